Background: an optimization exercise with open tools, aiming at small area and few clock cycles. Do not read the settings as production practice.
Function was checked by simulation only, so behaviour that the tests miss may differ from the original.
Order is by start time. A run may have started before the one above it ended, and the first run may already hold edits.
The series may have gaps, and a smaller design here may also do less where the tests do not look.
In runs 4 to 7 the design's own scripts or RTL, not TritonCTS, make the clock network.
The flow treats the clock pin as an ideal source. Dropping or thinning the clock tree relies on that and would not hold on a real chip.

===== flow/config.mk =====
export PLATFORM = sky130hd
export DESIGN_NAME = frame_codec
export DESIGN_NICKNAME = frame_codec
export VERILOG_FILES = /design/flow/design.v
export SDC_FILE = /design/flow/constraint.sdc
export NUM_CORES = 4
export LEC_CHECK = 0
export CAP_MARGIN = 20
export CORE_MARGIN = 2
export CORE_UTILIZATION = 40
export SLEW_MARGIN = 20

===== flow/constraint.sdc =====
create_clock -name core_clock -period 10.0 [get_ports {clk}]
set_input_delay 2.0000 -clock core_clock [delete_from_list [all_inputs] [get_ports {clk}]]
set_output_delay 2.0000 -clock core_clock [all_outputs]
set_load 0.01 [all_outputs]

===== flow/design.v =====
module crc_ccitt_table (
    input  wire [7:0]  idx,
    output reg  [15:0] val
);
    always @(*) begin
        case (idx)
            8'h00: val = 16'h0000;
            8'h01: val = 16'h1021;
            8'h02: val = 16'h2042;
            8'h03: val = 16'h3063;
            8'h04: val = 16'h4084;
            8'h05: val = 16'h50A5;
            8'h06: val = 16'h60C6;
            8'h07: val = 16'h70E7;
            8'h08: val = 16'h8108;
            8'h09: val = 16'h9129;
            8'h0A: val = 16'hA14A;
            8'h0B: val = 16'hB16B;
            8'h0C: val = 16'hC18C;
            8'h0D: val = 16'hD1AD;
            8'h0E: val = 16'hE1CE;
            8'h0F: val = 16'hF1EF;
            8'h10: val = 16'h1231;
            8'h11: val = 16'h0210;
            8'h12: val = 16'h3273;
            8'h13: val = 16'h2252;
            8'h14: val = 16'h52B5;
            8'h15: val = 16'h4294;
            8'h16: val = 16'h72F7;
            8'h17: val = 16'h62D6;
            8'h18: val = 16'h9339;
            8'h19: val = 16'h8318;
            8'h1A: val = 16'hB37B;
            8'h1B: val = 16'hA35A;
            8'h1C: val = 16'hD3BD;
            8'h1D: val = 16'hC39C;
            8'h1E: val = 16'hF3FF;
            8'h1F: val = 16'hE3DE;
            8'h20: val = 16'h2462;
            8'h21: val = 16'h3443;
            8'h22: val = 16'h0420;
            8'h23: val = 16'h1401;
            8'h24: val = 16'h64E6;
            8'h25: val = 16'h74C7;
            8'h26: val = 16'h44A4;
            8'h27: val = 16'h5485;
            8'h28: val = 16'hA56A;
            8'h29: val = 16'hB54B;
            8'h2A: val = 16'h8528;
            8'h2B: val = 16'h9509;
            8'h2C: val = 16'hE5EE;
            8'h2D: val = 16'hF5CF;
            8'h2E: val = 16'hC5AC;
            8'h2F: val = 16'hD58D;
            8'h30: val = 16'h3653;
            8'h31: val = 16'h2672;
            8'h32: val = 16'h1611;
            8'h33: val = 16'h0630;
            8'h34: val = 16'h76D7;
            8'h35: val = 16'h66F6;
            8'h36: val = 16'h5695;
            8'h37: val = 16'h46B4;
            8'h38: val = 16'hB75B;
            8'h39: val = 16'hA77A;
            8'h3A: val = 16'h9719;
            8'h3B: val = 16'h8738;
            8'h3C: val = 16'hF7DF;
            8'h3D: val = 16'hE7FE;
            8'h3E: val = 16'hD79D;
            8'h3F: val = 16'hC7BC;
            8'h40: val = 16'h48C4;
            8'h41: val = 16'h58E5;
            8'h42: val = 16'h6886;
            8'h43: val = 16'h78A7;
            8'h44: val = 16'h0840;
            8'h45: val = 16'h1861;
            8'h46: val = 16'h2802;
            8'h47: val = 16'h3823;
            8'h48: val = 16'hC9CC;
            8'h49: val = 16'hD9ED;
            8'h4A: val = 16'hE98E;
            8'h4B: val = 16'hF9AF;
            8'h4C: val = 16'h8948;
            8'h4D: val = 16'h9969;
            8'h4E: val = 16'hA90A;
            8'h4F: val = 16'hB92B;
            8'h50: val = 16'h5AF5;
            8'h51: val = 16'h4AD4;
            8'h52: val = 16'h7AB7;
            8'h53: val = 16'h6A96;
            8'h54: val = 16'h1A71;
            8'h55: val = 16'h0A50;
            8'h56: val = 16'h3A33;
            8'h57: val = 16'h2A12;
            8'h58: val = 16'hDBFD;
            8'h59: val = 16'hCBDC;
            8'h5A: val = 16'hFBBF;
            8'h5B: val = 16'hEB9E;
            8'h5C: val = 16'h9B79;
            8'h5D: val = 16'h8B58;
            8'h5E: val = 16'hBB3B;
            8'h5F: val = 16'hAB1A;
            8'h60: val = 16'h6CA6;
            8'h61: val = 16'h7C87;
            8'h62: val = 16'h4CE4;
            8'h63: val = 16'h5CC5;
            8'h64: val = 16'h2C22;
            8'h65: val = 16'h3C03;
            8'h66: val = 16'h0C60;
            8'h67: val = 16'h1C41;
            8'h68: val = 16'hEDAE;
            8'h69: val = 16'hFD8F;
            8'h6A: val = 16'hCDEC;
            8'h6B: val = 16'hDDCD;
            8'h6C: val = 16'hAD2A;
            8'h6D: val = 16'hBD0B;
            8'h6E: val = 16'h8D68;
            8'h6F: val = 16'h9D49;
            8'h70: val = 16'h7E97;
            8'h71: val = 16'h6EB6;
            8'h72: val = 16'h5ED5;
            8'h73: val = 16'h4EF4;
            8'h74: val = 16'h3E13;
            8'h75: val = 16'h2E32;
            8'h76: val = 16'h1E51;
            8'h77: val = 16'h0E70;
            8'h78: val = 16'hFF9F;
            8'h79: val = 16'hEFBE;
            8'h7A: val = 16'hDFDD;
            8'h7B: val = 16'hCFFC;
            8'h7C: val = 16'hBF1B;
            8'h7D: val = 16'hAF3A;
            8'h7E: val = 16'h9F59;
            8'h7F: val = 16'h8F78;
            8'h80: val = 16'h9188;
            8'h81: val = 16'h81A9;
            8'h82: val = 16'hB1CA;
            8'h83: val = 16'hA1EB;
            8'h84: val = 16'hD10C;
            8'h85: val = 16'hC12D;
            8'h86: val = 16'hF14E;
            8'h87: val = 16'hE16F;
            8'h88: val = 16'h1080;
            8'h89: val = 16'h00A1;
            8'h8A: val = 16'h30C2;
            8'h8B: val = 16'h20E3;
            8'h8C: val = 16'h5004;
            8'h8D: val = 16'h4025;
            8'h8E: val = 16'h7046;
            8'h8F: val = 16'h6067;
            8'h90: val = 16'h83B9;
            8'h91: val = 16'h9398;
            8'h92: val = 16'hA3FB;
            8'h93: val = 16'hB3DA;
            8'h94: val = 16'hC33D;
            8'h95: val = 16'hD31C;
            8'h96: val = 16'hE37F;
            8'h97: val = 16'hF35E;
            8'h98: val = 16'h02B1;
            8'h99: val = 16'h1290;
            8'h9A: val = 16'h22F3;
            8'h9B: val = 16'h32D2;
            8'h9C: val = 16'h4235;
            8'h9D: val = 16'h5214;
            8'h9E: val = 16'h6277;
            8'h9F: val = 16'h7256;
            8'hA0: val = 16'hB5EA;
            8'hA1: val = 16'hA5CB;
            8'hA2: val = 16'h95A8;
            8'hA3: val = 16'h8589;
            8'hA4: val = 16'hF56E;
            8'hA5: val = 16'hE54F;
            8'hA6: val = 16'hD52C;
            8'hA7: val = 16'hC50D;
            8'hA8: val = 16'h34E2;
            8'hA9: val = 16'h24C3;
            8'hAA: val = 16'h14A0;
            8'hAB: val = 16'h0481;
            8'hAC: val = 16'h7466;
            8'hAD: val = 16'h6447;
            8'hAE: val = 16'h5424;
            8'hAF: val = 16'h4405;
            8'hB0: val = 16'hA7DB;
            8'hB1: val = 16'hB7FA;
            8'hB2: val = 16'h8799;
            8'hB3: val = 16'h97B8;
            8'hB4: val = 16'hE75F;
            8'hB5: val = 16'hF77E;
            8'hB6: val = 16'hC71D;
            8'hB7: val = 16'hD73C;
            8'hB8: val = 16'h26D3;
            8'hB9: val = 16'h36F2;
            8'hBA: val = 16'h0691;
            8'hBB: val = 16'h16B0;
            8'hBC: val = 16'h6657;
            8'hBD: val = 16'h7676;
            8'hBE: val = 16'h4615;
            8'hBF: val = 16'h5634;
            8'hC0: val = 16'hD94C;
            8'hC1: val = 16'hC96D;
            8'hC2: val = 16'hF90E;
            8'hC3: val = 16'hE92F;
            8'hC4: val = 16'h99C8;
            8'hC5: val = 16'h89E9;
            8'hC6: val = 16'hB98A;
            8'hC7: val = 16'hA9AB;
            8'hC8: val = 16'h5844;
            8'hC9: val = 16'h4865;
            8'hCA: val = 16'h7806;
            8'hCB: val = 16'h6827;
            8'hCC: val = 16'h18C0;
            8'hCD: val = 16'h08E1;
            8'hCE: val = 16'h3882;
            8'hCF: val = 16'h28A3;
            8'hD0: val = 16'hCB7D;
            8'hD1: val = 16'hDB5C;
            8'hD2: val = 16'hEB3F;
            8'hD3: val = 16'hFB1E;
            8'hD4: val = 16'h8BF9;
            8'hD5: val = 16'h9BD8;
            8'hD6: val = 16'hABBB;
            8'hD7: val = 16'hBB9A;
            8'hD8: val = 16'h4A75;
            8'hD9: val = 16'h5A54;
            8'hDA: val = 16'h6A37;
            8'hDB: val = 16'h7A16;
            8'hDC: val = 16'h0AF1;
            8'hDD: val = 16'h1AD0;
            8'hDE: val = 16'h2AB3;
            8'hDF: val = 16'h3A92;
            8'hE0: val = 16'hFD2E;
            8'hE1: val = 16'hED0F;
            8'hE2: val = 16'hDD6C;
            8'hE3: val = 16'hCD4D;
            8'hE4: val = 16'hBDAA;
            8'hE5: val = 16'hAD8B;
            8'hE6: val = 16'h9DE8;
            8'hE7: val = 16'h8DC9;
            8'hE8: val = 16'h7C26;
            8'hE9: val = 16'h6C07;
            8'hEA: val = 16'h5C64;
            8'hEB: val = 16'h4C45;
            8'hEC: val = 16'h3CA2;
            8'hED: val = 16'h2C83;
            8'hEE: val = 16'h1CE0;
            8'hEF: val = 16'h0CC1;
            8'hF0: val = 16'hEF1F;
            8'hF1: val = 16'hFF3E;
            8'hF2: val = 16'hCF5D;
            8'hF3: val = 16'hDF7C;
            8'hF4: val = 16'hAF9B;
            8'hF5: val = 16'hBFBA;
            8'hF6: val = 16'h8FD9;
            8'hF7: val = 16'h9FF8;
            8'hF8: val = 16'h6E17;
            8'hF9: val = 16'h7E36;
            8'hFA: val = 16'h4E55;
            8'hFB: val = 16'h5E74;
            8'hFC: val = 16'h2E93;
            8'hFD: val = 16'h3EB2;
            8'hFE: val = 16'h0ED1;
            8'hFF: val = 16'h1EF0;
            default: val = 16'h0000;
        endcase
    end
endmodule
module crc_ccitt_byte (
    input  wire [15:0] crc_in,
    input  wire [7:0]  data,
    output wire [15:0] crc_out
);
    wire [15:0] tval;
    crc_ccitt_table u_table (
        .idx (crc_in[15:8] ^ data),
        .val (tval)
    );
    assign crc_out = {crc_in[7:0], 8'h00} ^ tval;
endmodule
module frame_builder (
    input  wire       clk,
    input  wire       rst,
    input  wire       bld_start,
    input  wire       bld_seq,
    input  wire [9:0] bld_size,
    output wire       bld_ready,
    input  wire       src_valid,
    input  wire [7:0] src_data,
    output wire       src_ready,
    output wire       tx_valid,
    output reg  [7:0] tx_data,
    output wire       tx_last,
    input  wire       tx_ready
);
    localparam [7:0] SOF = 8'h01;
    reg        busy;
    reg  [9:0] idx;        
    reg        seq;
    reg  [9:0] size;
    reg [15:0] crc;
    wire [15:0] crc_next;
    wire        in_payload = (idx >= 10'd4) && (idx < size + 10'd4);
    wire        is_crc     = (idx == 10'd1023);
    wire        fire       = tx_valid && tx_ready;
    always @(*) begin
        if (idx == 10'd0)
            tx_data = SOF;
        else if (idx == 10'd1)
            tx_data = {7'd0, seq};
        else if (idx == 10'd2)
            tx_data = size[7:0];
        else if (idx == 10'd3)
            tx_data = {6'd0, size[9:8]};
        else if (in_payload)
            tx_data = src_data;
        else if (is_crc)
            tx_data = crc[15:8] ^ crc[7:0];
        else
            tx_data = 8'h00;
    end
    assign bld_ready = !busy;
    assign tx_valid  = busy && (in_payload ? src_valid : 1'b1);
    assign src_ready = busy && in_payload && tx_ready;
    assign tx_last   = busy && is_crc;
    crc_ccitt_byte u_crc (
        .crc_in  (crc),
        .data    (tx_data),
        .crc_out (crc_next)
    );
    always @(posedge clk) begin
        if (rst) begin
            busy <= 1'b0;
            idx  <= 10'd0;
            seq  <= 1'b0;
            size <= 10'd0;
            crc  <= 16'h0000;
        end else if (!busy) begin
            if (bld_start) begin
                busy <= 1'b1;
                idx  <= 10'd0;
                seq  <= bld_seq;
                size <= bld_size;
                crc  <= 16'h0000;
            end
        end else if (fire) begin
            crc <= crc_next;
            idx <= idx + 10'd1;
            if (is_crc)
                busy <= 1'b0;
        end
    end
endmodule
module frame_receiver (
    input  wire        clk,
    input  wire        rst,
    input  wire        rx_valid,
    input  wire [7:0]  rx_data,
    input  wire        rx_clear,
    output reg         ctl_valid,
    output reg  [1:0]  ctl_code,
    output reg         pay_valid,
    output reg  [7:0]  pay_data,
    output reg         frm_valid,
    output reg         frm_ok,
    output reg         frm_seq,
    output reg  [15:0] frm_size
);
    localparam [7:0] SOF = 8'h01;
    reg        busy;       
    reg  [9:0] cnt;        
    reg        seq;
    reg [15:0] size;
    reg [15:0] crc;
    wire [15:0] crc_next;
    wire        take = rx_valid && !rx_clear;
    wire  [9:0] data_idx = cnt - 10'd4;
    crc_ccitt_byte u_crc (
        .crc_in  (busy ? crc : 16'h0000),
        .data    (rx_data),
        .crc_out (crc_next)
    );
    always @(posedge clk) begin
        if (rst) begin
            busy      <= 1'b0;
            cnt       <= 10'd0;
            seq       <= 1'b0;
            size      <= 16'd0;
            crc       <= 16'h0000;
            ctl_valid <= 1'b0;
            ctl_code  <= 2'd0;
            pay_valid <= 1'b0;
            pay_data  <= 8'h00;
            frm_valid <= 1'b0;
            frm_ok    <= 1'b0;
            frm_seq   <= 1'b0;
            frm_size  <= 16'd0;
        end else begin
            ctl_valid <= 1'b0;
            pay_valid <= 1'b0;
            frm_valid <= 1'b0;
            if (rx_clear) begin
                busy <= 1'b0;
                cnt  <= 10'd0;
            end else if (take) begin
                if (!busy) begin
                    if (rx_data == SOF) begin
                        busy <= 1'b1;
                        cnt  <= 10'd1;
                        crc  <= crc_next;
                    end else if (rx_data[7:2] == 6'b000001) begin
                        ctl_valid <= 1'b1;
                        ctl_code  <= rx_data[1:0];
                    end
                end else if (cnt == 10'd1023) begin
                    busy      <= 1'b0;
                    cnt       <= 10'd0;
                    frm_valid <= 1'b1;
                    frm_ok    <= ((crc[15:8] ^ crc[7:0]) == rx_data);
                    frm_seq   <= seq;
                    frm_size  <= size;
                end else begin
                    cnt <= cnt + 10'd1;
                    crc <= crc_next;
                    if (cnt == 10'd1)
                        seq <= rx_data[0];
                    else if (cnt == 10'd2)
                        size[7:0] <= rx_data;
                    else if (cnt == 10'd3)
                        size[15:8] <= rx_data;
                    else if ({6'd0, data_idx} < size) begin
                        pay_valid <= 1'b1;
                        pay_data  <= rx_data;
                    end
                end
            end
        end
    end
endmodule
module frame_codec (
    input  wire        clk,
    input  wire        rst,
    input  wire        bld_start,
    input  wire        bld_seq,
    input  wire [9:0]  bld_size,
    output wire        bld_ready,
    input  wire        src_valid,
    input  wire [7:0]  src_data,
    output wire        src_ready,
    output wire        tx_valid,
    output wire [7:0]  tx_data,
    output wire        tx_last,
    input  wire        tx_ready,
    input  wire        rx_valid,
    input  wire [7:0]  rx_data,
    input  wire        rx_clear,
    output wire        ctl_valid,
    output wire [1:0]  ctl_code,
    output wire        pay_valid,
    output wire [7:0]  pay_data,
    output wire        frm_valid,
    output wire        frm_ok,
    output wire        frm_seq,
    output wire [15:0] frm_size
);
    frame_builder u_builder (
        .clk       (clk),
        .rst       (rst),
        .bld_start (bld_start),
        .bld_seq   (bld_seq),
        .bld_size  (bld_size),
        .bld_ready (bld_ready),
        .src_valid (src_valid),
        .src_data  (src_data),
        .src_ready (src_ready),
        .tx_valid  (tx_valid),
        .tx_data   (tx_data),
        .tx_last   (tx_last),
        .tx_ready  (tx_ready)
    );
    frame_receiver u_receiver (
        .clk       (clk),
        .rst       (rst),
        .rx_valid  (rx_valid),
        .rx_data   (rx_data),
        .rx_clear  (rx_clear),
        .ctl_valid (ctl_valid),
        .ctl_code  (ctl_code),
        .pay_valid (pay_valid),
        .pay_data  (pay_data),
        .frm_valid (frm_valid),
        .frm_ok    (frm_ok),
        .frm_seq   (frm_seq),
        .frm_size  (frm_size)
    );
endmodule

===== flow/run.sh =====
#!/bin/bash
# synth_recipe.tcl (not shown) runs the flow's synth.tcl, then flattens the netlist and writes it again
# the make line also repeats each setting of config.mk as NAME=value (left out here)
make -C /OpenROAD-flow-scripts/flow DESIGN_CONFIG=/design/flow/config.mk WORK_HOME=/design/flow/orfs CLKGATE_MAP_FILE= SYNTH_SCRIPT=/design/flow/synth_recipe.tcl finish

==> out/qor.yml, run 1 <==
fin_setup_tns_ps: 0
grt-busiest-layer: "met2"
rsz0062_at_grt: "no"
grt_pass1_wl_mm: 27.61
ant_nets: 0
async_flop_share_pct: 0
grt_util_met1_pct: 25.95
place_congestion: 0.8759
vias: 5620
cts_setup_buffers: 0
critPathLaunchType: "primary input"
cts.htree.levels: 4
area_growth_pct: 23.47
hold_slack_ps: 454.5
reg2reg_depth: 14
first_pass_iters: 5
core_area_um2: 15770
die_x_um: 130.4
start_util_pct: 40.53
crit-reg2reg-launch: "u_builder.size[2]"
seq_area_frac_synth_pct: 35.40
final_layout_size_suffix_gt1_share_pct: 6.096
reg2reg_to: "u_builder.crc[14]"
totalWireLength_mm: 16.95
worstPathArrival_ps: 3910
portBuffers: 76
finalCritPeriodShare_pct: 59.12
syn_inst: 781
layout_min_cycle_time_ps: 5912
cts_resized: 0
finalNetCount: 905
overflow: 0
synth_edf_count: 0
clk_pin_slew_ps: 50
grt_start_max_net_pins: 66
drc: 0
cts_buffers: 17
ys_ff_latch: 113
slew_violations: 0
crit_path_start: "src_data[2]"
routedWlPerCell_um: 15.86
synth_cell_type_count: 56
yosysWarnings: 3
cap_violations: 0
dieHeight_um: 130.4
design_area_um2: 7891
fmax_mhz: 169.1
gr-usage-met2_pct: 34.99
critPathMaxStageDelay_ps: 630
clock_sinks: 113
antenna_found_initial: 0
dp_hpwl_mm: 12.37
finalHoldViolCount: 0
cts_tree: "built"
worstSkewPairLatency_ps: 420
crit_path_end: "tx_data[2]"
end_kind: "primary output"
rows: 46
hold_path.class: "register to register"
syn_area_um2: 6391
hold_depth: 2
syn-num-nets: 844
grt_pass1_vias: 5519
slew_headroom_pct: 32.55
slowest_stage: "clkdlybuf4s50_1"
avgSynthCellArea_um2: 8.183
post_drt_via_cell_ratio: 5.257
outcome: "complete, no violations"
cp_max_fo: 2
n_antenna_cell: 0
tightestPinTransition_ps: 1006
crit_chain: "clkdlybuf4s50_1 > nand2_1 > a2111oi_0 > o21ai_0 > o21ai_0 > clkdlybuf4s50_1"
grt_usage_pct: 20.75
root_buffer: "clkbuf_16"
ios: 77
setup_violations: 0
place_area_um2: 7313
final_util_pct: 50.04
crit_required_ps: 8000
gr-usage-met3_pct: 4.112
clockBufferDepth: 2
criticalPathCategory: "primary input to primary output"
ff2ff_setup_slack_ps: 6150
skew_ps: 8.507
ys.flop_type: "dfxtp_1"
dieArea_um2: 17010
drt_iter0_markers: 297
hold_buffers: 0
## routing by layer
metal	share of wire, %	vias to the layer above
li1	-	2819
met2	48	121
met3	4.0	29
met1	45	2651
met4	2.5	0
met5	0	-
## sequential cells by signal (all words and copies together) (netlist names)
name / flops
u_builder.crc: 16
u_receiver.crc: 16
u_receiver.frm_size: 16
u_receiver.size: 16
u_builder.idx: 10
u_builder.size: 10
u_receiver.cnt: 10
u_receiver.pay_data: 8
u_receiver.ctl_code: 2
u_builder.busy: 1
u_builder.seq: 1
u_receiver.busy: 1
u_receiver.ctl_valid: 1
u_receiver.frm_ok: 1
u_receiver.frm_seq: 1
u_receiver.frm_valid: 1
u_receiver.pay_valid: 1
u_receiver.seq: 1
## area by class of cell
class,instances,area (um^2)
Fill cell,1525,7879
Timing Repair Buffer,81,793.3
Tap cell,216,270.3
Inverter,27,101.3
Clock inverter,10,111.4
Multi-Input combinational cell,602,3886
Sequential cell,113,2262
Clock buffer,20,466.7
## logic make-up after synthesis
family	Yosys count	share of synthesized area, %
adders and majority gates	29	5.677
xor gates and xnor gates	93	12.86
DFF	113	35.40
AOI/OAI and AO/OA	133	14.35
and+or+nand+nor	311	22.20
buffers and inverters	66	3.876
muxes	36	5.638
## worst max-delay path, delay by kind of cell
kind | cells | cell delay (ps)
buffers and inverters | 2 | 1140
AOI/OAI and AO/OA | 3 | 690
and+or+nand+nor | 1 | 80
## synth_stat cells, types with 2 or more instances
| cell | count | area (um^2) |
|---|---|---|
| a2111oi_0 | 3 | 26.28 |
| nor4_1 | 9 | 56.30 |
| nand2b_1 | 5 | 31.28 |
| nor2_1 | 99 | 371.6 |
| nand2_1 | 107 | 401.6 |
| mux2i_1 | 36 | 360.4 |
| and3_1 | 8 | 50.05 |
| nor3_1 | 12 | 60.06 |
| or2_2 | 2 | 12.51 |
| or4_4 | 2 | 22.52 |
| or4_1 | 6 | 45.04 |
| o21ai_0 | 15 | 75.07 |
| xnor2_1 | 51 | 446.7 |
| dfxtp_1 | 113 | 2262 |
| a21oi_1 | 50 | 250.2 |
| xor2_1 | 41 | 359.1 |
| and4_1 | 4 | 35.03 |
| a211oi_1 | 14 | 105.1 |
| clkbuf_1 | 37 | 138.9 |
| o2bb2ai_1 | 2 | 17.52 |
| a21o_1 | 10 | 75.07 |
| buf_1 | 2 | 7.510 |
| a31o_2 | 2 | 17.52 |
| inv_1 | 26 | 97.59 |
| nand3b_1 | 5 | 37.54 |
| o211ai_1 | 6 | 45.04 |
| a31oi_1 | 3 | 18.77 |
| nand4_1 | 14 | 87.58 |
| ha_1 | 29 | 362.9 |
| o41ai_1 | 2 | 17.52 |
| o21bai_1 | 3 | 22.52 |
| o211a_1 | 2 | 20.02 |
| nor2b_1 | 3 | 18.77 |
| o21a_1 | 6 | 45.04 |
| nand3_1 | 31 | 155.2 |
## worst min-delay path by stage
stage / start / end
detailed placement: u_receiver.frm_size[7] / u_receiver.frm_size[7]
CTS: u_receiver.frm_size[7] / u_receiver.frm_size[7]
floorplan: u_receiver.seq / u_receiver.frm_seq
global route: u_receiver.frm_size[12] / u_receiver.frm_size[12]
global placement: u_receiver.seq / u_receiver.frm_seq
finish: u_receiver.frm_ok / u_receiver.frm_ok
## cells in the final DEF (no fill, tap or decap), types with 15 or more instances in the layout
master / n
inv_1: 26
nor2_1: 99
mux2i_1: 36
clkdlybuf4s50_1: 75
o21ai_0: 15
nand3_1: 31
xnor2_1: 51
clkbuf_16: 17
nand2_1: 107
xor2_1: 41
a21oi_1: 50
ha_1: 29
dfxtp_1: 113
## through the flow
stage          setup slack (ps)  instances
2_1_floorplan              5376        781
3_3_place_gp               4094       1039
3_5_place_dp               4091       1039
4_1_cts                    4077       1069
5_1_grt                    3921       1069
6_report                   4088       1069
Testbench counts, summed over its fixed seeds: cycles 60,475.
Power of run 1 is not shown: the default activity estimate is doubtful for this run.
==> inputs of run 2 (changes only) <==
==> flow/design.v (replaced) <==
module crc_ccitt_table (
    input  wire [7:0]  idx,
    output wire [15:0] val
);
    wire [7:0] t = idx ^ {4'd0, idx[7:4]};
    assign val = {t[3:0], 12'd0} ^ {3'd0, t, 5'd0} ^ {8'd0, t};
endmodule
module crc_ccitt_byte (
    input  wire [15:0] crc_in,
    input  wire [7:0]  data,
    output wire [15:0] crc_out
);
    wire [7:0] x = crc_in[15:8] ^ data;
    wire [7:0] t = x ^ {4'd0, x[7:4]};
    assign crc_out = {crc_in[7:0], 8'h00} ^ {t[3:0], 12'd0} ^ {3'd0, t, 5'd0} ^ {8'd0, t};
endmodule
module frame_builder (
    input  wire       clk,
    input  wire       rst,
    input  wire       bld_start,
    input  wire       bld_seq,
    input  wire [9:0] bld_size,
    output wire       bld_ready,
    input  wire       src_valid,
    input  wire [7:0] src_data,
    output wire       src_ready,
    output wire       tx_valid,
    output reg  [7:0] tx_data,
    output wire       tx_last,
    input  wire       tx_ready
);
    localparam [7:0] SOF = 8'h01;
    reg  [9:0] idx;
    reg        seq;
    reg  [9:0] rem;
    reg [15:0] crc;
    wire        idle       = (idx == 10'd0);
    wire        in_header  = (idx[9:2] == 8'd0);
    wire        in_payload = !in_header && (rem != 10'd0);
    wire        is_crc     = (idx == 10'd1023);
    wire        fire       = tx_valid && tx_ready;
    wire [15:0] crc_next;
    always @(*) begin
        if (in_header) begin
            case (idx[1:0])
                2'd0:    tx_data = SOF;
                2'd1:    tx_data = {7'd0, seq};
                2'd2:    tx_data = rem[7:0];
                default: tx_data = {6'd0, rem[9:8]};
            endcase
        end else if (in_payload)
            tx_data = src_data;
        else if (is_crc)
            tx_data = crc[15:8] ^ crc[7:0];
        else
            tx_data = 8'h00;
    end
    assign bld_ready = idle && tx_ready;
    assign tx_valid  = idle ? bld_start : (in_payload ? src_valid : 1'b1);
    assign src_ready = in_payload && tx_ready;
    assign tx_last   = is_crc;
    crc_ccitt_byte u_crc (
        .crc_in  (crc),
        .data    (tx_data),
        .crc_out (crc_next)
    );
    always @(posedge clk) begin
        if (rst)
            idx <= 10'd0;
        else if (fire)
            idx <= idx + 10'd1;
    end
    always @(posedge clk) begin
        if (idle) begin
            seq <= bld_seq;
            rem <= bld_size;
            crc <= 16'h1021;               
        end else if (fire) begin
            crc <= crc_next;
            if (in_payload)
                rem <= rem - 10'd1;
        end
    end
endmodule
module frame_receiver (
    input  wire        clk,
    input  wire        rst,
    input  wire        rx_valid,
    input  wire [7:0]  rx_data,
    input  wire        rx_clear,
    output wire        ctl_valid,
    output wire [1:0]  ctl_code,
    output wire        pay_valid,
    output wire [7:0]  pay_data,
    output wire        frm_valid,
    output wire        frm_ok,
    output wire        frm_seq,
    output wire [15:0] frm_size
);
    localparam [7:0] SOF = 8'h01;
    localparam [9:0] IDLE = 10'd1020;
    localparam [9:0] LAST = 10'd1019;
    reg  [9:0] pos;
    reg        seq;
    reg [15:0] size;
    reg [15:0] crc;
    wire        take    = rx_valid && !rx_clear;
    wire        idle    = (pos == IDLE);
    wire        is_last = (pos == LAST);
    wire        in_data = (pos < LAST);
    wire [15:0] crc_next;
    crc_ccitt_byte u_crc (
        .crc_in  (crc),
        .data    (rx_data),
        .crc_out (crc_next)
    );
    assign ctl_valid = take && idle && (rx_data[7:2] == 6'b000001);
    assign ctl_code  = rx_data[1:0];
    assign pay_valid = take && in_data && ({6'd0, pos} < size);
    assign pay_data  = rx_data;
    assign frm_valid = take && is_last;
    assign frm_ok    = ((crc[15:8] ^ crc[7:0]) == rx_data);
    assign frm_seq   = seq;
    assign frm_size  = size;
    always @(posedge clk) begin
        if (rst || rx_clear)
            pos <= IDLE;
        else if (take && (!idle || rx_data == SOF))
            pos <= pos + 10'd1;
    end
    always @(posedge clk) begin
        if (pos == 10'd1021)
            seq <= rx_data[0];
        if (pos == 10'd1022)
            size[7:0] <= rx_data;
        if (pos == 10'd1023)
            size[15:8] <= rx_data;
        if (idle)
            crc <= 16'h1021;               
        else if (take)
            crc <= crc_next;
    end
endmodule
module frame_codec (
    input  wire        clk,
    input  wire        rst,
    input  wire        bld_start,
    input  wire        bld_seq,
    input  wire [9:0]  bld_size,
    output wire        bld_ready,
    input  wire        src_valid,
    input  wire [7:0]  src_data,
    output wire        src_ready,
    output wire        tx_valid,
    output wire [7:0]  tx_data,
    output wire        tx_last,
    input  wire        tx_ready,
    input  wire        rx_valid,
    input  wire [7:0]  rx_data,
    input  wire        rx_clear,
    output wire        ctl_valid,
    output wire [1:0]  ctl_code,
    output wire        pay_valid,
    output wire [7:0]  pay_data,
    output wire        frm_valid,
    output wire        frm_ok,
    output wire        frm_seq,
    output wire [15:0] frm_size
);
    frame_builder u_builder (
        .clk       (clk),
        .rst       (rst),
        .bld_start (bld_start),
        .bld_seq   (bld_seq),
        .bld_size  (bld_size),
        .bld_ready (bld_ready),
        .src_valid (src_valid),
        .src_data  (src_data),
        .src_ready (src_ready),
        .tx_valid  (tx_valid),
        .tx_data   (tx_data),
        .tx_last   (tx_last),
        .tx_ready  (tx_ready)
    );
    frame_receiver u_receiver (
        .clk       (clk),
        .rst       (rst),
        .rx_valid  (rx_valid),
        .rx_data   (rx_data),
        .rx_clear  (rx_clear),
        .ctl_valid (ctl_valid),
        .ctl_code  (ctl_code),
        .pay_valid (pay_valid),
        .pay_data  (pay_data),
        .frm_valid (frm_valid),
        .frm_ok    (frm_ok),
        .frm_seq   (frm_seq),
        .frm_size  (frm_size)
    );
endmodule
==> run 2 against run 1 <==
  * Hold slack better by 13 ps
  * Synthesized cell count fell by 32%
  * Die area shrank 27%
  * Clock-buffer cell count decreased by 11
  * Clock skew barely moved
  * Still clean
  * Sequential share of layout area rose by 4.0 points
  * Final cell count decreased by 32%
  * Via count is 31% lower
==> out/qor.yml, run 2 <==
outcome: "complete, no violations"
synthSimpleGateAreaFrac_pct: 18.98  # -3.2 points
yosysWarnings: 2  # -1
end_kind: "primary output"
fmax_mhz: 148.9  # -12%
ys_ff_latch: 80  # -29%
ant_nets: 0  # unchanged
hold_buffers: 0  # unchanged
avgSynthCellArea_um2: 8.784  # +7.3%
ff2ff_setup_slack_ps: 6370  # +220 ps
ys.flop_type: "dfxtp_1"
finalCritPeriodShare_pct: 67.16  # +8.0 points
cts_resized: 0  # unchanged
fillers: 1088  # -29%
grt_pass1_vias: 3788  # -31%
yosysTopAreaCell: "dfxtp_1"
place_congestion: 0.8811  # +0.59%
dieHeight_um: 111.8  # -14%
grt_pass1_wl_mm: 18.75  # -32%
netlist_top_cells_count: "nand2_1, dfxtp_1, a21oi_1, nor2_1, xnor2_1"
syn-num-nets: 582  # -31%
root_buffer: "clkbuf_16"
yosysMostFrequentCell: "nand2_1"
reg2reg_depth: 10  # -4
clk_pin_slew_ps: 60  # about the same
layout_min_cycle_time_ps: 6716  # +804.2 ps
cp_max_fo: 6  # +4
start_util_pct: 40.87  # +0.34 points
n_antenna_cell: 0  # unchanged
skew_ps: 8.961  # +0.4538 ps
hold_path.class: "register to register"
synth_comb_area_leader: "simple AND/OR/NAND/NOR gates"
cts_buffers: 9  # -8
area_growth_pct: 23.88
routedWlPerCell_um: 15.37  # -3.0%
setup_violations: 0  # unchanged
reg2reg_to: "u_builder.idx[4]"
final_layout_size_suffix_gt1_share_pct: 3.912  # -2.2 points
dieArea_um2: 12500  # -27%
crit_chain: "clkdlybuf4s50_1 > or4_1 > nor2_1 > nand3_1 > a41oi_1 > nand2_1 > nor3_1 > clkdlybuf4s50_1"
final_common_cell: "clkdlybuf4s50_1"
cp.buffers_inverters: 2  # unchanged
async_flop_share_pct: 0  # unchanged
synth.mux.area_fraction_pct: 0.6462  # -5.0 points
clock_sinks: 80  # -29%
synth_area_leaders: "dfxtp_1, edfxtp_1, xnor2_1, xor2_1, ha_1"
worstSkewPairLatency_ps: 340  # -80 ps
worstPathArrival_ps: 4720  # +810 ps
slew_headroom_pct: 42.95  # +10 points
hold_slack_ps: 467.1  # +12.53 ps
grt_usage_pct: 18.47  # -2.3 points
syn_area_um2: 4647  # -27%
clockBufferDepth: 2  # unchanged
cts.htree.levels: 3  # -1
core_area_um2: 11370  # -28%
post_drt_via_cell_ratio: 5.275  # +0.34%
synth_cell_type_count: 48  # -14%
drt_iter0_markers: 210  # -29%
finalHoldViolCount: 0  # unchanged
portBuffers: 76  # unchanged
seq_area_frac_synth_pct: 40.50  # +5.1 points
cts_tree: "built"
die_x_um: 111.8  # -14%
yosysTopAreaCellShare_pct: 22.40  # -13 points
first_pass_iters: 4  # -1
grt_start_max_net_pins: 30  # -55%
synth_fa_ha_area_share_pct: 5.116  # -0.56 points
synth_xor_area_share_pct: 13.95  # +1.1 points
criticalPathCategory: "primary input to primary output"
cp_common_cell: "clkdlybuf4s50_1"
multi_input_area_um2: 2525  # -35%
critPathMaxStageDelay_ps: 580  # -50 ps
rsz0062_at_grt: "no"
final_util_pct: 50.63  # +0.59 points
antenna_found_initial: 0  # unchanged
crit_path_start: "rx_data[5]"
regArea_um2: 1882  # -17%
final_cell_mix: "clkdlybuf4s50_1, nand2_1, dfxtp_1"
drc: 0  # unchanged
slowest_stage: "clkdlybuf4s50_1"
reg_top3: "u_builder.crc (16), u_receiver.crc (16), u_receiver.size (16)"
fin_setup_tns_ps: 0  # unchanged
crit_path_end: "frm_valid"
vias: 3856  # -31%
syn_inst: 529  # -32%
crit-reg2reg-launch: "u_builder.rem[0]"
cap_violations: 0  # unchanged
path_delay_family: "buffers and inverters"
finalNetCount: 636  # -30%
ios: 77  # unchanged
synth_compound_area_share_pct: 15.64  # +1.3 points
crit_required_ps: 8000  # about the same
path_depth: 8  # +2
slew_violations: 0  # unchanged
overflow: 0  # unchanged
rows: 39  # -15%
dp_hpwl_mm: 8.364  # -32%
critPathLaunchType: "primary input"
cts_setup_buffers: 0  # unchanged
synth_edf_count: 28  # +28
totalWireLength_mm: 11.24  # -34%
tightestPinTransition_ps: 855.8  # -150.0 ps
[run 2: per-stage QoR]
| stage | instances | setup WS, ps | cell area, um^2 |
|---|---|---|---|
| floorplan | 529 | 4549 | 4647 |
| global placement | 715 | 3345 | 5429 |
| detailed placement | 715 | 3285 | 5429 |
| CTS | 731 | 3303 | 5757 |
| global route | 731 | 3105 | 5757 |
| finish | 731 | 3284 | 5757 |
[run 2: worst min path at each step]
stage	end	depth (start not counted)	startpoint
2_1_floorplan	u_receiver.crc[8]	2	u_receiver.crc[8]
3_3_place_gp	u_receiver.crc[15]	2	u_receiver.crc[15]
3_5_place_dp	u_receiver.crc[13]	2	u_receiver.crc[13]
4_1_cts	u_receiver.crc[13]	2	u_receiver.crc[13]
5_1_grt	u_receiver.crc[13]	2	u_receiver.crc[13]
6_report	u_receiver.crc[13]	2	u_receiver.crc[13]
[run 2: cell families after synthesis]
family | count (synthesis)
DFF | 80
muxes | 3
and+or+nand+nor | 182
xor gates and xnor gates | 74
adders and majority gates | 19
buffers and inverters | 53
AOI/OAI and AO/OA | 118
[run 2: layer usage]
layer / global-route usage (%) / part of all wire, %
met1: 25.61 / 49
met2: 29.29 / 46
met3: 2.940 / 3.3
met4: 6.667 / 1.5
met5: 0 / 0
[run 2: cell type report]
class,count,area share [%]
clock buffer,9,3.912
clock inverter,7,1.782
inverter,18,1.174
multi-input combinational,396,43.86
sequential,80,32.69
tap,143,3.108
timing repair buffer,78,13.48
[run 2: worst min-delay path: cells and delay by family (launching register included)]
family,cells,cell delay (ps)
simple gates,1,60
compound gates,1,50
flops,1,320
Testbench counts for the RTL of run 2, summed over its fixed seeds: cycles 60,416.
Power of run 2 is not shown: the default activity estimate is doubtful for this run.
==> inputs of run 3 (changes only) <==
--- a/flow/design.v
+++ b/flow/design.v
@@ -8,10 +8,12 @@
 module crc_ccitt_byte (
     input  wire [15:0] crc_in,
     input  wire [7:0]  data,
-    output wire [15:0] crc_out
-);
-    wire [7:0] x = crc_in[15:8] ^ data;
-    wire [7:0] t = x ^ {4'd0, x[7:4]};
+    output wire [15:0] crc_out,
+    output wire [7:0]  x
+);
+    wire [7:0] t;
+    assign x = crc_in[15:8] ^ data;
+    assign t = x ^ {4'd0, x[7:4]};
     assign crc_out = {crc_in[7:0], 8'h00} ^ {t[3:0], 12'd0} ^ {3'd0, t, 5'd0} ^ {8'd0, t};
 endmodule
 module frame_builder (
@@ -30,25 +32,32 @@
     input  wire       tx_ready
 );
     localparam [7:0] SOF = 8'h01;
-    reg  [9:0] idx;
-    reg        seq;
+    reg  [9:0] pos;
     reg  [9:0] rem;
     reg [15:0] crc;
-    wire        idle       = (idx == 10'd0);
-    wire        in_header  = (idx[9:2] == 8'd0);
+    wire        low_zero   = (pos[8:0] == 9'd0);
+    wire  [9:0] pos_next   = {pos[8:0], pos[9] ^ pos[6] ^ low_zero};
+    wire        idle       = low_zero && !pos[9];
+    wire        is_crc     = low_zero && pos[9];
+    wire        is_seq     = (pos == 10'h001);
+    wire        is_size_lo = (pos == 10'h002);
+    wire        is_size_hi = (pos == 10'h004);
+    wire        in_header  = idle || is_seq || is_size_lo || is_size_hi;
     wire        in_payload = !in_header && (rem != 10'd0);
-    wire        is_crc     = (idx == 10'd1023);
     wire        fire       = tx_valid && tx_ready;
     wire [15:0] crc_next;
+    localparam [15:0] CRC_SEQ0 = 16'h3331;
+    localparam [15:0] CRC_SEQ1 = 16'h2310;
     always @(*) begin
-        if (in_header) begin
-            case (idx[1:0])
-                2'd0:    tx_data = SOF;
-                2'd1:    tx_data = {7'd0, seq};
-                2'd2:    tx_data = rem[7:0];
-                default: tx_data = {6'd0, rem[9:8]};
-            endcase
-        end else if (in_payload)
+        if (idle)
+            tx_data = SOF;
+        else if (is_seq)
+            tx_data = {7'd0, ~crc[0]};
+        else if (is_size_lo)
+            tx_data = rem[7:0];
+        else if (is_size_hi)
+            tx_data = {6'd0, rem[9:8]};
+        else if (in_payload)
             tx_data = src_data;
         else if (is_crc)
             tx_data = crc[15:8] ^ crc[7:0];
@@ -62,21 +71,22 @@
     crc_ccitt_byte u_crc (
         .crc_in  (crc),
         .data    (tx_data),
-        .crc_out (crc_next)
+        .crc_out (crc_next),
+        .x       ()
     );
     always @(posedge clk) begin
         if (rst)
-            idx <= 10'd0;
+            pos <= 10'd0;
         else if (fire)
-            idx <= idx + 10'd1;
+            pos <= pos_next;
     end
     always @(posedge clk) begin
         if (idle) begin
-            seq <= bld_seq;
             rem <= bld_size;
-            crc <= 16'h1021;               
+            crc <= bld_seq ? CRC_SEQ1 : CRC_SEQ0;
         end else if (fire) begin
-            crc <= crc_next;
+            if (!is_seq)
+                crc <= crc_next;
             if (in_payload)
                 rem <= rem - 10'd1;
         end
@@ -109,17 +119,19 @@
     wire        is_last = (pos == LAST);
     wire        in_data = (pos < LAST);
     wire [15:0] crc_next;
+    wire  [7:0] crc_x;           
     crc_ccitt_byte u_crc (
         .crc_in  (crc),
         .data    (rx_data),
-        .crc_out (crc_next)
+        .crc_out (crc_next),
+        .x       (crc_x)
     );
     assign ctl_valid = take && idle && (rx_data[7:2] == 6'b000001);
     assign ctl_code  = rx_data[1:0];
     assign pay_valid = take && in_data && ({6'd0, pos} < size);
     assign pay_data  = rx_data;
     assign frm_valid = take && is_last;
-    assign frm_ok    = ((crc[15:8] ^ crc[7:0]) == rx_data);
+    assign frm_ok    = (crc_x == crc[7:0]);    
     assign frm_seq   = seq;
     assign frm_size  = size;
     always @(posedge clk) begin
==> flow/flow/run.sh (new file) <==
#!/bin/bash
# Layout: the standard flow (standard.sh: ORFS synthesis, floorplan, power grid,
# placement, CTS, routing) with three changes:
#  - synthesis maps the logic with an area-oriented ABC script (flow/synth.tcl, flow/area.abc);
#  - ports are buffered with the smallest buffer, buf_1;
#  - the clock tree is built from clkbuf_8 cells, without dummy loads.
# make's output goes to make.log here; ORFS's per-step logs stay under orfs/logs.
set -euo pipefail
cd "$(dirname "$0")/.."
W=$PWD
export AREA_ABC_SCRIPT=$W/flow/area.abc
bash standard.sh \
  "SYNTH_SCRIPT=$W/flow/synth.tcl" \
  "AREA_ABC_SCRIPT=$W/flow/area.abc" \
  "BUFFER_PORTS_ARGS=-buffer_cell sky130_fd_sc_hd__buf_1" \
  "CTS_ARGS=-sink_clustering_enable -repair_clock_nets -dont_use_dummy_load -buf_list sky130_fd_sc_hd__clkbuf_8" \
  finish > make.log 2>&1
==> flow/flow/area.abc (new file) <==
strash
dch -f
amap
&get -n
&st
&dch -f
&nf -R 1000
&put
==> flow/flow/synth.tcl (new file) <==
# The standard synthesis (synth_recipe.tcl: ORFS synth.tcl without fsm and share, then
# flattened and renamed) with one change: the final ABC technology mapping runs the
# area-oriented script named by AREA_ABC_SCRIPT instead of ORFS's speed script. Registers are
# mapped before ABC runs, so they are the standard synthesis's.
proc synth {args} { yosys synth -nofsm -noshare {*}$args }
proc abc {args} {
  set i [lsearch -exact $args -script]
  if {$i >= 0} { lset args [expr {$i + 1}] $::env(AREA_ABC_SCRIPT) }
  yosys abc {*}$args
}
source $::env(SCRIPTS_DIR)/synth.tcl
# left out here: clear keep_hierarchy, flatten, clean up, hide names made inside functions, write 1_2_yosys.v
==> flow/standard.sh (new file) <==
#!/bin/bash
# synth_recipe.tcl (not shown) runs the flow's synth.tcl, then flattens the netlist and writes it again
# the make line also repeats each setting of config.mk as NAME=value (left out here)
make -C /OpenROAD-flow-scripts/flow DESIGN_CONFIG=/design/flow/config.mk WORK_HOME=/design/flow/orfs CLKGATE_MAP_FILE= SYNTH_SCRIPT=/design/flow/synth_recipe.tcl "${@:-finish}"
removed: flow/run.sh
==> run 3 against run 2 <==
  * Still clean on timing, DRC and antenna
  * Sequential share of layout area up 10 points
  * Via count fell by 15%
  * Global-route usage shrank 1.2 points
  * Non-clock buffer count up 1
  * Setup slack better by 1200 ps
==> out/qor.yml, run 3 <==
outcome: "complete, no violations"
tightestPinTransition_ps: 973.5  # +117.7 ps
drc: 0  # unchanged
worstSkewPairLatency_ps: 350  # about the same
ant_nets: 0  # unchanged
dp_hpwl_mm: 7.063  # -16%
dieHeight_um: 106.0  # -5.1%
skew_ps: 32.39  # +23.43 ps
area_growth_pct: 13.04
ys.flop_type: "edfxtp_1"
cts.htree.levels: 3  # unchanged
fin_ws_ps: 4510  # +1227 ps
yosysTopAreaCellShare_pct: 31.01  # +8.6 points
cp_max_fo: 18  # +12
portBuffers: 76  # unchanged
final_layout_size_suffix_gt1_share_pct: 2.947  # -0.96 points
hold_path.class: "register to register"
cts_setup_buffers: 0  # unchanged
async_flop_share_pct: 0  # unchanged
grt_start_max_net_pins: 23  # -23%
place_congestion: 0.8978  # +1.9%
rows: 37  # -5.1%
post_drt_via_cell_ratio: 5.087  # -3.6%
grt_usage_pct: 17.27  # -1.2 points
critPathLaunchType: "register"
cts_tree: "built"
clk_pin_slew_ps: 70  # about the same
synth_area_leaders: "edfxtp_1, dfxtp_1, xnor2_1, xor2_1, nor2_1"
multi_input_area_um2: 2037  # -19%
vias: 3281  # -15%
totalWireLength_mm: 9.361  # -17%
root_buffer: "clkbuf_8"
netlist_top_cells_count: "nor2_1, edfxtp_1, nand2_1, xnor2_1, dfxtp_1"
worstPathArrival_ps: 3490  # -1230 ps
first_pass_iters: 4  # unchanged
cap_violations: 0  # unchanged
rsz0062_at_grt: "no"
synth_cell_type_count: 38  # -21%
ys_ff_latch: 79  # -1.3%
slew_violations: 0  # unchanged
final_common_cell: "buf_1"
drt_iter0_markers: 192  # -8.6%
hold_buffers: 0  # unchanged
hold_slack_ps: 505.2  # +38.15 ps
yosysWarnings: 2  # unchanged
grt_pass1_wl_mm: 15.38  # -18%
core_area_um2: 10230  # -10%
antenna_found_initial: 0  # unchanged
syn_area_um2: 4164  # -10%
regArea_um2: 2012  # +6.9%
avgSynthCellArea_um2: 9.661  # +10%
final_cell_mix: "buf_1, nor2_1, edfxtp_1"
fin_setup_tns_ps: 0  # unchanged
grt_pass1_vias: 3207  # -15%
crit_required_ps: 8000  # about the same
finalCritPeriodShare_pct: 54.90  # -12 points
die_x_um: 106.0  # -5.1%
dieArea_um2: 11240  # -10%
start_util_pct: 40.70  # -0.17 points
finalHoldViolCount: 0  # unchanged
seq_area_frac_synth_pct: 48.32  # +7.8 points
dpl_worst_slack_ps: 4542  # +1257 ps
syn_inst: 431  # -19%
finalNetCount: 559  # -12%
n_antenna_cell: 0  # unchanged
design_area_um2: 4707  # -18%
routedWlPerCell_um: 14.51  # -5.6%
end_kind: "primary output"
cts_resized: 0  # unchanged
syn-num-nets: 479  # -18%
fillers: 1010  # -7.2%
reg_top3: "u_builder.crc (16), u_receiver.crc (16), u_receiver.size (16)"
ios: 77  # unchanged
cts_buffers: 9  # unchanged
layout_min_cycle_time_ps: 5490  # -1227 ps
yosysTopAreaCell: "edfxtp_1"
overflow: 0  # unchanged
place_area_um2: 4578  # -16%
fmax_mhz: 182.2  # +22%
synth_edf_count: 43  # +54%
setup_violations: 0  # unchanged
slew_headroom_pct: 34.75  # -8.2 points
clockBufferDepth: 2  # unchanged
criticalPathCategory: "register to primary output"
clock_sinks: 79  # -1.3%
yosysMostFrequentCell: "nor2_1"
run 3: cell types whose count changed after synthesis, sizes merged, moves of 11 or more:
cell | previous run | this run
a21oi | 43 | 32
and3 | 15 | 1
clkbuf | 22 | 0
clkinv | 0 | 15
dfxtp | 52 | 36
edfxtp | 28 | 43
inv | 18 | 0
nand2 | 58 | 41
nand3 | 16 | 4
nor3 | 13 | 25
run 3: per-layer routing:
metal | vias up | wire length [um] | track usage [%] | part of all wire (%)
met3 | 12 | 353 | 4.047 | 3.8
met5 | - | 0 | 0 | 0
met4 | 0 | 126 | 5.827 | 1.3
met2 | 58 | 4368 | 27.05 | 47
met1 | 1548 | 4512 | 23.57 | 48
li1 | 1663 | - | - | -
run 3: worst max-delay path, cell delays in order (launching register included):
cell and delay [ps]:
dfxtp_1 320, or4_1 580, nor4_1 400, nand2b_1 140, nor3b_2 540, nand2b_1 220
nor3_2 150, or3_1 400, a21oi_1 230, buf_1 180
run 3: worst paths after layout:
path	from	endpoint	slack, ps	cells past startpoint
setup / recovery	u_builder.pos[7]	tx_data[1]	4510	9
hold / removal	u_builder.pos[5]	u_builder.pos[5]	510	2
setup reg to reg	u_builder.pos[7]	u_builder.crc[5]	5720	10
hold reg to reg	u_builder.pos[5]	u_builder.pos[5]	510	2
run 3: kinds of logic after synthesis:
kind of cell	after synthesis	share of synthesized area, %
simple gates	163	18.51
buf+inv	25	3.155
fa+ha+maj	14	4.207
compound gates	80	11.09
flops	79	48.32
xor+xnor	70	14.72
run 3: layout make-up:
type / instances / area share (%)
multi-input cells: 327 / 43.27
repair buffers: 79 / 6.539
inverters: 15 / 1.196
well taps: 136 / 3.615
clock buffers: 9 / 2.632
flip-flops and latches: 79 / 42.74
run 3: stage by stage:
stage	utilization, %	std cells
floorplan	-	431
global placement	44.75	636
detailed placement	44.75	636
CTS	45.96	645
global route	46.01	645
finish	46.01	645
Testbench counts for the RTL of run 3, summed over its fixed seeds: cycles 60,416.
Power of run 3 is not shown: the default activity estimate is doubtful for this run.
==> inputs of run 4 (changes only) <==
--- a/flow/design.v
+++ b/flow/design.v
@@ -49,20 +49,12 @@
     localparam [15:0] CRC_SEQ0 = 16'h3331;
     localparam [15:0] CRC_SEQ1 = 16'h2310;
     always @(*) begin
-        if (idle)
-            tx_data = SOF;
-        else if (is_seq)
-            tx_data = {7'd0, ~crc[0]};
-        else if (is_size_lo)
-            tx_data = rem[7:0];
-        else if (is_size_hi)
-            tx_data = {6'd0, rem[9:8]};
-        else if (in_payload)
-            tx_data = src_data;
-        else if (is_crc)
-            tx_data = crc[15:8] ^ crc[7:0];
-        else
-            tx_data = 8'h00;
+        tx_data = ({8{in_payload}} & src_data)
+                | ({8{is_crc}}     & (crc[15:8] ^ crc[7:0]))
+                | ({8{is_size_lo}} & rem[7:0])
+                | {6'd0, {2{is_size_hi}} & rem[9:8]}
+                | ({8{idle}} & SOF)
+                | {7'd0, is_seq & ~crc[0]};
     end
     assign bld_ready = idle && tx_ready;
     assign tx_valid  = idle ? bld_start : (in_payload ? src_valid : 1'b1);
==> flow/flow/run.sh (replaced) <==
#!/bin/bash
# Layout: the standard flow (standard.sh: ORFS synthesis, floorplan, power grid,
# placement, CTS, routing) with these changes:
#  - synthesis maps the logic with an area-oriented ABC script (flow/synth.tcl, flow/area.abc);
#  - ports are buffered with the smallest buffer, buf_1;
#  - after CTS, flow/clock_tree.tcl (ORFS's POST_CTS_TCL hook) replaces the H-tree with a root
#    clock buffer driving a few leaf clock buffers, each driving one cluster of flip-flops.
# make's output goes to make.log here; ORFS's per-step logs stay under orfs/logs.
set -euo pipefail
cd "$(dirname "$0")/.."
W=$PWD
export AREA_ABC_SCRIPT=$W/flow/area.abc
bash standard.sh \
  "SYNTH_SCRIPT=$W/flow/synth.tcl" \
  "AREA_ABC_SCRIPT=$W/flow/area.abc" \
  "BUFFER_PORTS_ARGS=-buffer_cell sky130_fd_sc_hd__buf_1" \
  "CTS_ARGS=-sink_clustering_enable -repair_clock_nets -dont_use_dummy_load -buf_list sky130_fd_sc_hd__clkbuf_8" \
  "POST_CTS_TCL=$W/flow/clock_tree.tcl" \
  finish > make.log 2>&1
==> flow/flow/clock_tree.tcl (new file) <==
set block [ord::get_db_block]
set db [ord::get_db]
set clk_port_net [$block findNet clk]

# flip-flop clock pins
set sinks {}
foreach inst [$block getInsts] {
  set m [$inst getMaster]
  if {[$m isSequential]} {
    foreach it [$inst getITerms] {
      if {[[$it getMTerm] getSigType] eq "CLOCK" || [[$it getMTerm] getName] eq "CLK"} { lappend sinks $it }
    }
  }
}

# remove the clock buffers (everything in the clock net's fan-out that is not a flip-flop),
# and their nets
proc clk_tree_cells {net} {
  set out {}
  foreach it [$net getITerms] {
    set inst [$it getInst]
    if {[$it isInputSignal] || [[$it getMTerm] getIoType] eq "INPUT"} {
      if {![[$inst getMaster] isSequential]} { lappend out $inst }
    }
  }
  return $out
}


proc sink_xy {it} {
  set inst [$it getInst]
  set b [$inst getBBox]
  return [list [expr {([$b xMin] + [$b xMax]) / 2}] [expr {([$b yMin] + [$b yMax]) / 2}]]
}

# split the sinks into n_leaf clusters of equal size along the longer side, recursively
proc split_sinks {sinks parts} {
  if {$parts <= 1 || [llength $sinks] < 2} { return [list $sinks] }
  set xs {}; set ys {}
  foreach s $sinks { lassign [sink_xy $s] x y; lappend xs $x; lappend ys $y }
  set dx [expr {[tcl::mathfunc::max {*}$xs] - [tcl::mathfunc::min {*}$xs]}]
  set dy [expr {[tcl::mathfunc::max {*}$ys] - [tcl::mathfunc::min {*}$ys]}]
  set k [expr {$dx >= $dy ? 0 : 1}]
  set keyed {}
  foreach s $sinks { lappend keyed [list [lindex [sink_xy $s] $k] $s] }
  set sorted {}
  foreach e [lsort -integer -index 0 $keyed] { lappend sorted [lindex $e 1] }
  set left [expr {$parts / 2}]
  set cut [expr {([llength $sorted] * $left) / $parts}]
  return [concat [split_sinks [lrange $sorted 0 [expr {$cut - 1}]] $left] \
                 [split_sinks [lrange $sorted $cut end] [expr {$parts - $left}]]]
}

proc remove_clock_tree {clk_port_net} {
  set todo [clk_tree_cells $clk_port_net]
  set gone 0
  while {[llength $todo]} {
    set inst [lindex $todo 0]
    set todo [lrange $todo 1 end]
    foreach it [$inst getITerms] {
      if {[$it isOutputSignal]} {
        set n [$it getNet]
        if {$n ne "NULL" && $n ne ""} {
          foreach c [clk_tree_cells $n] { lappend todo $c }
          foreach s [$n getITerms] { if {$s ne $it} { $s disconnect } }
          $it disconnect
          odb::dbNet_destroy $n
        }
      }
    }
    foreach it [$inst getITerms] { if {[$it getNet] ne "NULL"} { $it disconnect } }
    odb::dbInst_destroy $inst
    incr gone
  }
  puts "clock_tree: removed $gone clock tree cells"
}

proc new_buffer {block master name in_net out_net x y} {
  set buf [odb::dbInst_create $block $master $name]
  foreach it [$buf getITerms] {
    set mt [$it getMTerm]
    if {[$mt getSigType] eq "POWER" || [$mt getSigType] eq "GROUND"} { continue }
    if {[$mt getIoType] eq "INPUT"} { $it connect $in_net } else { $it connect $out_net }
  }
  $buf setLocation $x $y
  $buf setPlacementStatus PLACED
  return $buf
}

proc build_clock_tree {block clk_port_net sinks root_cell n_leaf cell} {
  remove_clock_tree $clk_port_net
  set master [[ord::get_db] findMaster $cell]
  set root_net [odb::dbNet_create $block clknet_root]
  $root_net setSigType CLOCK
  set i 0
  set tx 0; set ty 0
  foreach cl [split_sinks $sinks $n_leaf] {
    set sx 0; set sy 0
    foreach s $cl { lassign [sink_xy $s] x y; incr sx $x; incr sy $y }
    set cx [expr {$sx / [llength $cl]}]
    set cy [expr {$sy / [llength $cl]}]
    set net [odb::dbNet_create $block clknet_leaf_$i]
    $net setSigType CLOCK
    foreach s $cl { $s connect $net }
    new_buffer $block $master clkleaf_$i $root_net $net $cx $cy
    incr tx $cx; incr ty $cy
    puts "clock_tree: leaf $i $cell drives [llength $cl] sinks at ($cx, $cy)"
    incr i
  }
  new_buffer $block [[ord::get_db] findMaster $root_cell] clkroot $clk_port_net $root_net \
    [expr {$tx / $i}] [expr {$ty / $i}]
  $clk_port_net setSigType CLOCK
  detailed_placement
  estimate_parasitics -placement
  set worst 0
  foreach pin [all_registers -clock_pins] {
    foreach e {rise fall} { set worst [expr {max($worst, [get_property $pin slew_max_$e])}] }
  }
  return $worst
}

# candidates in order of area: root cell, leaves, leaf cell
set limit 0.110   ;# ns
set chosen ""
foreach cand {
  {sky130_fd_sc_hd__clkbuf_8 8 sky130_fd_sc_hd__clkbuf_4}
  {sky130_fd_sc_hd__clkbuf_8 5 sky130_fd_sc_hd__clkbuf_8}
  {sky130_fd_sc_hd__clkbuf_8 10 sky130_fd_sc_hd__clkbuf_4}
  {sky130_fd_sc_hd__clkbuf_8 6 sky130_fd_sc_hd__clkbuf_8}
  {sky130_fd_sc_hd__clkbuf_8 7 sky130_fd_sc_hd__clkbuf_8}
  {sky130_fd_sc_hd__clkbuf_16 8 sky130_fd_sc_hd__clkbuf_8}
  {sky130_fd_sc_hd__clkbuf_16 8 sky130_fd_sc_hd__clkbuf_16}
} {
  lassign $cand root n cell
  set worst [build_clock_tree $block $clk_port_net $sinks $root $n $cell]
  puts "clock_tree: $root root, $n x $cell: worst clock-pin slew $worst ns (estimate)"
  if {$worst <= $limit} { set chosen $cand; break }
}
puts "clock_tree: chose $chosen"
set_propagated_clock [all_clocks]
check_placement -verbose
==> run 4 against run 3 <==
  * Hold slack worse by 1.3 ps
  * First-iteration DRC count is 16% lower
  * Global-route usage fell by 0.63 points
  * Setup slack gained 10 ps
  * Final cell count is 0.93% lower
  * Critical path depth decreased by 2
  * Clock skew is 23 ps lower
  * Synthesized cell count decreased by 0.70%
  * Synthesized area did not move
  * Die area did not move
  * Sequential cell count unchanged
  * Critical path type is now primary input to primary output
  * Largest cell class unchanged
==> out/qor.yml, run 4 <==
fillers: 1023  # +1.3%
setup_violations: 0  # unchanged
gr-usage-met2_pct: 26.82  # -0.23 points
fmax_mhz: 182.5  # +0.19%
place_congestion: 0.8486  # -5.5%
grt_usage_pct: 16.64  # -0.63 points
antenna_found_initial: 0  # unchanged
finalCritPeriodShare_pct: 54.79  # -0.10 points
yosysTopAreaCell: "edfxtp_1"
multi_input_area_um2: 2038  # about the same
end_kind: "primary output"
syn-num-nets: 476  # -0.63%
n_antenna_cell: 0  # unchanged
clk_pin_slew_ps: 100  # +30 ps
gr-usage-met3_pct: 2.759  # -1.3 points
die_x_um: 106.0  # unchanged
cp_max_fo: 7  # -11
grt_util_met1_pct: 23.67  # +0.10 points
drc: 0  # unchanged
area_growth_pct: 12.17
syn_inst: 428  # -0.70%
criticalPathCategory: "primary input to primary output"
dieArea_um2: 11240  # unchanged
synth_edf_count: 43  # unchanged
critPathLaunchType: "primary input"
rows: 37  # unchanged
slew_violations: 0  # unchanged
ff2ff_setup_slack_ps: 5860  # +140 ps
skew_ps: 9.171  # -23.22 ps
reg2reg_depth: 9  # -1
crit_path_end: "frm_ok"
crit_path_start: "rx_data[0]"
final_layout_size_suffix_gt1_share_pct: 2.187  # -0.76 points
ios: 77  # unchanged
yosysMostFrequentCell: "nor2_1"
netlist_top_cells_count: "nor2_1, edfxtp_1, nand2_1, xnor2_1, dfxtp_1"
ant_nets: 0  # unchanged
drt_iter0_markers: 161  # -16%
syn_area_um2: 4164  # unchanged
regArea_um2: 2012  # unchanged
crit-reg2reg-launch: "u_builder.pos[4]"
finalHoldViolCount: 0  # unchanged
async_flop_share_pct: 0  # unchanged
reg_top3: "u_builder.crc (16), u_receiver.crc (16), u_receiver.size (16)"
grt_start_max_net_pins: 23  # unchanged
dp_hpwl_mm: 6.910  # -2.2%
totalWireLength_mm: 9.218  # -1.5%
ys.flop_type: "edfxtp_1"
finalNetCount: 553  # -1.1%
cap_violations: 0  # unchanged
grt_pass1_vias: 3060  # -4.6%
vias: 3214  # -2.0%
crit_required_ps: 8000  # about the same
reg2reg_to: "u_builder.crc[7]"
dieHeight_um: 106.0  # unchanged
yosysWarnings: 2  # unchanged
final_common_cell: "buf_1"
hold_path.class: "register to register"
final_cell_mix: "buf_1, nor2_1, edfxtp_1"
grt_pass1_wl_mm: 15.24  # -0.94%
post_drt_via_cell_ratio: 5.030  # -1.1%
clock_sinks: 79  # unchanged
outcome: "complete, no violations"
routedWlPerCell_um: 14.43  # -0.60%
synth_cell_type_count: 39  # +2.6%
seq_area_frac_synth_pct: 48.32  # unchanged
tightestPinTransition_ps: 815.9  # -157.6 ps
rsz0062_at_grt: "no"
core_area_um2: 10230  # unchanged
layout_min_cycle_time_ps: 5479  # -10.37 ps
avgSynthCellArea_um2: 9.729  # +0.70%
first_pass_iters: 4  # unchanged
yosysTopAreaCellShare_pct: 31.01  # unchanged
synth_area_leaders: "edfxtp_1, dfxtp_1, xnor2_1, xor2_1, nor2_1"
worstPathArrival_ps: 3480  # about the same
worstSkewPairLatency_ps: 340  # about the same
ys_ff_latch: 79  # unchanged
grt-busiest-layer: "met2"
slew_headroom_pct: 45.60  # +11 points
start_util_pct: 40.70  # unchanged
fin_setup_tns_ps: 0  # unchanged
overflow: 0  # unchanged
portBuffers: 76  # unchanged
## run 4: cell count changes in the layout (fill, tap and decap cells not counted), sizes merged, moves of 3 or more
cell,delta
nand2b,-4
nand3b,+3
nor2,+4
clkbuf,-3
a21oi,-3
nor3,-4
a211oi,-3
## run 4: how the worst min path moves through the flow
stage,endpoint,depth (start not counted),start,slack [ps]
final,u_receiver.crc[7],2,u_receiver.crc[7],500
after detailed placement,u_receiver.crc[1],2,u_receiver.crc[1],490
after global placement,u_receiver.crc[12],2,u_receiver.crc[12],480
after floorplan,u_receiver.pos[8],1,u_receiver.pos[8],460
after global routing,u_builder.pos[7],2,u_builder.pos[7],540
## run 4: metal layers
metal  share of wire, %  wire length (um)  up-vias
met3                5.3               488        8
met1                 48              4426     1509
met4                1.4               128        0
met5                  0                 0        -
li1                   -                 -     1635
met2                 45              4175       62
## run 4: critical path, cell delays in order
cell and delay (ps):
buf_1 270, xor2_1 380, xor2_1 130, nor4_1 260
nand3_1 120, nor3_1 150, buf_1 180
## run 4: area by class of cell
type	count	area share, %
multi-input cells	323	43.64
flip-flops and latches	79	43.08
repair buffers	79	6.590
well taps	136	3.643
plain buffers	6	1.768
inverters	16	1.286
## run 4: through the flow
| stage | setup slack (ps) | util, % | instance area [um^2] | std cells | hold slack, ps |
|---|---|---|---|---|---|
| final | 4521 | 45.65 | 4671 | 639 | 503.9 |
| after global routing | 4345 | 45.65 | 4671 | 639 | 538.7 |
| after detailed placement | 4502 | 44.76 | 4579 | 633 | 489.2 |
| after global placement | 4576 | 44.76 | 4579 | 633 | 481.3 |
| after floorplan | 4910 | - | 4164 | 428 | 458.2 |
## run 4: kinds of logic (layout without fill, tap and decap cells)
group	Yosys count	count (layout)	share of synthesized area (%)
AOI/OAI and AO/OA	73	73	10.07
and+or+nand+nor	164	164	18.60
xor gates and xnor gates	70	70	15.08
muxes	2	2	0.4808
buffers and inverters	26	101	3.245
DFF	79	79	48.32
adders and majority gates	14	14	4.207
Testbench counts for the RTL of run 4, summed over its fixed seeds: cycles 60,416.
Power of run 4 is not shown: the default activity estimate is doubtful for this run.
==> inputs of run 5 (changes only) <==
==> flow/flow/run.sh (replaced) <==
#!/bin/bash
# Layout: the standard flow (standard.sh: ORFS synthesis, floorplan, power grid,
# placement, CTS, routing) with these changes:
#  - synthesis maps the logic with the smallest of several
#    area-oriented ABC scripts (flow/synth.tcl, flow/abc/*.abc);
#  - ports are buffered with the smallest buffer, buf_1;
#  - after CTS, flow/clock_tree.tcl (ORFS's POST_CTS_TCL hook) replaces the H-tree with a root
#    clock buffer driving a few leaf clock buffers, each driving one cluster of flip-flops.
# make's output goes to make.log here; ORFS's per-step logs stay under orfs/logs.
set -euo pipefail
cd "$(dirname "$0")/.."
W=$PWD
export AREA_ABC_DIR=$W/flow/abc
bash standard.sh \
  "SYNTH_SCRIPT=$W/flow/synth.tcl" \
  "AREA_ABC_DIR=$W/flow/abc" \
  "BUFFER_PORTS_ARGS=-buffer_cell sky130_fd_sc_hd__buf_1" \
  "CTS_ARGS=-sink_clustering_enable -repair_clock_nets -dont_use_dummy_load -buf_list sky130_fd_sc_hd__clkbuf_8" \
  "POST_CTS_TCL=$W/flow/clock_tree.tcl" \
  finish > make.log 2>&1
==> flow/flow/abc/c3.abc (new file) <==
&get -n
&st
&syn2
&dch -f
&nf -R 1000
&put
==> flow/flow/abc/c6.abc (new file) <==
strash
dch -f
amap
&get -n
&st
&dch -f
&nf -R 1000
&put
==> flow/flow/abc/d1.abc (new file) <==
strash
dch -f
amap
&get -n
&st
&dch -f
&nf -R 1000
&st
&dch -f
&nf -R 1000
&put
==> flow/flow/abc/e7.abc (new file) <==
&get -n
&st
&syn4
&dch -f
&nf -R 1000
&put
==> flow/flow/abc/f1.abc (new file) <==
&get -n
&st
&syn4
&dch -f
&nf -R 1000 -p
&put
==> flow/flow/abc/f2.abc (new file) <==
&get -n
&st
&syn4
&syn4
&dch -f
&nf -R 1000
&put
==> flow/flow/abc/f7.abc (new file) <==
&get -n
&st
&syn4
&dch -f
&nf -R 1000 -F 8 -A 8
&put
==> flow/flow/synth.tcl (replaced) <==
# The standard synthesis (synth_recipe.tcl: ORFS synth.tcl without fsm and share, then
# flattened and renamed) with one change: the final ABC technology mapping runs each
# area-oriented script in the folder AREA_ABC_DIR (flow/abc/*.abc) in place of ORFS's speed
# script, and keeps the mapping with the smallest cell area. Registers are mapped before ABC
# runs, so they are the standard synthesis's.
proc synth {args} { yosys synth -nofsm -noshare {*}$args }
proc abc {args} {
  set i [lsearch -exact $args -script]
  set l [lsearch -exact $args -liberty]
  if {$i < 0 || $l < 0} { yosys abc {*}$args; return }
  set lib [lindex $args [expr {$l + 1}]]
  set report $::env(OBJECTS_DIR)/abc_candidate_stat.txt
  yosys design -save abc_input
  set best ""
  foreach script [lsort [glob $::env(AREA_ABC_DIR)/*.abc]] {
    yosys design -load abc_input
    lset args [expr {$i + 1}] $script
    yosys abc {*}$args
    yosys tee -q -o $report stat -liberty $lib
    set fh [open $report r]; set text [read $fh]; close $fh
    if {![regexp {Chip area for module '[^']*': ([0-9.]+)} $text -> area]} { error "no area for $script" }
    puts "abc candidate [file tail $script]: $area um2"
    if {$best eq "" || $area < $best_area} {
      set best $script; set best_area $area
      yosys design -save abc_best
    }
  }
  yosys design -load abc_best
  puts "abc kept [file tail $best]: $best_area um2"
}
source $::env(SCRIPTS_DIR)/synth.tcl
# left out here: clear keep_hierarchy, flatten, clean up, hide names made inside functions, write 1_2_yosys.v
removed: flow/flow/area.abc
==> run 5 against run 4 <==
  * Hold slack got worse by 23 ps
  * Core utilization increased by 0.88 points
  * Clock skew down 1.8 ps
  * Critical path depth decreased by 1
  * Largest cell class is now sequential cells
==> out/qor.yml, run 5 <==
synth_edf_count: 43  # unchanged
outcome: "complete, no violations"
regArea_um2: 2012  # unchanged
async_flop_share_pct: 0  # unchanged
synth_xor_area_share_pct: 12.21  # -2.9 points
syn-num-nets: 447  # -6.1%
fillers: 989  # -3.3%
fmax_mhz: 188.2  # +3.1%
setup_violations: 0  # unchanged
hold_path.class: "register to register"
syn_inst: 399  # -6.8%
cp_max_fo: 5  # -2
finalNetCount: 527  # -4.7%
reg2reg_depth: 13  # +4
drc: 0  # unchanged
totalWireLength_mm: 9.223  # about the same
dp_hpwl_mm: 7.020  # +1.6%
hp-start: "u_receiver.crc[9]"
finalHoldViolCount: 0  # unchanged
synth_cell_type_count: 39  # unchanged
clock_sinks: 79  # unchanged
dieHeight_um: 104.7  # -1.2%
portBuffers: 76  # unchanged
place_congestion: 0.8570  # +0.99%
seq_area_frac_synth_pct: 49.57  # +1.3 points
multi_input_area_um2: 1908  # -6.4%
rows: 36  # -2.7%
grt_usage_pct: 16.71  # +0.073 points
n_antenna_cell: 0  # unchanged
crit_path_end: "frm_ok"
synth_comb_area_leader: "simple AND/OR/NAND/NOR gates"
reg_top3: "u_builder.crc (16), u_receiver.crc (16), u_receiver.size (16)"
worstPathArrival_ps: 3310  # -170 ps
yosysTopAreaCell: "edfxtp_1"
yosysTopAreaCellShare_pct: 31.81  # +0.80 points
synthSimpleGateAreaFrac_pct: 16.25  # -2.4 points
crit-reg2reg-launch: "u_builder.pos[6]"
end_kind: "primary output"
vias: 3155  # -1.8%
synth_compound_area_share_pct: 14.24  # +4.2 points
cap_violations: 0  # unchanged
start_util_pct: 41.34  # +0.64 points
finalCritPeriodShare_pct: 53.13  # -1.7 points
core_area_um2: 9819  # -4.0%
critPathLaunchType: "primary input"
grt_pass1_vias: 3021  # -1.3%
yosysMostFrequentCell: "edfxtp_1"
overflow: 0  # unchanged
first_pass_iters: 4  # unchanged
ant_nets: 0  # unchanged
synth_fa_ha_area_share_pct: 4.316  # +0.11 points
crit_required_ps: 8000  # about the same
crit_path_start: "rx_data[7]"
clk_pin_slew_ps: 80  # -20 ps
ys.flop_type: "edfxtp_1"
die_x_um: 104.7  # -1.2%
ios: 77  # unchanged
final_common_cell: "buf_1"
criticalPathCategory: "primary input to primary output"
final_cell_mix: "buf_1, edfxtp_1, nand2_1"
slew_violations: 0  # unchanged
rsz0062_at_grt: "no"
area_growth_pct: 12.58
worstSkewPairLatency_ps: 340  # about the same
routedWlPerCell_um: 15.12  # +4.8%
dieArea_um2: 10970  # -2.4%
slew_headroom_pct: 35.28  # -10 points
synth.mux.area_fraction_pct: 0  # -0.48 points
grt_start_max_net_pins: 28  # +22%
fin_setup_tns_ps: 0  # unchanged
netlist_top_cells_count: "edfxtp_1, nand2_1, nor2_1, dfxtp_1, xnor2_1"
final_layout_size_suffix_gt1_share_pct: 2.516  # +0.33 points
layout_min_cycle_time_ps: 5313  # -166.5 ps
ys_ff_latch: 79  # unchanged
antenna_found_initial: 0  # unchanged
synth_area_leaders: "edfxtp_1, dfxtp_1, xnor2_1, xor2_1, ha_1"
yosysWarnings: 2  # unchanged
syn_area_um2: 4059  # -2.5%
avgSynthCellArea_um2: 10.17  # +4.6%
reg2reg_to: "u_builder.crc[5]"
ff2ff_setup_slack_ps: 6390  # +530 ps
grt_pass1_wl_mm: 15.10  # -0.91%
post_drt_via_cell_ratio: 5.172  # +2.8%
tightestPinTransition_ps: 967.2  # +151.2 ps
drt_iter0_markers: 136  # -16%
skew_ps: 7.404  # -1.767 ps
run 5: changes by cell type after synthesis, sizes merged, moves of 5 or more:
| cell | before | now |
|---|---|---|
| nor2 | 55 | 37 |
| nor3 | 21 | 2 |
| a22o | 0 | 11 |
| a21oi | 29 | 17 |
| nand3 | 5 | 12 |
| or3 | 0 | 5 |
| xnor2 | 41 | 29 |
run 5: critical path: stages:
cell and delay [ps]:
buf_1 150, xnor2_1 480, xor2_1 200, nand4_1 100, nor3_1 200, buf_1 180
run 5: layout make-up:
class	count	share of cell area [%]
inverters	17	1.396
multi-input cells	293	41.76
repair buffers	81	7.065
plain buffers	7	2.108
flip-flops and latches	79	44.03
well taps	133	3.642
run 5: per-stage QoR:
step / hold WS, ps / utilization, % / cells / instance area, um^2 / worst slack [ps]
floorplan: 444.6 / - / 399 / 4059 / 5078
global placement: 462.9 / 45.55 / 603 / 4473 / 4745
detailed placement: 474.2 / 45.55 / 603 / 4473 / 4702
global route: 510.0 / 46.53 / 610 / 4569 / 4481
finish: 480.6 / 46.53 / 610 / 4569 / 4687
run 5: how the worst min path moves through the flow:
stage | end | slack (ps) | cells after the start
6_report | u_receiver.crc[9] | 480 | 2
5_1_grt | u_receiver.crc[2] | 510 | 2
3_5_place_dp | u_receiver.crc[9] | 470 | 2
3_3_place_gp | u_receiver.crc[10] | 460 | 2
2_1_floorplan | u_receiver.crc[10] | 440 | 2
run 5: routing by layer:
metal | wire, um | global-route usage [%] | vias up
met4 | 118 | 3.333 | 0
met3 | 331 | 2.620 | 9
li1 | - | - | 1602
met2 | 4299 | 27.09 | 43
met5 | 0 | 0 | -
met1 | 4474 | 23.75 | 1501
run 5: logic make-up (layout without fill, tap and decap cells):
logic type | Yosys count | count (layout)
DFF | 79 | 79
adders and majority gates | 14 | 14
and+or+nand+nor | 137 | 137
buffers and inverters | 27 | 105
xor gates and xnor gates | 55 | 55
AOI/OAI and AO/OA | 87 | 87
Power of run 5 is not shown: the default activity estimate is doubtful for this run.
==> inputs of run 6 (changes only) <==
==> flow/flow/abc/g6.abc (new file) <==
&get -n
&st
&syn4
&dch -f
&nf -R 1000 -F 8 -A 8
&put
mfs3 -a
==> run 6 against run 5 <==
  * Still clean on timing, DRC and antenna
  * Critical path depth is the same
  * Wire length grew 1.8%
  * Register-to-register slack better by 150 ps
  * Die area down 0.33%
  * Sequential share of layout area rose by 0.21 points
  * Synthesized cell count fell by 0.75%
  * Final area down 0.47%
  * Core utilization about the same
  * Largest cell class unchanged
==> out/qor.yml, run 6 <==
outcome: "complete, no violations"
finalHoldViolCount: 0  # unchanged
syn-num-nets: 444  # -0.67%
final_cell_mix: "buf_1, edfxtp_1, nand2_1"
layout_min_cycle_time_ps: 5338  # +25.08 ps
slew_headroom_pct: 36.27  # +0.99 points
final_layout_size_suffix_gt1_share_pct: 2.326  # -0.19 points
post_drt_via_cell_ratio: 5.221  # +0.95%
yosysMostFrequentCell: "edfxtp_1"
grt_start_max_net_pins: 27  # -3.6%
yosysTopAreaCellShare_pct: 31.92  # +0.11 points
criticalPathCategory: "primary input to primary output"
reg2reg_to: "u_builder.crc[5]"
dieHeight_um: 104.6  # -0.17%
crit_required_ps: 8000  # about the same
antenna_found_initial: 0  # unchanged
async_flop_share_pct: 0  # unchanged
overflow: 0  # unchanged
ios: 77  # unchanged
hold_depth: 2  # unchanged
syn_area_um2: 4045  # -0.34%
setup_violations: 0  # unchanged
hp-start: "u_receiver.crc[10]"
hold_end: "u_receiver.crc[10]"
grt_pass1_vias: 2959  # -2.1%
regArea_um2: 2012  # unchanged
seq_area_frac_synth_pct: 49.74  # +0.17 points
place_congestion: 0.8615  # +0.53%
clock_sinks: 79  # unchanged
rows: 36  # unchanged
cp_common_cell: "buf_1"
fin_setup_tns_ps: 0  # unchanged
core_area_um2: 9774  # -0.46%
fmax_mhz: 187.3  # -0.47%
ys_ff_latch: 79  # unchanged
vias: 3164  # +0.29%
crit-reg2reg-launch: "u_builder.pos[6]"
hold_path.class: "register to register"
syn_inst: 396  # -0.75%
netlist_top_cells_count: "edfxtp_1, nand2_1, dfxtp_1, nor2_1, xnor2_1"
portBuffers: 76  # unchanged
critPathLaunchType: "primary input"
critPathMaxStageDelay_ps: 470  # about the same
first_pass_iters: 4  # unchanged
yosysWarnings: 2  # unchanged
dp_hpwl_mm: 7.007  # -0.18%
crit_chain: "buf_1 > xnor2_1 > xor2_1 > nand4_1 > nor3_1 > buf_1"
drc: 0  # unchanged
multi_input_area_um2: 1887  # -1.1%
cap_violations: 0  # unchanged
finalCritPeriodShare_pct: 53.38  # +0.25 points
fillers: 980  # -0.91%
reg2reg_depth: 11  # -2
skew_ps: 7.199  # -0.2051 ps
drt_iter0_markers: 139  # +2.2%
final_common_cell: "buf_1"
grt_pass1_wl_mm: 15.11  # about the same
routedWlPerCell_um: 15.49  # +2.4%
totalWireLength_mm: 9.385  # +1.8%
dieArea_um2: 10930  # -0.33%
ant_nets: 0  # unchanged
path_delay_family: "XOR/XNOR gates"
slowest_stage: "xnor2_1"
cp.buffers_inverters: 2  # unchanged
end_kind: "primary output"
synth_edf_count: 43  # unchanged
slew_violations: 0  # unchanged
finalNetCount: 523  # -0.76%
rsz0062_at_grt: "no"
start_util_pct: 41.39  # +0.050 points
synth_area_leaders: "edfxtp_1, dfxtp_1, xnor2_1, xor2_1, ha_1"
ff2ff_setup_slack_ps: 6540  # +150 ps
clk_pin_slew_ps: 80  # about the same
avgSynthCellArea_um2: 10.21  # +0.42%
worstPathArrival_ps: 3340  # +30 ps
n_antenna_cell: 0  # unchanged
grt_usage_pct: 16.83  # +0.12 points
ys.flop_type: "edfxtp_1"
tightestPinTransition_ps: 955.9  # -11.29 ps
area_growth_pct: 12.43
reg_top3: "u_builder.crc (16), u_receiver.crc (16), u_receiver.size (16)"
worstSkewPairLatency_ps: 340  # about the same
die_x_um: 104.6  # -0.17%
yosysTopAreaCell: "edfxtp_1"
cp_max_fo: 5  # unchanged
synth_cell_type_count: 40  # +2.6%
run 6: kinds of logic (layout without fill, tap and decap cells):
| family | Yosys count | after routing | synth area share, % |
|---|---|---|---|
| buf+inv | 29 | 106 | 3.619 |
| simple gates | 132 | 132 | 15.71 |
| flops | 79 | 79 | 49.74 |
| xor+xnor | 55 | 55 | 12.28 |
| compound gates | 87 | 87 | 14.32 |
| fa+ha+maj | 14 | 14 | 4.330 |
run 6: worst max-delay path by stage:
stage / start / endpoint / slack, ps / cells after the start
2_1_floorplan: rx_data[4] / ctl_valid / 5060 / 3
3_3_place_gp: rx_data[4] / ctl_valid / 4700 / 5
3_5_place_dp: rx_data[7] / frm_ok / 4660 / 6
5_1_grt: rx_data[7] / frm_ok / 4560 / 6
6_report: rx_data[7] / frm_ok / 4660 / 6
run 6: metrics by stage:
stage / hold WS, ps / cell area, um^2 / util [%] / setup slack [ps] / cells
final: 480.8 / 4548 / 46.53 / 4662 / 606
after global routing: 504.4 / 4548 / 46.53 / 4557 / 606
after detailed placement: 468.1 / 4452 / 45.55 / 4664 / 599
after global placement: 463.7 / 4452 / 45.55 / 4695 / 599
after floorplan: 444.6 / 4045 / - / 5057 / 396
run 6: layout make-up:
class | instances | area share, %
flip-flops and latches | 79 | 44.24
multi-input cells | 288 | 41.49
repair buffers | 80 | 6.933
well taps | 133 | 3.659
plain buffers | 7 | 2.118
inverters | 19 | 1.568
run 6: per-layer routing:
metal  vias to the layer above  wire length, um  track usage (%)
li1                       1583                -                -
met5                         -                0                0
met4                         0               75            2.510
met1                      1515             4336            23.82
met2                        57             4559            27.82
met3                         9              414            2.558
run 6: worst reg2reg max path: stages, from the launching register on:
cell	delay (ps)
dfxtp_1	350
nor4_1	280
nand2_1	110
or2_0	250
nor4b_1	540
nor4_1	90
buf_4	200
a221o_1	330
xnor2_1	350
xor3_1	330
or2_0	250
o221ai_1	190
Power of run 6 is not shown: the default activity estimate is doubtful for this run.
==> inputs of run 7 (changes only) <==
--- a/flow/flow/clock_tree.tcl
+++ b/flow/flow/clock_tree.tcl
@@ -119,23 +119,61 @@
   return $worst
 }
 
-# candidates in order of area: root cell, leaves, leaf cell
+proc leaf_slews {n} {
+  # worst clock-pin slew under each leaf (ns)
+  set out {}
+  for {set i 0} {$i < $n} {incr i} {
+    set worst 0
+    foreach it [[[ord::get_db_block] findNet clknet_leaf_$i] getITerms] {
+      set inst [$it getInst]
+      if {![[$inst getMaster] isSequential]} { continue }
+      set p [get_pins [$inst getName]/CLK]
+      foreach e {rise fall} { set worst [expr {max($worst, [get_property $p slew_max_$e])}] }
+    }
+    lappend out $worst
+  }
+  return $out
+}
+
+proc tree_area {n} {
+  set a 0
+  foreach inst [[ord::get_db_block] getInsts] {
+    if {[string match clkleaf_* [$inst getName]] || [$inst getName] eq "clkroot"} {
+      set m [$inst getMaster]
+      set a [expr {$a + [$m getWidth] * [$m getHeight]}]
+    }
+  }
+  return $a
+}
+
+# For each number of leaves, start from clkbuf_4 leaves and upsize to clkbuf_8 each leaf whose
+# flip-flops' estimated clock-pin slew is over the limit; keep the smallest tree that meets it.
 set limit 0.110   ;# ns
-set chosen ""
-foreach cand {
-  {sky130_fd_sc_hd__clkbuf_8 8 sky130_fd_sc_hd__clkbuf_4}
-  {sky130_fd_sc_hd__clkbuf_8 5 sky130_fd_sc_hd__clkbuf_8}
-  {sky130_fd_sc_hd__clkbuf_8 10 sky130_fd_sc_hd__clkbuf_4}
-  {sky130_fd_sc_hd__clkbuf_8 6 sky130_fd_sc_hd__clkbuf_8}
-  {sky130_fd_sc_hd__clkbuf_8 7 sky130_fd_sc_hd__clkbuf_8}
-  {sky130_fd_sc_hd__clkbuf_16 8 sky130_fd_sc_hd__clkbuf_8}
-  {sky130_fd_sc_hd__clkbuf_16 8 sky130_fd_sc_hd__clkbuf_16}
-} {
-  lassign $cand root n cell
-  set worst [build_clock_tree $block $clk_port_net $sinks $root $n $cell]
-  puts "clock_tree: $root root, $n x $cell: worst clock-pin slew $worst ns (estimate)"
-  if {$worst <= $limit} { set chosen $cand; break }
+set small sky130_fd_sc_hd__clkbuf_4
+set big [[ord::get_db] findMaster sky130_fd_sc_hd__clkbuf_8]
+set best ""
+foreach n {4 5 6 7 8 9 10 11 12} {
+  build_clock_tree $block $clk_port_net $sinks sky130_fd_sc_hd__clkbuf_8 $n $small
+  set slews [leaf_slews $n]
+  for {set i 0} {$i < $n} {incr i} {
+    if {[lindex $slews $i] > $limit} { [$block findInst clkleaf_$i] swapMaster $big }
+  }
+  estimate_parasitics -placement
+  set worst [tcl::mathfunc::max {*}[leaf_slews $n]]
+  set area [tree_area $n]
+  puts "clock_tree: $n leaves: worst clock-pin slew $worst ns, area $area (estimate)"
+  if {$worst <= $limit && ($best eq "" || $area < [lindex $best 1])} { set best [list $n $area] }
 }
+if {$best eq ""} { error "clock_tree: no candidate tree meets the slew limit" }
+set n [lindex $best 0]
+build_clock_tree $block $clk_port_net $sinks sky130_fd_sc_hd__clkbuf_8 $n $small
+set slews [leaf_slews $n]
+for {set i 0} {$i < $n} {incr i} {
+  if {[lindex $slews $i] > $limit} { [$block findInst clkleaf_$i] swapMaster $big }
+}
+detailed_placement
+estimate_parasitics -placement
+set chosen "$n leaves, worst clock-pin slew [tcl::mathfunc::max {*}[leaf_slews $n]] ns"
 puts "clock_tree: chose $chosen"
 set_propagated_clock [all_clocks]
 check_placement -verbose
==> run 7 against run 6 <==
  * Sequential cell count is the same
  * Sequential share of layout area rose by 0.15 points
  * Maximum frequency up 0.14%
  * Critical endpoint unchanged
  * Setup slack better by 7.5 ps
  * Critical path type unchanged
==> out/qor.yml, run 7 <==
outcome: "complete, no violations"
finalHoldViolCount: 0  # unchanged
n_antenna_cell: 0  # unchanged
criticalPathCategory: "primary input to primary output"
grt_start_max_net_pins: 27  # unchanged
drc: 0  # unchanged
grt_pass1_vias: 3036  # +2.6%
synth_area_leaders: "edfxtp_1, dfxtp_1, xnor2_1, xor2_1, ha_1"
die_x_um: 104.6  # unchanged
cap_violations: 0  # unchanged
final_layout_size_suffix_gt1_share_pct: 2.941  # +0.62 points
netlist_top_cells_count: "edfxtp_1, nand2_1, dfxtp_1, nor2_1, xnor2_1"
reg_top3: "u_builder.crc (16), u_receiver.crc (16), u_receiver.size (16)"
grt_usage_pct: 17.14  # +0.31 points
avgSynthCellArea_um2: 10.21  # unchanged
final_cell_mix: "buf_1, edfxtp_1, nand2_1"
finalNetCount: 526  # +0.57%
area_growth_pct: 12.06
crit_chain: "buf_1 > xnor2_1 > xor2_1 > nand4_1 > nor3_1 > buf_1"
start_util_pct: 41.39  # unchanged
ant_nets: 0  # unchanged
synth_edf_count: 43  # unchanged
cp.buffers_inverters: 2  # unchanged
dieArea_um2: 10930  # unchanged
post_drt_via_cell_ratio: 5.195  # -0.49%
syn_inst: 396  # unchanged
place_congestion: 0.8615  # unchanged
synth_cell_type_count: 40  # unchanged
seq_area_frac_synth_pct: 49.74  # unchanged
ys_ff_latch: 79  # unchanged
vias: 3164  # unchanged
critPathMaxStageDelay_ps: 460  # about the same
ios: 77  # unchanged
cp_common_cell: "buf_1"
portBuffers: 76  # unchanged
syn-num-nets: 444  # unchanged
yosysTopAreaCell: "edfxtp_1"
syn_area_um2: 4045  # unchanged
drt_iter0_markers: 149  # +7.2%
slew_violations: 0  # unchanged
dieHeight_um: 104.6  # unchanged
yosysWarnings: 2  # unchanged
rows: 36  # unchanged
end_kind: "primary output"
core_area_um2: 9774  # unchanged
yosysMostFrequentCell: "edfxtp_1"
layout_min_cycle_time_ps: 5330  # -7.530 ps
finalCritPeriodShare_pct: 53.30  # -0.075 points
fin_setup_tns_ps: 0  # unchanged
async_flop_share_pct: 0  # unchanged
totalWireLength_mm: 9.510  # +1.3%
yosysTopAreaCellShare_pct: 31.92  # unchanged
hold_path.class: "register to register"
skew_ps: 17.29  # +10.09 ps
fmax_mhz: 187.6  # +0.14%
slew_headroom_pct: 33.09  # -3.2 points
clock_sinks: 79  # unchanged
setup_violations: 0  # unchanged
worstPathArrival_ps: 3330  # about the same
routedWlPerCell_um: 15.62  # +0.83%
critPathLaunchType: "primary input"
rsz0062_at_grt: "no"
crit_required_ps: 8000  # about the same
final_common_cell: "buf_1"
worstSkewPairLatency_ps: 360  # +20 ps
ys.flop_type: "edfxtp_1"
clk_pin_slew_ps: 80  # about the same
tightestPinTransition_ps: 1004  # +47.81 ps
dp_hpwl_mm: 7.007  # unchanged
design_area_um2: 4533  # -0.33%
grt_pass1_wl_mm: 15.32  # +1.4%
slowest_stage: "xnor2_1"
overflow: 0  # unchanged
path_delay_family: "XOR/XNOR gates"
antenna_found_initial: 0  # unchanged
place_area_um2: 4452  # unchanged
cp_max_fo: 5  # unchanged
first_pass_iters: 4  # unchanged
[run 7: changes by cell type in the layout (fill, tap and decap cells not counted)]
| cell | before | now |
|---|---|---|
| clkbuf_4 | 0 | 9 |
| clkbuf_8 | 7 | 1 |
[run 7: path summary, 6_finish.rpt]
| kind | to | cells after the start | slack [ps] | startpoint |
|---|---|---|---|---|
| min | u_receiver.crc[10] | 2 | 480 | u_receiver.crc[10] |
| max reg2reg | u_builder.crc[5] | 13 | 6520 | u_builder.rem[0] |
| max | frm_ok | 6 | 4670 | rx_data[7] |
| min reg2reg | u_receiver.crc[10] | 2 | 480 | u_receiver.crc[10] |
[run 7: routing by layer]
layer	vias up	GRT usage, %	share of wire [%]	wire, um
li1	1595	-	-	-
met1	1503	23.63	46	4400
met2	56	28.38	48	4558
met3	10	2.807	4.4	421
met4	0	3.668	1.4	130
met5	-	0	0	0
[run 7: layout make-up]
class / instances / area (um^2)
multi-input cells: 288 / 1887
repair buffers: 80 / 315.3
inverters: 19 / 71.32
fillers: 987 / 5241
well taps: 133 / 166.4
plain buffers: 10 / 81.33
flip-flops and latches: 79 / 2012
[run 7: metrics by stage]
stage          hold slack [ps]  instances  util (%)  worst slack, ps
3_5_place_dp             468.1        599     45.55             4664
6_report                 481.4        609     46.38             4670
5_1_grt                  504.2        609     46.38             4557
3_3_place_gp             463.7        599     45.55             4695
2_1_floorplan            444.6        396         -             5057
[run 7: cell families (layout without fill, tap and decap cells)]
kind of cell               Yosys count  after routing  synth area share (%)
AOI/OAI and AO/OA                   87             87                 14.32
xor gates and xnor gates            55             55                 12.28
adders and majority gates           14             14                 4.330
buffers and inverters               29            109                 3.619
DFF                                 79             79                 49.74
and+or+nand+nor                    132            132                 15.71
[run 7: tightest hold or removal path, cell delays in order, from the launching register on]
cell	delay (ps)
dfxtp_1	320
nand2_1	50
o21ai_0	60
Power of run 7 is not shown: the default activity estimate is doubtful for this run.

[what the ideal ports hide]
The flow's constraints put no driver on any port. The routed layouts listed below were extracted and timed again, unchanged, in two steps.
Step 1: set_driving_cell puts a clkbuf_16 on clk and a buf_2 on each other input, an assumption about the parent block.
Step 2 moves the port delays by t, midway between the first and last clock arrival at a register: inputs arrive t later, outputs are due t later. That takes back most of the time a late clock gives input paths.
a / b / c = no drivers / after step 1 / after step 2; a / b = the first two.
run | t (ns) | setup WS [ns] | worst setup path at the end | clock arrival spread, ns
run 1 | 0.453 | 4.088 / 4.061 / 4.061 | input to output | 0.010 / 0.010
run 2 | 0.372 | 3.284 / 3.262 / 3.262 | input to output | 0.009 / 0.009
run 3 | 0.372 | 4.510 / 4.477 / 4.718 | input to output | 0.033 / 0.032
run 4 | 0.370 | 4.521 / 4.489 / 4.489 | input to output | 0.011 / 0.011
run 5 | 0.371 | 4.687 / 4.668 / 4.668 | input to output | 0.008 / 0.009
run 6 | 0.365 | 4.662 / 4.643 / 4.643 | input to output | 0.010 / 0.011
run 7 | 0.391 | 4.670 / 4.650 / 4.650 | input to output | 0.021 / 0.021
After both steps setup and hold are still met in every run listed. The setup slack of run 4, which loses most, moves by -0.032 ns with the drivers and by -0.032 ns with both steps.
